This design comes from an exercise in tuning for small area on the open sky130 flow, not from production work. RTL that was checked went through simulation tests only; none was proved equivalent to the original. Runs are listed by start time; runs that overlapped did not see each other's results, and the first one shown may already differ from the original design. The series may have gaps, and a smaller design here may also do less where the tests do not look. For run 1, only the layout was checked, not whether the RTL still works. The clock cells of runs 7 to 12 come from the design's own scripts or RTL, not from TritonCTS. The clock input has no modelled driver; a real chip could not lean on it and would need a root buffer or a full tree. Power is estimated from default activity; no workload was simulated.

==> design.v <==
module cmsp_tone (
    input  wire        clk,
    input  wire        rst_n,         
    input  wire        cmd_valid,
    output wire        cmd_ready,
    input  wire [31:0] cmd,
    input  wire [31:0] cmd_arg,       
    output wire        busy,          
    output wire [1:0]  seq_mode,      
    output wire        tone_out,      
    output wire        tone_en,       
    output wire [15:0] tone_freq,     
    output wire [31:0] tone_divider,  
    output wire [31:0] ovf_count,     
    output wire        seq_done,      
    output wire        cmd_err,       
    output wire [7:0]  err_code       
);
    localparam [31:0] CLOCK_RATE     = 32'd1000000;
    localparam [31:0] TOP            = 32'd99;
    localparam [31:0] DIV_MAX        = 32'd42949672;    
    localparam [31:0] MS_TICK_CYCLES = CLOCK_RATE / 1000;
    localparam integer MELODY_LEN    = 12;
    localparam [7:0] OP_NOP        = 8'h00;
    localparam [7:0] OP_TONE_ON    = 8'h10;
    localparam [7:0] OP_TONE_OFF   = 8'h11;
    localparam [7:0] OP_SET_FREQ   = 8'h12;
    localparam [7:0] OP_SET_NOTE   = 8'h13;
    localparam [7:0] OP_PLAY_NOTE  = 8'h14;
    localparam [7:0] OP_PLAY_MEL   = 8'h15;
    localparam [7:0] E_ILLEGAL_OPCODE = 8'h01;
    localparam [7:0] E_RESERVED_BITS  = 8'h02;
    localparam [7:0] E_BAD_FREQUENCY  = 8'h05;
    localparam [7:0] E_BAD_NOTE_INDEX = 8'h06;
    localparam [7:0] E_NO_FREQUENCY   = 8'h07;
    localparam [1:0] SEQ_NONE   = 2'd0;
    localparam [1:0] SEQ_NOTE   = 2'd1;
    localparam [1:0] SEQ_MELODY = 2'd2;
    function [15:0] note_hz(input [4:0] idx);
        case (idx)
            5'd0:  note_hz = 16'd262;
            5'd1:  note_hz = 16'd277;
            5'd2:  note_hz = 16'd294;
            5'd3:  note_hz = 16'd311;
            5'd4:  note_hz = 16'd330;
            5'd5:  note_hz = 16'd349;
            5'd6:  note_hz = 16'd370;
            5'd7:  note_hz = 16'd392;
            5'd8:  note_hz = 16'd415;
            5'd9:  note_hz = 16'd440;
            5'd10: note_hz = 16'd466;
            5'd11: note_hz = 16'd494;
            5'd12: note_hz = 16'd523;
            5'd13: note_hz = 16'd554;
            5'd14: note_hz = 16'd587;
            5'd15: note_hz = 16'd622;
            5'd16: note_hz = 16'd659;
            5'd17: note_hz = 16'd698;
            5'd18: note_hz = 16'd740;
            5'd19: note_hz = 16'd784;
            5'd20: note_hz = 16'd831;
            5'd21: note_hz = 16'd880;
            5'd22: note_hz = 16'd932;
            5'd23: note_hz = 16'd988;
            default: note_hz = 16'd0;
        endcase
    endfunction
    function [31:0] melody(input [5:0] step);
        case (step)
            6'd0:  melody = {16'd2, 16'd0};
            6'd1:  melody = {16'd1, 16'd4};
            6'd2:  melody = {16'd2, 16'd7};
            6'd3:  melody = {16'd0, 16'd12};
            6'd4:  melody = {16'd1, 16'd11};
            6'd5:  melody = {16'd3, 16'd9};
            6'd6:  melody = {16'd0, 16'd23};
            6'd7:  melody = {16'd0, 16'd21};
            6'd8:  melody = {16'd2, 16'd16};
            6'd9:  melody = {16'd1, 16'd19};
            6'd10: melody = {16'd2, 16'd14};
            6'd11: melody = {16'd0, 16'd0};
            default: melody = 32'd0;
        endcase
    endfunction
    reg        en_q, pin_q;
    reg [31:0] tcnt_q;
    reg [15:0] freq_q;
    reg [31:0] div_q;
    reg [31:0] ovf_q;
    reg [1:0]  mode_q;
    reg [5:0]  step_q;
    reg [31:0] remain_q;
    reg [9:0]  mscnt_q;
    reg        done_q, err_q;
    reg [7:0]  code_q;
    assign busy         = (mode_q != SEQ_NONE);
    assign cmd_ready    = ~busy;
    assign seq_mode     = mode_q;
    assign tone_out     = pin_q;
    assign tone_en      = en_q;
    assign tone_freq    = freq_q;
    assign tone_divider = div_q;
    assign ovf_count    = ovf_q;
    assign seq_done     = done_q;
    assign cmd_err      = err_q;
    assign err_code     = code_q;
    wire [7:0]  opcode = cmd[7:0];
    wire [7:0]  a8     = cmd[15:8];
    wire [15:0] imm16  = cmd[31:16];
    wire        accept = cmd_valid & cmd_ready;
    wire [6:0] mel_from = busy ? ({1'b0, step_q} + 7'd1) : 7'd0;
    localparam [5:0] MEL_LAST = MELODY_LEN - 1;
    reg        mel_found;
    reg [5:0]  mel_step;
    reg [15:0] mel_ms;
    reg [4:0]  mel_idx;
    reg [31:0] mel_entry;
    integer    s;
    always @(*) begin
        mel_found = 1'b0;
        mel_step  = MEL_LAST;
        mel_ms    = 16'd0;
        mel_entry = melody(MEL_LAST);
        mel_idx   = mel_entry[4:0];
        for (s = MELODY_LEN - 1; s >= 0; s = s - 1) begin
            mel_entry = melody(s[5:0]);
            if (s[6:0] >= mel_from && mel_entry[31:16] != 16'd0) begin
                mel_found = 1'b1;
                mel_step  = s[5:0];
                mel_ms    = mel_entry[31:16];
                mel_idx   = mel_entry[4:0];
            end
        end
    end
    wire mel_any = (mel_from <= {1'b0, MEL_LAST});
    reg [15:0] sel_hz;
    always @(*) begin
        if (busy || opcode == OP_PLAY_MEL)
            sel_hz = note_hz(mel_idx);
        else if (opcode == OP_SET_NOTE)
            sel_hz = note_hz(a8[4:0]);
        else
            sel_hz = imm16;
    end
    wire [31:0] t_val = ({16'd0, sel_hz} * (TOP + 32'd1)) >> 1;
    wire [31:0] d_raw = (t_val == 32'd0) ? DIV_MAX : (CLOCK_RATE / t_val);
    wire [31:0] sel_div = (d_raw > DIV_MAX) ? DIV_MAX :
                          (d_raw == 32'd0)  ? 32'd1   : d_raw;
    wire [31:0] period = div_q * (TOP + 32'd1);
    reg        en_n, pin_n;
    reg [31:0] tcnt_n;
    reg [15:0] freq_n;
    reg [31:0] div_n;
    reg [31:0] ovf_n;
    reg [1:0]  mode_n;
    reg [5:0]  step_n;
    reg [31:0] remain_n;
    reg [9:0]  mscnt_n;
    reg        done_n, err_n;
    reg [7:0]  code_n;
    always @(*) begin
        en_n     = en_q;
        pin_n    = pin_q;
        tcnt_n   = tcnt_q;
        freq_n   = freq_q;
        div_n    = div_q;
        ovf_n    = ovf_q;
        mode_n   = mode_q;
        step_n   = step_q;
        remain_n = remain_q;
        mscnt_n  = mscnt_q;
        done_n   = 1'b0;
        err_n    = 1'b0;
        code_n   = code_q;
        if (en_n) begin
            if (tcnt_n + 32'd1 == period) begin
                tcnt_n = 32'd0;
                pin_n  = ~pin_n;
                ovf_n  = ovf_n + 32'd1;
            end else begin
                tcnt_n = tcnt_n + 32'd1;
            end
        end
        if (mode_n != SEQ_NONE) begin
            if ({22'd0, mscnt_n} + 32'd1 == MS_TICK_CYCLES) begin
                mscnt_n  = 10'd0;
                remain_n = remain_n - 32'd1;
                if (remain_n == 32'd0) begin
                    en_n   = 1'b0;
                    pin_n  = 1'b0;
                    tcnt_n = 32'd0;
                    if (mode_n == SEQ_MELODY && mel_any) begin
                        freq_n = sel_hz;
                        div_n  = sel_div;
                    end
                    if (mode_n == SEQ_MELODY && mel_found) begin
                        step_n   = mel_step;
                        en_n     = 1'b1;
                        remain_n = {16'd0, mel_ms};
                    end else begin
                        mode_n   = SEQ_NONE;
                        remain_n = 32'd0;
                        done_n   = 1'b1;
                    end
                end
            end else begin
                mscnt_n = mscnt_n + 10'd1;
            end
        end
        if (accept) begin
            case (opcode)
                OP_NOP: begin
                    if (cmd[31:8] != 24'd0) begin
                        err_n = 1'b1; code_n = E_RESERVED_BITS;
                    end
                end
                OP_TONE_ON: begin
                    if (cmd[31:8] != 24'd0) begin
                        err_n = 1'b1; code_n = E_RESERVED_BITS;
                    end else if (div_n == 32'd0) begin
                        err_n = 1'b1; code_n = E_NO_FREQUENCY;
                    end else if (!en_n) begin
                        en_n   = 1'b1;
                        tcnt_n = 32'd0;
                    end
                end
                OP_TONE_OFF: begin
                    if (cmd[31:8] != 24'd0) begin
                        err_n = 1'b1; code_n = E_RESERVED_BITS;
                    end else begin
                        en_n   = 1'b0;
                        pin_n  = 1'b0;
                        tcnt_n = 32'd0;
                    end
                end
                OP_SET_FREQ: begin
                    if (a8 != 8'd0) begin
                        err_n = 1'b1; code_n = E_RESERVED_BITS;
                    end else if (imm16 == 16'd0) begin
                        err_n = 1'b1; code_n = E_BAD_FREQUENCY;
                    end else begin
                        freq_n = sel_hz;
                        div_n  = sel_div;
                        if (en_n) tcnt_n = 32'd0;
                    end
                end
                OP_SET_NOTE: begin
                    if (imm16 != 16'd0) begin
                        err_n = 1'b1; code_n = E_RESERVED_BITS;
                    end else if (a8 >= 8'd24) begin
                        err_n = 1'b1; code_n = E_BAD_NOTE_INDEX;
                    end else begin
                        freq_n = sel_hz;
                        div_n  = sel_div;
                        if (en_n) tcnt_n = 32'd0;
                    end
                end
                OP_PLAY_NOTE: begin
                    if (a8 != 8'd0) begin
                        err_n = 1'b1; code_n = E_RESERVED_BITS;
                    end else if (imm16 == 16'd0) begin
                        err_n = 1'b1; code_n = E_BAD_FREQUENCY;
                    end else begin
                        freq_n = sel_hz;
                        div_n  = sel_div;
                        tcnt_n = 32'd0;
                        mscnt_n = 10'd0;
                        if (cmd_arg == 32'd0) begin
                            en_n   = 1'b0;
                            pin_n  = 1'b0;
                            done_n = 1'b1;
                        end else begin
                            en_n     = 1'b1;
                            mode_n   = SEQ_NOTE;
                            remain_n = cmd_arg;
                        end
                    end
                end
                OP_PLAY_MEL: begin
                    if (cmd[31:8] != 24'd0) begin
                        err_n = 1'b1; code_n = E_RESERVED_BITS;
                    end else begin
                        freq_n  = sel_hz;
                        div_n   = sel_div;
                        tcnt_n  = 32'd0;
                        mscnt_n = 10'd0;
                        if (mel_found) begin
                            en_n     = 1'b1;
                            mode_n   = SEQ_MELODY;
                            step_n   = mel_step;
                            remain_n = {16'd0, mel_ms};
                        end else begin
                            en_n   = 1'b0;
                            pin_n  = 1'b0;
                            done_n = 1'b1;
                        end
                    end
                end
                default: begin
                    err_n = 1'b1; code_n = E_ILLEGAL_OPCODE;
                end
            endcase
        end
    end
    always @(posedge clk) begin
        if (!rst_n) begin
            en_q     <= 1'b0;
            pin_q    <= 1'b0;
            tcnt_q   <= 32'd0;
            freq_q   <= 16'd0;
            div_q    <= 32'd0;
            ovf_q    <= 32'd0;
            mode_q   <= SEQ_NONE;
            step_q   <= 6'd0;
            remain_q <= 32'd0;
            mscnt_q  <= 10'd0;
            done_q   <= 1'b0;
            err_q    <= 1'b0;
            code_q   <= 8'd0;
        end else begin
            en_q     <= en_n;
            pin_q    <= pin_n;
            tcnt_q   <= tcnt_n;
            freq_q   <= freq_n;
            div_q    <= div_n;
            ovf_q    <= ovf_n;
            mode_q   <= mode_n;
            step_q   <= step_n;
            remain_q <= remain_n;
            mscnt_q  <= mscnt_n;
            done_q   <= done_n;
            err_q    <= err_n;
            code_q   <= code_n;
        end
    end
endmodule
==> run.sh <==
#!/bin/bash
# synth_recipe.tcl (not shown) runs the flow's synth.tcl, then flattens the netlist and writes it again
# the make line also repeats each setting of config.mk as NAME=value (left out here)
make -C /OpenROAD-flow-scripts/flow DESIGN_CONFIG=/design/flow/config.mk WORK_HOME=/design/flow/orfs CLKGATE_MAP_FILE= SYNTH_SCRIPT=/design/flow/synth_recipe.tcl finish
==> config.mk <==
export PLATFORM = sky130hd
export DESIGN_NAME = cmsp_tone
export DESIGN_NICKNAME = cmsp_tone
export VERILOG_FILES = /design/flow/design.v
export SDC_FILE = /design/flow/constraint.sdc
export NUM_CORES = 4
export LEC_CHECK = 0
export CAP_MARGIN = 20
export CORE_MARGIN = 2
export CORE_UTILIZATION = 40
export SLEW_MARGIN = 20
==> constraint.sdc <==
create_clock -name core_clock -period 1000.0 [get_ports {clk}]
set_input_delay 200.0000 -clock core_clock [delete_from_list [all_inputs] [get_ports {clk}]]
set_output_delay 200.0000 -clock core_clock [all_outputs]
set_load 0.01 [all_outputs]
==> summary.md, run 1 <==
| Metric | Value |
|---|---|
| Startpoint class of the critical path | input port |
| Detail-routed net length per standard cell | 21.0 um |
| Critical Path Source | cmd[3] |
| Synth top cells by count | 575 x nor2_1, 562 x ha_1, 526 x nand2_1, 509 x a21oi_1, 439 x o21ai_0 |
| Clock tree root driver cell | clkbuf_16 |
| Fin. Hold Viols | 0 |
| Placeable core region | 0.104 mm^2 |
| RSZ-0062 raised after global routing | false |
| TritonCTS clock tree | done |
| Combined global-route utilization of all metal layers | 0.279 |
| Critical path destination | tcnt_q[6]$_SDFF_PN0_ |
| Worst-case setup margin in the final layout | 704.20 ns |
| FF-to-FF path depth | 391 |
| Number of warnings printed during yosys synthesis | 1 |
| Vias after detailed routing | 45600 |
| Worst R2R Setup Slack | 902.09 ns |
| Crit path max fanout | 44 |
| Initial Util | 0.404 |
| Worst setup slack after placement | 706.36 ns |
| Final hold slack | 0.475 ns |
| Total detailed-routing wirelength | 156000 um |
| Clock latency of the later-clocked register in the worst-skew pair | 0.49 ns |
| Post-CTS repair timing setup buffer count | 0 |
| Source of the worst register-to-register timing path | step_q[0]$_SDFF_PN0_ |
| Fill cell count | 10700 |
| Number of violations reported at the end of detailed-routing iteration 0 | 4178 |
| Hpwl dp | 122000 um |
| Number of enable flip-flop cells after synthesis | 0 |
| Post-synth top area cell | ha_1 |
| Die height | 328 um |
| Post-synth ARST share | 0 |
| Synthesized cell area | 0.0420 mm^2 |
| Antenna violations before repair | 1 |
| Count of distinct cell types in the synthesized netlist | 124 |
| Weighted congestion reported at the end of routability-driven placement | 0.998 |
| Number of core rows | 118 |
| Slew margin rel. | 0.235 |
| Required time of the critical path | 1000.40 ns |
| Mapped Cells | 6000 |
| IO Count | 163 |
| Ratio of cells with drive above 1 in the final layout | 0.0648 |
| Number of endpoints failing setup at the final stage | 0 |
| Hold bufs inserted after CTS | 0 |
| Instance count after placement with tap cells included | 7395 |
| Crit-path max cell delay | 0.97 ns |
| Final standard cell count with taps included and fillers excluded | 7427 |
| Count leader, synth | nor2_1 |
| Top post-synthesis cells by area | ha_1 17%, dfxtp_1 8.1%, a21oi_1 6.1%, xnor2_1 5.5%, o21ai_0 5.2% |
| Final worst clock skew | 0.0124 ns |
| Ratio of final minimum period to clock period | 0.296 |
| Post-DRT Antenna Nets | 0 |
| # nets final | 6698 |
| Clock slew at reported path FFs | 0.08 ns |
| Min-delay worst type | reg -> reg |
| CTS H-Tree Depth | 4 |
| First-pass GRT wire length | 240000 um |
| Total area of sequential cells | 0.00338 mm^2 |
| End of the worst register-to-register path | tcnt_q[6]$_SDFF_PN0_ |
| Critical Path End Type | flop |
| Floorplan die area | 0.108 mm^2 |
| Number of max-cap violations | 0 |
| Kind of critical path | in -> reg |
| CP most frequent cell | a21oi_1 |
| Number of max-slew violations in the final report | 0 |
| N_diodes | 0 |
| Sequential-to-total area share from yosys stat | 0.0806 |
| CTS max path bufs | 2 |
| Via-per-instance ratio | 6.14 |
| Port Buffers | 157 |
| Pin count of the biggest net entering global routing | 69 |
| Run status | finished clean |
| Most common flop cell mapped by yosys | dfxtp_1 |
| Post-CTS resize count | 0 |
| CTS sink count | 169 |
| Number of clock buffers inserted by TritonCTS | 17 |
| Die X-Extent | 328 um |
| Gr ovfl total | 0 |
| Vias in the first global route | 41800 |
| Highest Clock Rate | 3.38 MHz |
| Pre-antenna DRT Iters | 6 |
| Data arrival time at the worst-slack endpoint | 296.20 ns |
| Average instance area after synthesis | 7.00 um^2 |
| Area added between synthesis and finish | 8.78% |
| Register bit count reported by yosys | 169 |
| Total area of multi-input combinational cells | 0.0366 mm^2 |
| Slowest cell on crit path | nor3_1 |
| Final routed DRC violation total | 0 |
| Setup TNS | 0 ns |
| Fraction of synthesized cell area taken by the top area cell type | 0.168 |
| Time the worst path needs with I/O delays and setup | 295.80 ns |
| Measured slew at the worst slew-check pin | 1.14 ns |
-- worst min-delay path by stage --
stage	to	from	cells past startpoint
floorplan	remain_q[22]$_SDFF_PN0_	remain_q[22]$_SDFF_PN0_	2
finish	freq_q[8]$_SDFF_PN0_	freq_q[8]$_SDFF_PN0_	2
CTS	freq_q[8]$_SDFF_PN0_	freq_q[8]$_SDFF_PN0_	2
detailed placement	freq_q[8]$_SDFF_PN0_	freq_q[8]$_SDFF_PN0_	2
global placement	freq_q[8]$_SDFF_PN0_	freq_q[8]$_SDFF_PN0_	2
global route	freq_q[8]$_SDFF_PN0_	freq_q[8]$_SDFF_PN0_	2
-- state kept, by name (all words and copies together), names as in the netlist --
signal	flops
freq_q	16
div_q	32
code_q	3
step_q	6
done_q	1
pin_q	1
en_q	1
remain_q	32
err_q	1
mode_q	2
mscnt_q	10
ovf_q	32
tcnt_q	32
-- layout make-up --
| cell class | instances | area share |
|---|---|---|
| timing repair buffer | 223 | 0.0452 |
| sequential | 169 | 0.0741 |
| clock inverter | 13 | 0.00356 |
| clock buffer | 19 | 0.00992 |
| multi-input combinational | 5285 | 0.802 |
| inverter | 338 | 0.0278 |
| tap | 1380 | 0.0378 |
-- kinds of logic (layout without fill, tap and decap cells) --
| group | count (synthesis) | after routing | share of synthesized area |
|---|---|---|---|
| AND/OR/NAND/NOR | 2221 | 2221 | 0.266 |
| AO/OA/AOI/OAI | 1932 | 1932 | 0.300 |
| adder cells (fa/ha/maj) | 598 | 598 | 0.184 |
| buffers and inverters | 551 | 593 | 0.0520 |
| XOR/XNOR | 405 | 405 | 0.0847 |
| flip-flops | 169 | 169 | 0.0806 |
| multiplexers | 123 | 123 | 0.0326 |
| other | 1 | 6 | 0.0000893 |
-- per-layer routing --
metal	part of all wire	up-vias	GRT usage	wire, um
met5	0	-	0	0
met4	0.035	0	0.0942	5400
met3	0.074	305	0.0327	11500
met2	0.44	1718	0.444	68700
met1	0.45	21500	0.387	70300
li1	-	22100	-	-
-- layout by cell type (no fill, tap or decap), types with 66 or more instances in the layout --
master / netlist / final
nor2_1: 575 / 572
nor2b_1: 89 / 88
nor4_1: 69 / 67
nand3_1: 146 / 146
buf_4: 17 / 66
ha_1: 562 / 562
clkdlybuf4s50_1: 0 / 156
xor2_1: 141 / 139
and3_1: 76 / 76
nand2b_1: 121 / 120
mux2_2: 84 / 84
a21oi_1: 509 / 509
nor3_1: 187 / 185
inv_1: 333 / 333
dfxtp_1: 169 / 169
o21ai_0: 439 / 438
a21o_1: 209 / 209
or3_1: 75 / 75
o31ai_1: 77 / 77
xnor2_1: 263 / 261
and2_1: 71 / 71
nand2_1: 526 / 525
o21a_1: 113 / 113
-- stage by stage --
stage,utilization,instance area (um^2)
after global routing,0.440,45700
after floorplan,-,42000
after CTS,0.440,45700
after global placement,0.434,45000
final,0.440,45700
after detailed placement,0.434,45000
-- critical path, delay by kind of cell --
family	cells	cell delay [ns]
AOI/OAI and AO/OA	228	53.21
buffers and inverters	17	3.73
adders and majority gates	32	10.60
xor gates and xnor gates	1	0.27
and+or+nand+nor	106	26.76
muxes	4	1.38
Power of run 1 is left out: the tool's default activity adds up to more than one toggle a clock period on the data nets, which glitch-free logic cannot reach.
==> run 2: changes to the inputs <==
==> design.v (replaced) <==
module cmsp_tone (
    input  wire        clk,
    input  wire        rst_n,         
    input  wire        cmd_valid,
    output wire        cmd_ready,
    input  wire [31:0] cmd,
    input  wire [31:0] cmd_arg,       
    output wire        busy,          
    output wire [1:0]  seq_mode,      
    output wire        tone_out,      
    output wire        tone_en,       
    output wire [15:0] tone_freq,     
    output wire [31:0] tone_divider,  
    output wire [31:0] ovf_count,     
    output wire        seq_done,      
    output wire        cmd_err,       
    output wire [7:0]  err_code       
);
    function [9:0] note_hz(input [4:0] idx);
        case (idx)
            5'd0:  note_hz = 10'd262;
            5'd1:  note_hz = 10'd277;
            5'd2:  note_hz = 10'd294;
            5'd3:  note_hz = 10'd311;
            5'd4:  note_hz = 10'd330;
            5'd5:  note_hz = 10'd349;
            5'd6:  note_hz = 10'd370;
            5'd7:  note_hz = 10'd392;
            5'd8:  note_hz = 10'd415;
            5'd9:  note_hz = 10'd440;
            5'd10: note_hz = 10'd466;
            5'd11: note_hz = 10'd494;
            5'd12: note_hz = 10'd523;
            5'd13: note_hz = 10'd554;
            5'd14: note_hz = 10'd587;
            5'd15: note_hz = 10'd622;
            5'd16: note_hz = 10'd659;
            5'd17: note_hz = 10'd698;
            5'd18: note_hz = 10'd740;
            5'd19: note_hz = 10'd784;
            5'd20: note_hz = 10'd831;
            5'd21: note_hz = 10'd880;
            5'd22: note_hz = 10'd932;
            5'd23: note_hz = 10'd988;
            default: note_hz = 10'd0;
        endcase
    endfunction
    function [18:0] mel_rom(input [2:0] k);
        case (k)
            3'd0: mel_rom = {2'd2, 7'd76, 10'd262};
            3'd1: mel_rom = {2'd1, 7'd60, 10'd330};
            3'd2: mel_rom = {2'd2, 7'd51, 10'd392};
            3'd3: mel_rom = {2'd1, 7'd40, 10'd494};
            3'd4: mel_rom = {2'd3, 7'd45, 10'd440};
            3'd5: mel_rom = {2'd2, 7'd30, 10'd659};
            3'd6: mel_rom = {2'd1, 7'd25, 10'd784};
            default: mel_rom = {2'd2, 7'd34, 10'd587};
        endcase
    endfunction
    localparam [29:0] DIV_INIT = {15'd0, 15'd20000};
    reg        en_q, pin_q;
    reg [14:0] hi_q;       
    reg [6:0]  lo_q;       
    reg [15:0] freq_q;
    reg [14:0] div_q;
    reg [31:0] ovf_q;
    reg [1:0]  mode_q;
    reg [2:0]  step_q;     
    reg [31:0] rq_q;       
    reg [3:0]  cnt_q;      
    reg        done_q, err_q;
    reg [2:0]  code_q;
    assign busy = (mode_q != 2'd0);
    assign cmd_ready    = ~busy & (&cnt_q);
    assign seq_mode     = mode_q;
    assign tone_out     = pin_q;
    assign tone_en      = en_q;
    assign tone_freq    = freq_q;
    assign tone_divider = {17'd0, div_q};
    assign ovf_count    = ovf_q;
    assign seq_done     = done_q;
    assign cmd_err      = err_q;
    assign err_code     = {5'd0, code_q};
    wire [7:0]  opcode = cmd[7:0];
    wire [7:0]  a8     = cmd[15:8];
    wire [15:0] imm16  = cmd[31:16];
    wire        accept = cmd_valid & cmd_ready;
    wire        a8_z   = (a8 == 8'd0);
    wire        imm_z  = (imm16 == 16'd0);
    wire [15:0] hz = imm16 | ({16{opcode[0]}} & {6'd0, note_hz(a8[4:0])});
    wire [14:0] r_sh = {rq_q[28:15], rq_q[14]};
    wire [15:0] r_df = {1'b0, r_sh} - {1'b0, hz[14:0]};
    wire        r_ge = ~r_df[15] & ~hz[15];
    wire [29:0] div_stepped = {r_ge ? r_df[14:0] : r_sh, rq_q[13:0], r_ge};
    wire [14:0] new_div = {rq_q[14:1], rq_q[0] | (rq_q[14:0] == 15'd0)};
    wire [14:0] hi_inc = hi_q + 15'd1;
    wire        lo99   = (lo_q == 7'd99);
    wire        wrap   = en_q & lo99 & (hi_inc == div_q);
    wire        ms_tick  = busy & lo99 & (cnt_q == 4'd9);
    wire        note_end = ms_tick & (rq_q == 32'd1);
    wire        mel_cont = mode_q[1] & (step_q != 3'd7);
    wire [2:0]  step_inc = step_q + 3'd1;
    wire [18:0] mel      = mel_rom(step_inc);
    reg        en_n, pin_n;
    reg [15:0] freq_n;
    reg [14:0] div_n;
    reg [1:0]  mode_n;
    reg [2:0]  step_n;
    reg        done_n, err_n;
    reg [2:0]  code_n;
    reg        tclr;        
    reg        ld_arg;      
    reg        ld_mel;      
    always @(*) begin
        en_n   = en_q;
        pin_n  = pin_q ^ wrap;
        freq_n = freq_q;
        div_n  = div_q;
        mode_n = mode_q;
        step_n = step_q;
        done_n = 1'b0;
        err_n  = 1'b0;
        code_n = code_q;
        tclr   = ~en_q | wrap;
        ld_arg = 1'b0;
        ld_mel = 1'b0;
        if (note_end) begin
            pin_n = 1'b0;
            tclr  = 1'b1;
            if (mode_q[1]) begin
                freq_n = {6'd0, mel[9:0]};
                div_n  = {8'd0, mel[16:10]};
            end
            if (mel_cont) begin
                step_n = step_inc;
                ld_mel = 1'b1;
            end else begin
                en_n   = 1'b0;
                mode_n = 2'd0;
                done_n = 1'b1;
            end
        end
        if (accept) begin
            case (opcode)
                8'h00: begin
                    if (!(a8_z && imm_z)) begin err_n = 1'b1; code_n = 3'd2; end
                end
                8'h10: begin
                    if (!(a8_z && imm_z)) begin err_n = 1'b1; code_n = 3'd2; end
                    else if (div_q == 15'd0) begin err_n = 1'b1; code_n = 3'd7; end
                    else en_n = 1'b1;
                end
                8'h11: begin
                    if (!(a8_z && imm_z)) begin err_n = 1'b1; code_n = 3'd2; end
                    else begin en_n = 1'b0; pin_n = 1'b0; end
                end
                8'h12: begin
                    if (!a8_z) begin err_n = 1'b1; code_n = 3'd2; end
                    else if (imm_z) begin err_n = 1'b1; code_n = 3'd5; end
                    else begin freq_n = hz; div_n = new_div; tclr = 1'b1; end
                end
                8'h13: begin
                    if (!imm_z) begin err_n = 1'b1; code_n = 3'd2; end
                    else if (a8 >= 8'd24) begin err_n = 1'b1; code_n = 3'd6; end
                    else begin freq_n = hz; div_n = new_div; tclr = 1'b1; end
                end
                8'h14: begin
                    if (!a8_z) begin err_n = 1'b1; code_n = 3'd2; end
                    else if (imm_z) begin err_n = 1'b1; code_n = 3'd5; end
                    else begin
                        freq_n = hz; div_n = new_div; tclr = 1'b1;
                        if (cmd_arg == 32'd0) begin
                            en_n = 1'b0; pin_n = 1'b0; done_n = 1'b1;
                        end else begin
                            en_n = 1'b1; mode_n = 2'd1; ld_arg = 1'b1;
                        end
                    end
                end
                8'h15: begin
                    if (!(a8_z && imm_z)) begin err_n = 1'b1; code_n = 3'd2; end
                    else begin
                        freq_n = {6'd0, mel[9:0]};
                        div_n  = {8'd0, mel[16:10]};
                        step_n = step_inc;
                        tclr   = 1'b1;
                        en_n   = 1'b1;
                        mode_n = 2'd2;
                        ld_mel = 1'b1;
                    end
                end
                default: begin err_n = 1'b1; code_n = 3'd1; end
            endcase
        end
    end
    reg [31:0] rq_n;
    reg [3:0]  cnt_n;
    always @(*) begin
        if (ld_arg) begin
            rq_n  = cmd_arg;
            cnt_n = 4'd0;
        end else if (ld_mel) begin
            rq_n  = {30'd0, mel[18:17]};
            cnt_n = 4'd0;
        end else if (busy && !note_end) begin
            rq_n  = ms_tick ? rq_q - 32'd1 : rq_q;
            cnt_n = lo99 ? (ms_tick ? 4'd0 : cnt_q + 4'd1) : cnt_q;
        end else if (!cmd_valid || accept || busy) begin
            rq_n  = {2'd0, DIV_INIT};
            cnt_n = 4'd0;
        end else begin
            rq_n  = {2'd0, div_stepped};
            cnt_n = cnt_q + 4'd1;
        end
    end
    always @(posedge clk) begin
        if (!rst_n) begin
            en_q   <= 1'b0;
            pin_q  <= 1'b0;
            freq_q <= 16'd0;
            div_q  <= 15'd0;
            ovf_q  <= 32'd0;
            mode_q <= 2'd0;
            step_q <= 3'd7;
            rq_q   <= {2'd0, DIV_INIT};
            cnt_q  <= 4'd0;
            done_q <= 1'b0;
            err_q  <= 1'b0;
            code_q <= 3'd0;
        end else begin
            en_q   <= en_n;
            pin_q  <= pin_n;
            freq_q <= freq_n;
            div_q  <= div_n;
            ovf_q  <= ovf_q + {31'd0, wrap};
            mode_q <= mode_n;
            step_q <= step_n;
            rq_q   <= rq_n;
            cnt_q  <= cnt_n;
            done_q <= done_n;
            err_q  <= err_n;
            code_q <= code_n;
        end
    end
    always @(posedge clk) begin
        if (tclr) begin
            hi_q <= 15'd0;
            lo_q <= 7'd0;
        end else if (lo99) begin
            hi_q <= hi_inc;
            lo_q <= 7'd0;
        end else begin
            lo_q <= lo_q + 7'd1;
        end
    end
endmodule
==> summary.md, run 2 <==
| Metric | Value |
|---|---|
| Area added between synthesis and finish | 21.2% |
| End-of-flow core utilization | 0.494 |
| Gr ovfl total | 0 |
| Synth top cells by count | 133 x dfxtp_1, 124 x nand2_1, 98 x nor2_1, 91 x a21oi_1, 72 x o21ai_0 |
| Count leader, synth | dfxtp_1 |
| Number of max-slew violations in the final report | 0 |
| Fin. Hold Viols | 0 |
| Number of max-cap violations | 0 |
| IO Count | 163 |
| Ratio of final minimum period to clock period | 0.204 |
| Crit-path max cell delay | 0.76 ns |
| Floorplan die area | 0.0253 mm^2 |
| Setup TNS | 0 ns |
| Worst supply voltage drop on vdd | 0.000923 mV |
| # nets final | 1433 |
| Post-synth ARST share | 0 |
| Number of core rows | 56 |
| TritonCTS clock tree | done |
| Time the worst path needs with I/O delays and setup | 203.95 ns |
| Final worst clock skew | 0.0191 ns |
| Via-per-instance ratio | 5.82 |
| Most common flop cell mapped by yosys | dfxtp_1 |
| Family with the most delay on the worst path | compound AO/OA/AOI/OAI gates |
| Sequential-to-total area share from yosys stat | 0.277 |
| Weighted congestion reported at the end of routability-driven placement | 0.895 |
| CTS max path bufs | 2 |
| Kind of critical path | in -> reg |
| Number of violations reported at the end of detailed-routing iteration 0 | 801 |
| Pin count of the biggest net entering global routing | 56 |
| Post-synth top area cell | dfxtp_1 |
| Clock tree root driver cell | clkbuf_16 |
| Required time of the critical path | 1000.36 ns |
| Post-CTS resize count | 0 |
| Data arrival time at the worst-slack endpoint | 204.32 ns |
| Min-delay worst type | reg -> reg |
| Detail-routed net length per standard cell | 18.5 um |
| Highest Clock Rate | 4.90 MHz |
| Clock latency of the later-clocked register in the worst-skew pair | 0.43 ns |
| Combined global-route utilization of all metal layers | 0.237 |
| Mapped Cells | 1229 |
| Vias after detailed routing | 9642 |
| Antenna violations before repair | 0 |
| Post-CTS repair timing setup buffer count | 0 |
| Metal2 WL | 13600 um |
| N_diodes | 0 |
| Final routed DRC violation total | 0 |
| Average instance area after synthesis | 7.81 um^2 |
| Register bit count reported by yosys | 133 |
| Total detailed-routing wirelength | 30700 um |
| Clock slew at reported path FFs | 0.07 ns |
| Vias in the first global route | 8857 |
| Met3 WL post-DR | 2140 um |
| Hpwl dp | 22800 um |
| Pre-antenna DRT Iters | 6 |
| Top post-synthesis cells by area | dfxtp_1 28%, ha_1 5.1%, nand2_1 4.8%, a21oi_1 4.7%, xnor2_1 4.6% |
| Most used cells in the layout excluding fill and tap cells | 140 x clkdlybuf4s50_1, 133 x dfxtp_1, 124 x nand2_1 |
| Leakage power | 4.19 nW |
| Die height | 159 um |
| Port Buffers | 140 |
| Routed length on met1 | 14300 um |
| Slew margin rel. | 0.354 |
| Critical Path End Type | flop |
| Most common cell after layout, fill and taps aside | clkdlybuf4s50_1 |
| Slowest cell on crit path | clkdlybuf4s50_1 |
| Ratio of cells with drive above 1 in the final layout | 0.0680 |
| CTS H-Tree Depth | 4 |
| Pwr/cell area | 1.11 mW/mm^2 |
| Placeable core region | 0.0235 mm^2 |
| Number of endpoints failing setup at the final stage | 0 |
| Number of enable flip-flop cells after synthesis | 0 |
| Crit path max fanout | 15 |
| Startpoint class of the critical path | input port |
| Number of clock buffers inserted by TritonCTS | 17 |
| Hold bufs inserted after CTS | 0 |
| CTS sink count | 133 |
| First-pass GRT wire length | 48700 um |
| Count of distinct cell types in the synthesized netlist | 90 |
| Initial Util | 0.408 |
| Top Metal Used | met4 |
| CP most frequent cell | a21oi_1 |
| Die X-Extent | 159 um |
| Instance count after placement with tap cells included | 1626 |
| Measured slew at the worst slew-check pin | 0.968 ns |
| RSZ-0062 raised after global routing | false |
| Post-DRT Antenna Nets | 0 |
| Synthesized cell area | 0.00960 mm^2 |
| Number of warnings printed during yosys synthesis | 1 |
| Run status | finished clean |
| Final standard cell count with taps included and fillers excluded | 1658 |
| Fraction of synthesized cell area taken by the top area cell type | 0.277 |
| Critical path, cell by cell | clkdlybuf4s50_1, clkinv_1, and3_1, a21oi_1, o21ai_0, a21oi_1, ha_1, a21o_1, a221oi_1, a21oi_1, or3_1, nand2_1, a22oi_1, a31oi_1 |
| Buffers and inverters on the worst path | 2 |
| Largest registers | ovf_q: 32 flops, rq_q: 32 flops, freq_q: 16 flops |
-- run 2: final cells by class --
cell class                      instances  area, um^2
Multi-Input combinational cell        979        6340
Tap cell                              319         399
Timing Repair Buffer                  150        1480
Inverter                               45         169
Clock buffer                           18         429
Clock inverter                         14         151
Sequential cell                       133        2660
Fill cell                            2377       11900
-- run 2: final timing paths --
kind | start | end | slack, ns | cells after the start
max | cmd[10] | rq_q[21]$_SDFFE_PN0P_ | 796.05 | 14
min | freq_q[10]$_SDFF_PN0_ | freq_q[10]$_SDFF_PN0_ | 0.46 | 2
max reg2reg | hi_q[0]$_SDFFE_PP0N_ | ovf_q[27]$_SDFF_PN0_ | 995.09 | 15
min reg2reg | freq_q[10]$_SDFF_PN0_ | freq_q[10]$_SDFF_PN0_ | 0.46 | 2
-- run 2: metrics by stage --
stage / hold WS (ns) / power, mW / worst slack [ns] / area [um^2]
after floorplan: 0.433 / 0.00621 / 797.10 / 9680
after global placement: 0.448 / 0.00671 / 795.78 / 11000
after detailed placement: 0.445 / 0.00669 / 795.71 / 11100
after CTS: 0.459 / 0.0130 / 796.14 / 11600
after global routing: 0.484 / 0.0133 / 795.69 / 11600
final: 0.458 / 0.0129 / 796.05 / 11600
-- run 2: worst reg2reg max path, delay by kind of cell, from the launching register on --
family / cells / cell delay (ns)
DFF: 1 / 0.43
xor gates and xnor gates: 2 / 0.32
adders and majority gates: 2 / 0.66
AOI/OAI and AO/OA: 2 / 0.38
and+or+nand+nor: 9 / 3.01
-- run 2: power by group --
part | internal, mW | total, mW | switching (mW)
clock network | 0.00369 | 0.00631 | 0.00262
logic | 0.000512 | 0.00123 | 0.000711
registers | 0.00532 | 0.00538 | 0.0000562
total | 0.00953 | 0.0129 | 0.00338
-- run 2: logic make-up (layout without fill, tap and decap cells) --
| logic type | count (synthesis) | after routing | share of synthesized area |
|---|---|---|---|
| AND/OR/NAND/NOR | 479 | 479 | 0.266 |
| other | 1 | 22 | 0.000391 |
| adder cells (fa/ha/maj) | 40 | 40 | 0.0529 |
| AO/OA/AOI/OAI | 320 | 320 | 0.219 |
| flip-flops | 133 | 133 | 0.277 |
| XOR/XNOR | 94 | 94 | 0.0858 |
| buffers and inverters | 138 | 227 | 0.0717 |
| multiplexers | 24 | 24 | 0.0262 |
-- run 2: routing by layer --
| layer | GRT usage | vias to the layer above |
|---|---|---|
| met4 | 0.0674 | 0 |
| met5 | 0 | - |
| met1 | 0.339 | 4578 |
| met2 | 0.368 | 385 |
| met3 | 0.0379 | 38 |
| li1 | - | 4641 |
==> run 3: changes to the inputs <==
--- a/design.v
+++ b/design.v
@@ -59,4 +59,44 @@
     endfunction
     localparam [29:0] DIV_INIT = {15'd0, 15'd20000};
+    function [31:0] inc32(input [31:0] a, input ci);
+        integer i;
+        reg c;
+        begin
+            c = ci;
+            for (i = 0; i < 32; i = i + 1) begin
+                inc32[i] = a[i] ^ c;
+                c = c & a[i];
+            end
+        end
+    endfunction
+    function [31:0] dec32(input [31:0] a);
+        integer i;
+        reg b;
+        begin
+            b = 1'b1;
+            for (i = 0; i < 32; i = i + 1) begin
+                dec32[i] = a[i] ^ b;
+                b = b & ~a[i];
+            end
+        end
+    endfunction
+    function [31:0] rev32(input [31:0] a);
+        integer i;
+        begin
+            for (i = 0; i < 32; i = i + 1) rev32[i] = a[31 - i];
+        end
+    endfunction
+    function [15:0] sub15(input [14:0] a, input [14:0] b);
+        integer i;
+        reg c;
+        begin
+            c = 1'b1;
+            for (i = 0; i < 15; i = i + 1) begin
+                sub15[i] = a[i] ^ ~b[i] ^ c;
+                c = (a[i] & ~b[i]) | (a[i] & c) | (~b[i] & c);
+            end
+            sub15[15] = c;
+        end
+    endfunction
     reg        en_q, pin_q;
     reg [14:0] hi_q;       
@@ -68,4 +108,6 @@
     reg [2:0]  step_q;     
     reg [31:0] rq_q;       
+    reg        bq_q;       
+    reg        nz_q;       
     reg [3:0]  cnt_q;      
     reg        done_q, err_q;
@@ -90,16 +132,24 @@
     wire [15:0] hz = imm16 | ({16{opcode[0]}} & {6'd0, note_hz(a8[4:0])});
     wire [14:0] r_sh = {rq_q[28:15], rq_q[14]};
-    wire [15:0] r_df = {1'b0, r_sh} - {1'b0, hz[14:0]};
-    wire        r_ge = ~r_df[15] & ~hz[15];
-    wire [29:0] div_stepped = {r_ge ? r_df[14:0] : r_sh, rq_q[13:0], r_ge};
+    wire [15:0] r_df = sub15(r_sh, hz[14:0]);
+    wire        r_ge = ~busy & r_df[15] & ~hz[15];
+    wire        s_in = busy ? (rq_q[31] ^ bq_q) : r_ge;
+    wire [31:0] rq_sh = {rq_q[30:29], r_ge ? r_df[14:0] : r_sh, rq_q[13:0], s_in};
     wire [14:0] new_div = {rq_q[14:1], rq_q[0] | (rq_q[14:0] == 15'd0)};
-    wire [14:0] hi_inc = hi_q + 15'd1;
     wire        lo99   = (lo_q == 7'd99);
-    wire        wrap   = en_q & lo99 & (hi_inc == div_q);
+    wire [31:0] hi_dec_w  = dec32({17'd0, hi_q});
+    wire [14:0] hi_dec    = hi_dec_w[14:0];
+    wire [31:0] lo_inc_w  = inc32({25'd0, lo_q}, 1'b1);
+    wire [6:0]  lo_inc    = lo_inc_w[6:0];
+    wire [31:0] cnt_inc_w = inc32({28'd0, cnt_q}, 1'b1);
+    wire [3:0]  cnt_inc   = cnt_inc_w[3:0];
+    wire [31:0] step_inc_w = inc32({29'd0, step_q}, 1'b1);
+    wire [2:0]  step_inc  = step_inc_w[2:0];
+    wire        wrap   = en_q & lo99 & (hi_q == 15'd1);
     wire        ms_tick  = busy & lo99 & (cnt_q == 4'd9);
-    wire        note_end = ms_tick & (rq_q == 32'd1);
-    wire        mel_cont = mode_q[1] & (step_q != 3'd7);
-    wire [2:0]  step_inc = step_q + 3'd1;
-    wire [18:0] mel      = mel_rom(step_inc);
+    wire        note_end = ms_tick & ~nz_q;
+    wire        sh_win   = busy & (cnt_q == 4'd0) & (lo_q[6:5] == 2'd0);
+    wire        mel_cont = mode_q[1] & (step_q != 3'd0);
+    wire [18:0] mel      = mel_rom(step_q);
     reg        en_n, pin_n;
     reg [15:0] freq_n;
@@ -132,6 +182,6 @@
                 div_n  = {8'd0, mel[16:10]};
             end
+            step_n = step_inc;
             if (mel_cont) begin
-                step_n = step_inc;
                 ld_mel = 1'b1;
             end else begin
@@ -162,5 +212,5 @@
                 8'h13: begin
                     if (!imm_z) begin err_n = 1'b1; code_n = 3'd2; end
-                    else if (a8 >= 8'd24) begin err_n = 1'b1; code_n = 3'd6; end
+                    else if (a8[7:5] != 3'd0 || (a8[4] && a8[3])) begin err_n = 1'b1; code_n = 3'd6; end
                     else begin freq_n = hz; div_n = new_div; tclr = 1'b1; end
                 end
@@ -180,11 +230,10 @@
                     if (!(a8_z && imm_z)) begin err_n = 1'b1; code_n = 3'd2; end
                     else begin
-                        freq_n = {6'd0, mel[9:0]};
-                        div_n  = {8'd0, mel[16:10]};
-                        step_n = step_inc;
+                        freq_n = hz; div_n = new_div;
+                        step_n = 3'd1;
                         tclr   = 1'b1;
                         en_n   = 1'b1;
                         mode_n = 2'd2;
-                        ld_mel = 1'b1;
+                        ld_arg = 1'b1;
                     end
                 end
@@ -197,18 +246,18 @@
     always @(*) begin
         if (ld_arg) begin
-            rq_n  = cmd_arg;
+            rq_n  = opcode[0] ? 32'h4000_0000 : rev32(cmd_arg);
             cnt_n = 4'd0;
         end else if (ld_mel) begin
-            rq_n  = {30'd0, mel[18:17]};
+            rq_n  = {mel[17], mel[18], 30'd0};
             cnt_n = 4'd0;
         end else if (busy && !note_end) begin
-            rq_n  = ms_tick ? rq_q - 32'd1 : rq_q;
-            cnt_n = lo99 ? (ms_tick ? 4'd0 : cnt_q + 4'd1) : cnt_q;
+            rq_n  = sh_win ? rq_sh : rq_q;
+            cnt_n = lo99 ? (ms_tick ? 4'd0 : cnt_inc) : cnt_q;
         end else if (!cmd_valid || accept || busy) begin
             rq_n  = {2'd0, DIV_INIT};
             cnt_n = 4'd0;
         end else begin
-            rq_n  = {2'd0, div_stepped};
-            cnt_n = cnt_q + 4'd1;
+            rq_n  = rq_sh;
+            cnt_n = cnt_inc;
         end
     end
@@ -221,5 +270,4 @@
             ovf_q  <= 32'd0;
             mode_q <= 2'd0;
-            step_q <= 3'd7;
             rq_q   <= {2'd0, DIV_INIT};
             cnt_q  <= 4'd0;
@@ -232,5 +280,5 @@
             freq_q <= freq_n;
             div_q  <= div_n;
-            ovf_q  <= ovf_q + {31'd0, wrap};
+            ovf_q  <= inc32(ovf_q, wrap);
             mode_q <= mode_n;
             step_q <= step_n;
@@ -243,12 +291,16 @@
     end
     always @(posedge clk) begin
+        bq_q <= sh_win ? (bq_q & ~rq_q[31]) : 1'b1;
+        if (sh_win) nz_q <= (nz_q & (lo_q != 7'd0)) | s_in;
+    end
+    always @(posedge clk) begin
         if (tclr) begin
-            hi_q <= 15'd0;
+            hi_q <= div_n;
             lo_q <= 7'd0;
         end else if (lo99) begin
-            hi_q <= hi_inc;
+            hi_q <= hi_dec;
             lo_q <= 7'd0;
         end else begin
-            lo_q <= lo_q + 7'd1;
+            lo_q <= lo_inc;
         end
     end
==> summary.md, run 3 <==
| Metric | Value |
|---|---|
| Leakage power | 3.93 nW |
| Die X-Extent | 146 um |
| Initial Util | 0.411 |
| Mapped Cells | 893 |
| Floorplan die area | 0.0213 mm^2 |
| Power share of the combinational group | 0.085 |
| Fraction of synthesized cell area taken by the top area cell type | 0.288 |
| Pwr/cell area | 1.27 mW/mm^2 |
| Number of core rows | 51 |
| Met3 WL post-DR | 1560 um |
| Min-delay worst type | reg -> reg |
| Number of clock buffers inserted by TritonCTS | 17 |
| Post-CTS resize count | 0 |
| Worst-case setup margin in the final layout | 792.18 ns |
| Combined global-route utilization of all metal layers | 0.217 |
| Buffers and inverters on the worst path | 4 |
| Required time of the critical path | 1000.36 ns |
| Detail-routed net length per standard cell | 18.0 um |
| Register bit count reported by yosys | 135 |
| Slew margin rel. | 0.359 |
| Die height | 146 um |
| Post-synth ARST share | 0 |
| Antenna violations before repair | 0 |
| # nets final | 1155 |
| Sw Share | 0.257 |
| CP most frequent cell | fa_1 |
| Routed length on met1 | 10700 um |
| Final worst clock skew | 0.00821 ns |
| Average instance area after synthesis | 9.04 um^2 |
| Top Metal Used | met4 |
| Ratio of final minimum period to clock period | 0.208 |
| Post-synth top area cell | dfxtp_1 |
| Via-per-instance ratio | 5.45 |
| N_diodes | 0 |
| Hold bufs inserted after CTS | 0 |
| Number of enable flip-flop cells after synthesis | 19 |
| Post-CTS repair timing setup buffer count | 0 |
| Number of max-cap violations | 0 |
| Final routed DRC violation total | 0 |
| Number of violations reported at the end of detailed-routing iteration 0 | 578 |
| Number of warnings printed during yosys synthesis | 1 |
| Clock latency of the later-clocked register in the worst-skew pair | 0.43 ns |
| Synthesized cell area | 0.00807 mm^2 |
| Gr ovfl total | 0 |
| Most used cells in the layout excluding fill and tap cells | 139 x clkdlybuf4s50_1, 116 x dfxtp_1, 72 x nor2_1 |
| Sw power | 0.00330 mW |
| Run status | finished clean |
| End-of-flow core utilization | 0.514 |
| Area added between synthesis and finish | 25.2% |
| Synth top cells by count | 116 x dfxtp_1, 72 x nor2_1, 69 x ha_1, 68 x a21oi_1, 58 x o21ai_0 |
| First-pass GRT wire length | 36700 um |
| Vias after detailed routing | 6992 |
| Portion of total power attributed to the clock network | 0.481 |
| Hpwl dp | 17300 um |
| Weighted congestion reported at the end of routability-driven placement | 0.874 |
| Count of distinct cell types in the synthesized netlist | 80 |
| Pre-antenna DRT Iters | 5 |
| Count leader, synth | dfxtp_1 |
| Worst setup slack after placement | 791.78 ns |
| Critical Path End Type | flop |
| Ratio of cells with drive above 1 in the final layout | 0.0727 |
| Highest Clock Rate | 4.81 MHz |
| Sequential-to-total area share from yosys stat | 0.359 |
| Measured slew at the worst slew-check pin | 0.958 ns |
| Setup TNS | 0 ns |
| Port Buffers | 140 |
| CTS sink count | 135 |
| Part of the total power dissipated in sequential elements | 0.434 |
| Vias in the first global route | 6682 |
| CTS max path bufs | 2 |
| Startpoint class of the critical path | input port |
| Kind of critical path | in -> reg |
| CTS H-Tree Depth | 4 |
| Crit-path max cell delay | 0.90 ns |
| Most common cell after layout, fill and taps aside | clkdlybuf4s50_1 |
| Pin count of the biggest net entering global routing | 70 |
| Post-DRT Antenna Nets | 0 |
| Most common flop cell mapped by yosys | dfxtp_1 |
| Number of endpoints failing setup at the final stage | 0 |
| Worst supply voltage drop on vdd | 0.00113 mV |
| Crit path max fanout | 20 |
| Placeable core region | 0.0197 mm^2 |
| Number of max-slew violations in the final report | 0 |
| Largest registers | ovf_q: 32 flops, rq_q: 32 flops, freq_q: 16 flops |
| Clock slew at reported path FFs | 0.07 ns |
| TritonCTS clock tree | done |
| Instance count after placement with tap cells included | 1251 |
| Data arrival time at the worst-slack endpoint | 208.18 ns |
| Clock tree root driver cell | clkbuf_16 |
| Metal2 WL | 10500 um |
| RSZ-0062 raised after global routing | false |
| Time the worst path needs with I/O delays and setup | 207.82 ns |
| Final standard cell count with taps included and fillers excluded | 1283 |
| Slowest cell on crit path | clkdlybuf4s50_1 |
| Fin. Hold Viols | 0 |
| Top post-synthesis cells by area | dfxtp_1 29%, ha_1 11%, edfxtp_1 7.1%, a21oi_1 4.2%, o21ai_0 3.6% |
| Family with the most delay on the worst path | adder cells |
| Final hold slack | 0.475 ns |
| Int Power | 0.00954 mW |
| Total detailed-routing wirelength | 23100 um |
| IO Count | 163 |
[run 3: changes by cell type in the layout (fill, tap and decap cells not counted), moves of 22 or more]
cell and delta:
ha_1 +30, xnor2_1 -45, xor2_1 -43, nand2_1 -77, nor2_1 -26, a21oi_1 -23
and2_1 +22
[run 3: worst paths after layout]
| path | from | to | slack, ns | depth (start not counted) |
|---|---|---|---|---|
| min reg2reg | freq_q[8]$_SDFF_PN0_ | freq_q[8]$_SDFF_PN0_ | 0.47 | 1 |
| max reg2reg | lo_q[0]$_SDFF_PP0_ | ovf_q[30]$_SDFF_PN0_ | 992.77 | 36 |
| min | freq_q[8]$_SDFF_PN0_ | freq_q[8]$_SDFF_PN0_ | 0.47 | 1 |
| max | cmd[10] | rq_q[18]$_SDFFE_PN0P_ | 792.18 | 28 |
[run 3: cells by family after synthesis]
group	count (synthesis)	synth area share
AOI/OAI and AO/OA	238	0.197
xor gates and xnor gates	6	0.00651
adders and majority gates	84	0.143
buffers and inverters	124	0.0751
DFF	135	0.359
muxes	20	0.0257
other	1	0.000465
and+or+nand+nor	285	0.194
[run 3: per-layer routing]
layer,vias up,global-route usage
li1,3444,-
met1,3272,0.300
met2,256,0.342
met3,20,0.0484
met4,0,0.0568
met5,-,0
[run 3: worst register-to-register path: cells and delay by family (launching register included)]
| family | cells | cell delay [ns] |
|---|---|---|
| flip-flops | 1 | 0.33 |
| AND/OR/NAND/NOR | 4 | 0.88 |
| adder cells (fa/ha/maj) | 32 | 5.96 |
[run 3: power by group through the flow]
stage	registers, mW	clock network [mW]	logic [mW]
floorplan	0.00566	0	0.000659
global placement	0.00569	0	0.00109
detailed placement	0.00569	0	0.00108
CTS	0.00557	0.00626	0.00109
global route	0.00557	0.00650	0.00120
finish	0.00557	0.00618	0.00109
[run 3: through the flow]
step           power, mW  instance area [um^2]
5_1_grt           0.0133                 10100
3_3_place_gp     0.00677                  9520
3_5_place_dp     0.00676                  9520
2_1_floorplan    0.00632                  8150
6_report          0.0128                 10100
4_1_cts           0.0129                 10100
[run 3: cell type report]
cell class / count / area (um^2)
sequential: 135 / 2890
tap: 265 / 332
multi-input combinational: 655 / 4670
clock buffer: 18 / 439
timing repair buffer: 148 / 1460
fill: 1931 / 9550
clock inverter: 14 / 138
inverter: 48 / 180
==> run 4: changes to the inputs <==
==> flow/run.sh (new file) <==
#!/bin/bash
# Standard layout (standard synthesis unchanged), with:
#  - port buffers of the smallest buffer (buf_1) instead of clkdlybuf4s50_1
#  - a clock tree of small clock buffers without dummy loads
set -u
bash standard.sh \
  "BUFFER_PORTS_ARGS=-buffer_cell sky130_fd_sc_hd__buf_1" \
  "CTS_ARGS=-sink_clustering_enable -repair_clock_nets -dont_use_dummy_load -buf_list {sky130_fd_sc_hd__clkbuf_4 sky130_fd_sc_hd__clkbuf_8} -sink_clustering_size 30 -sink_clustering_max_diameter 100" \
  finish > make_finish.log 2>&1
==> standard.sh (new file) <==
#!/bin/bash
# synth_recipe.tcl (not shown) runs the flow's synth.tcl, then flattens the netlist and writes it again
# the make line also repeats each setting of config.mk as NAME=value (left out here)
make -C /OpenROAD-flow-scripts/flow DESIGN_CONFIG=/design/flow/config.mk WORK_HOME=/design/flow/orfs CLKGATE_MAP_FILE= SYNTH_SCRIPT=/design/flow/synth_recipe.tcl "${@:-finish}"
removed: run.sh
==> summary.md, run 4 <==
| Metric | Value |
|---|---|
| Pin count of the biggest net entering global routing | 70 |
| Slew margin rel. | 0.389 |
| Die X-Extent | 146 um |
| Synthesized cell area | 0.00807 mm^2 |
| Number of endpoints failing setup at the final stage | 0 |
| Weighted congestion reported at the end of routability-driven placement | 0.896 |
| Number of enable flip-flop cells after synthesis | 19 |
| Number of clock buffers inserted by TritonCTS | 17 |
| Most common flop cell mapped by yosys | dfxtp_1 |
| Total detailed-routing wirelength | 22800 um |
| Hold bufs inserted after CTS | 0 |
| Final standard cell count with taps included and fillers excluded | 1267 |
| Area added between synthesis and finish | 10.0% |
| Post-DRT Antenna Nets | 0 |
| Startpoint class of the critical path | input port |
| Mapped Cells | 893 |
| Gr ovfl total | 0 |
| Fraction of synthesized cell area taken by the top area cell type | 0.288 |
| Worst supply voltage drop on vdd | 0.000776 mV |
| Clock slew at reported path FFs | 0.06 ns |
| N_diodes | 0 |
| Via-per-instance ratio | 5.51 |
| Final routed DRC violation total | 0 |
| Time the worst path needs with I/O delays and setup | 207.52 ns |
| Average instance area after synthesis | 9.04 um^2 |
| Min-delay worst type | reg -> reg |
| Crit path max fanout | 20 |
| Count leader, synth | dfxtp_1 |
| Initial Util | 0.411 |
| Top post-synthesis cells by area | dfxtp_1 29%, ha_1 11%, edfxtp_1 7.1%, a21oi_1 4.2%, o21ai_0 3.6% |
| Post-CTS repair timing setup buffer count | 0 |
| IO Count | 163 |
| Sequential-to-total area share from yosys stat | 0.359 |
| Measured slew at the worst slew-check pin | 0.914 ns |
| Register bit count reported by yosys | 135 |
| Pwr/cell area | 1.11 mW/mm^2 |
| Floorplan die area | 0.0213 mm^2 |
| Leakage power | 3.43 nW |
| Port Buffers | 140 |
| Count of distinct cell types in the synthesized netlist | 80 |
| TritonCTS clock tree | done |
| Post-CTS resize count | 0 |
| Number of core rows | 51 |
| Detail-routed net length per standard cell | 18.0 um |
| Synth top cells by count | 116 x dfxtp_1, 72 x nor2_1, 69 x ha_1, 68 x a21oi_1, 58 x o21ai_0 |
| RSZ-0062 raised after global routing | false |
| Source of the worst hold timing path | freq_q[8]$_SDFF_PN0_ |
| Clock tree root driver cell | clkbuf_8 |
| Source of the worst register-to-register timing path | lo_q[0]$_SDFF_PP0_ |
| Number of warnings printed during yosys synthesis | 1 |
| CTS max path bufs | 2 |
| Final worst clock skew | 0.0302 ns |
| Ratio of cells with drive above 1 in the final layout | 0.0579 |
| Number of violations reported at the end of detailed-routing iteration 0 | 462 |
| First-pass GRT wire length | 36200 um |
| Post-synth top area cell | dfxtp_1 |
| Setup TNS | 0 ns |
| Data arrival time at the worst-slack endpoint | 207.89 ns |
| Most common cell after layout, fill and taps aside | buf_1 |
| Ratio of final minimum period to clock period | 0.208 |
| Required time of the critical path | 1000.37 ns |
| CTS sink count | 135 |
| Hpwl dp | 17100 um |
| Most used cells in the layout excluding fill and tap cells | 139 x buf_1, 116 x dfxtp_1, 72 x nor2_1 |
| Antenna violations before repair | 0 |
| Instance count after placement with tap cells included | 1250 |
| Critical Path End Type | flop |
| Clock latency of the later-clocked register in the worst-skew pair | 0.45 ns |
| Placeable core region | 0.0197 mm^2 |
| Run status | finished clean |
| Vias after detailed routing | 6987 |
| # nets final | 1154 |
| Number of max-cap violations | 0 |
| Highest Clock Rate | 4.82 MHz |
| Post-synth ARST share | 0 |
| Largest registers | ovf_q: 32 flops, rq_q: 32 flops, freq_q: 16 flops |
| Critical Path Source | cmd[10] |
| Pre-antenna DRT Iters | 5 |
| Fin. Hold Viols | 0 |
| Vias in the first global route | 6473 |
| CTS H-Tree Depth | 4 |
| Combined global-route utilization of all metal layers | 0.214 |
| Kind of critical path | in -> reg |
| Die height | 146 um |
| Number of max-slew violations in the final report | 0 |
run 4: report_power, final:
group / leakage (nW) / switching, mW / internal (mW)
clock: 0.122 / 0.00186 / 0.00150
sequential: 1.16 / 0.0000507 / 0.00551
combinational: 2.14 / 0.000614 / 0.000300
run 4: routing by layer:
layer	vias up	part of all wire	GRT usage
met2	256	0.45	0.337
met1	3278	0.47	0.298
met3	26	0.066	0.0466
li1	3427	-	-
met5	-	0	0
met4	0	0.016	0.0578
run 4: path summary, 6_finish.rpt:
| check | to | slack [ns] | cells past startpoint |
|---|---|---|---|
| worst max-delay path | rq_q[21]$_SDFFE_PN0P_ | 792.48 | 28 |
| worst min-delay path | freq_q[8]$_SDFF_PN0_ | 0.47 | 1 |
| worst max register to register | ovf_q[31]$_SDFF_PN0_ | 992.75 | 37 |
| worst min register to register | freq_q[8]$_SDFF_PN0_ | 0.47 | 1 |
run 4: cell type report:
class	count	area, um^2
Timing Repair Buffer	147	579
Sequential cell	135	2890
Fill cell	2019	10800
Multi-Input combinational cell	655	4660
Tap cell	265	332
Inverter	48	180
Clock buffer	17	234
run 4: stage by stage:
step / setup slack, ns / power, mW / cell area (um^2) / util / hold WS, ns
global placement: 792.21 / 0.00659 / 8640 / 0.440 / 0.453
finish: 792.48 / 0.00984 / 8880 / 0.452 / 0.472
CTS: 792.56 / 0.00992 / 8880 / 0.452 / 0.477
global route: 791.99 / 0.0103 / 8880 / 0.452 / 0.492
floorplan: 792.98 / 0.00632 / 8150 / - / 0.427
detailed placement: 792.14 / 0.00659 / 8640 / 0.440 / 0.460
run 4: logic make-up (layout without fill, tap and decap cells):
logic type / Yosys count / after routing / share of synthesized area
DFF: 135 / 135 / 0.359
other: 1 / 22 / 0.000465
and+or+nand+nor: 285 / 285 / 0.194
AOI/OAI and AO/OA: 238 / 238 / 0.197
muxes: 20 / 20 / 0.0257
buffers and inverters: 124 / 212 / 0.0751
xor gates and xnor gates: 6 / 6 / 0.00651
adders and majority gates: 84 / 84 / 0.143
run 4: worst max-delay path, cell delays in order:
cell and delay, ns:
buf_1 0.60, inv_1 0.25, mux2i_1 0.18, a21oi_1 0.17
o22ai_1 0.10, a21o_1 0.25, ha_1 0.20, fa_1 0.39
fa_1 0.43, fa_1 0.43, fa_1 0.42, fa_1 0.43
fa_1 0.43, fa_1 0.43, fa_1 0.44, fa_1 0.40
inv_1 0.08, fa_1 0.19, fa_1 0.20, fa_1 0.19
fa_1 0.18, fa_1 0.18, nor3b_2 0.58, buf_4 0.31
nor2_1 0.05, a211oi_1 0.18, a21oi_1 0.06, a21oi_1 0.14
==> run 5: changes to the inputs <==
--- a/design.v
+++ b/design.v
@@ -43,5 +43,12 @@
             5'd22: note_hz = 10'd932;
             5'd23: note_hz = 10'd988;
-            default: note_hz = 10'd0;
+            5'd24: note_hz = 10'd659;
+            5'd25: note_hz = 10'd698;
+            5'd26: note_hz = 10'd740;
+            5'd27: note_hz = 10'd784;
+            5'd28: note_hz = 10'd831;
+            5'd29: note_hz = 10'd880;
+            5'd30: note_hz = 10'd932;
+            5'd31: note_hz = 10'd988;
         endcase
     endfunction
@@ -81,4 +88,10 @@
         end
     endfunction
+    function [14:0] rev15(input [14:0] a);
+        integer i;
+        begin
+            for (i = 0; i < 15; i = i + 1) rev15[i] = a[14 - i];
+        end
+    endfunction
     function [31:0] rev32(input [31:0] a);
         integer i;
@@ -101,4 +114,6 @@
     reg        en_q, pin_q;
     reg [14:0] hi_q;       
+    reg        hb_q;       
+    reg        hnz_q;      
     reg [6:0]  lo_q;       
     reg [15:0] freq_q;
@@ -138,6 +153,6 @@
     wire [14:0] new_div = {rq_q[14:1], rq_q[0] | (rq_q[14:0] == 15'd0)};
     wire        lo99   = (lo_q == 7'd99);
-    wire [31:0] hi_dec_w  = dec32({17'd0, hi_q});
-    wire [14:0] hi_dec    = hi_dec_w[14:0];
+    wire        h_win  = (lo_q[6:4] == 3'd0) & (lo_q[3:0] != 4'd15);
+    wire        h_in   = hi_q[14] ^ hb_q;
     wire [31:0] lo_inc_w  = inc32({25'd0, lo_q}, 1'b1);
     wire [6:0]  lo_inc    = lo_inc_w[6:0];
@@ -146,5 +161,5 @@
     wire [31:0] step_inc_w = inc32({29'd0, step_q}, 1'b1);
     wire [2:0]  step_inc  = step_inc_w[2:0];
-    wire        wrap   = en_q & lo99 & (hi_q == 15'd1);
+    wire        wrap   = en_q & lo99 & ~hnz_q;
     wire        ms_tick  = busy & lo99 & (cnt_q == 4'd9);
     wire        note_end = ms_tick & ~nz_q;
@@ -296,12 +311,12 @@
     always @(posedge clk) begin
         if (tclr) begin
-            hi_q <= div_n;
-            lo_q <= 7'd0;
-        end else if (lo99) begin
-            hi_q <= hi_dec;
-            lo_q <= 7'd0;
-        end else begin
-            lo_q <= lo_inc;
+            hi_q <= rev15(div_n);
+        end else if (h_win) begin
+            hi_q <= {hi_q[13:0], h_in};
         end
+        if (tclr || lo99) lo_q <= 7'd0;
+        else              lo_q <= lo_inc;
+        hb_q <= (h_win & ~tclr) ? (hb_q & ~hi_q[14]) : 1'b1;
+        if (h_win) hnz_q <= (hnz_q & (lo_q != 7'd0)) | h_in;
     end
 endmodule
--- a/flow/run.sh
+++ b/flow/run.sh
@@ -3,7 +3,9 @@
 #  - port buffers of the smallest buffer (buf_1) instead of clkdlybuf4s50_1
 #  - a clock tree of small clock buffers without dummy loads
+#  - one tie cell per constant instead of one per constant output
 set -u
 bash standard.sh \
   "BUFFER_PORTS_ARGS=-buffer_cell sky130_fd_sc_hd__buf_1" \
   "CTS_ARGS=-sink_clustering_enable -repair_clock_nets -dont_use_dummy_load -buf_list {sky130_fd_sc_hd__clkbuf_4 sky130_fd_sc_hd__clkbuf_8} -sink_clustering_size 30 -sink_clustering_max_diameter 100" \
+  SKIP_REPAIR_TIE_FANOUT=1 \
   finish > make_finish.log 2>&1
--- a/config.mk
+++ b/config.mk
@@ -8,4 +8,4 @@
 export CAP_MARGIN = 20
 export CORE_MARGIN = 2
-export CORE_UTILIZATION = 40
+export CORE_UTILIZATION = 60
 export SLEW_MARGIN = 20
==> summary.md, run 5 <==
| Metric | Value |
|---|---|
| Run status | finished clean |
| Pre-antenna DRT Iters | 7 |
| Most used cells in the layout excluding fill and tap cells | 139 x buf_1, 117 x dfxtp_1, 62 x nor2_1 |
| Kind of critical path | in -> reg |
| Number of max-cap violations | 0 |
| Most common cell after layout, fill and taps aside | buf_1 |
| Hold bufs inserted after CTS | 0 |
| Fraction of synthesized cell area taken by the top area cell type | 0.301 |
| Number of clock buffers inserted by TritonCTS | 17 |
| Post-CTS repair timing setup buffer count | 0 |
| Average instance area after synthesis | 9.21 um^2 |
| Worst setup slack after placement | 792.38 ns |
| First-pass GRT wire length | 32400 um |
| Via-per-instance ratio | 6.14 |
| N_diodes | 0 |
| Post-synth ARST share | 0 |
| Largest registers | ovf_q: 32 flops, rq_q: 32 flops, freq_q: 16 flops |
| Mapped Cells | 844 |
| Combined global-route utilization of all metal layers | 0.289 |
| Register bit count reported by yosys | 137 |
| Weighted congestion reported at the end of routability-driven placement | 0.890 |
| Worst-case setup margin in the final layout | 792.82 ns |
| Ratio of cells with drive above 1 in the final layout | 0.0734 |
| Gr ovfl total | 0 |
| Crit path max fanout | 26 |
| Number of core rows | 41 |
| Sw Share | 0.243 |
| Initial Util | 0.616 |
| Leakage power | 3.30 nW |
| Highest Clock Rate | 4.83 MHz |
| # nets final | 1078 |
| Count leader, synth | dfxtp_1 |
| CTS sink count | 137 |
| Part of the total power dissipated in sequential elements | 0.578 |
| Number of violations reported at the end of detailed-routing iteration 0 | 754 |
| Final design area excluding fillers | 0.00849 mm^2 |
| Placed cell area | 0.00823 mm^2 |
| Time the worst path needs with I/O delays and setup | 207.18 ns |
| Required time of the critical path | 1000.33 ns |
| Synth top cells by count | 117 x dfxtp_1, 62 x nor2_1, 61 x nand2_1, 55 x ha_1, 52 x and2_1 |
| Number of enable flip-flop cells after synthesis | 20 |
| Min-delay worst type | reg -> reg |
| Critical Path End Type | flop |
| Int Power | 0.00739 mW |
| Detail-routed net length per standard cell | 18.2 um |
| Setup TNS | 0 ns |
| Data arrival time at the worst-slack endpoint | 207.51 ns |
| Startpoint class of the critical path | input port |
| TritonCTS clock tree | done |
| Count of distinct cell types in the synthesized netlist | 71 |
| RSZ-0062 raised after global routing | false |
| Power share of the combinational group | 0.086 |
| Final routed DRC violation total | 0 |
| Clock latency of the later-clocked register in the worst-skew pair | 0.44 ns |
| Die X-Extent | 118 um |
| Placeable core region | 0.0126 mm^2 |
| CP most frequent cell | fa_1 |
| Post-CTS resize count | 0 |
| Crit-path max cell delay | 0.52 ns |
| Vias after detailed routing | 6825 |
| Measured slew at the worst slew-check pin | 0.979 ns |
| Antenna violations before repair | 0 |
| Sequential-to-total area share from yosys stat | 0.379 |
| CTS max path bufs | 2 |
| Number of max-slew violations in the final report | 0 |
| Top post-synthesis cells by area | dfxtp_1 30%, ha_1 8.9%, edfxtp_1 7.7%, and2_1 4.2%, fa_1 3.6% |
| Family with the most delay on the worst path | adder cells |
| Number of endpoints failing setup at the final stage | 0 |
| Buffers and inverters on the worst path | 3 |
| Area added between synthesis and finish | 9.25% |
| CTS H-Tree Depth | 4 |
| Pin count of the biggest net entering global routing | 74 |
| Ratio of final minimum period to clock period | 0.207 |
| Post-synth top area cell | dfxtp_1 |
| Fin. Hold Viols | 0 |
| Pwr/cell area | 1.15 mW/mm^2 |
| Total detailed-routing wirelength | 20200 um |
| Portion of total power attributed to the clock network | 0.336 |
| Worst supply voltage drop on vdd | 0.00146 mV |
| Slowest cell on crit path | a2111oi_0 |
| Hpwl dp | 15100 um |
| IO Count | 163 |
| Die height | 118 um |
| Synthesized cell area | 0.00777 mm^2 |
| Post-DRT Antenna Nets | 0 |
| Most common flop cell mapped by yosys | dfxtp_1 |
| Clock tree root driver cell | clkbuf_8 |
| Number of warnings printed during yosys synthesis | 1 |
| Port Buffers | 140 |
| Final worst clock skew | 0.0225 ns |
| Clock slew at reported path FFs | 0.07 ns |
| Slew margin rel. | 0.345 |
| Floorplan die area | 0.0139 mm^2 |
| Vias in the first global route | 6578 |
| Sw power | 0.00238 mW |
| Fill cell count | 1114 |
-- run 5: cell types whose count changed in the layout (fill, tap and decap cells not counted), sizes merged, moves of 13 or more --
| cell | change |
|---|---|
| and2 | +20 |
| o211ai | +14 |
| ha | -14 |
| a21oi | -27 |
| mux2 | +13 |
| nand2 | +14 |
| o21ai | -22 |
| conb | -21 |
-- run 5: layer usage --
metal / share of wire / vias to the layer above / global-route usage
li1: - / 3229 / -
met1: 0.42 / 3271 / 0.363
met2: 0.50 / 284 / 0.491
met3: 0.062 / 41 / 0.0649
met4: 0.024 / 0 / 0.101
met5: 0 / - / 0
-- run 5: metrics by stage --
stage | hold WS (ns) | power, mW | cells | util
global route | 0.491 | 0.0101 | 1112 | 0.673
detailed placement | 0.459 | 0.00658 | 1094 | 0.652
finish | 0.463 | 0.00977 | 1112 | 0.673
CTS | 0.468 | 0.00980 | 1111 | 0.671
global placement | 0.429 | 0.00657 | 1094 | 0.652
floorplan | 0.417 | 0.00633 | 844 | -
-- run 5: cell type report --
class	instances	area (um^2)	area share
multi-input combinational	599	4340	0.511
sequential	137	2940	0.346
timing repair buffer	150	622	0.0732
clock buffer	17	234	0.0275
tap	172	215	0.0253
inverter	37	139	0.0163
-- run 5: logic make-up (layout without fill, tap and decap cells) --
family | count (synthesis) | count (layout) | share of synthesized area
AO/OA/AOI/OAI | 197 | 197 | 0.179
XOR/XNOR | 7 | 7 | 0.00789
adder cells (fa/ha/maj) | 70 | 70 | 0.126
buffers and inverters | 108 | 204 | 0.0666
flip-flops | 137 | 137 | 0.379
multiplexers | 30 | 30 | 0.0417
other | 1 | 1 | 0.000482
AND/OR/NAND/NOR | 294 | 294 | 0.200
-- run 5: worst paths after layout --
check,slack (ns),from,cells after the start,end
worst max-delay path,792.82,cmd[10],25,rq_q[28]$_SDFFE_PN0P_
worst min-delay path,0.46,lo_q[0]$_SDFF_PP0_,1,lo_q[0]$_SDFF_PP0_
worst max register to register,992.91,lo_q[0]$_SDFF_PP0_,36,ovf_q[30]$_SDFF_PN0_
worst min register to register,0.46,lo_q[0]$_SDFF_PP0_,1,lo_q[0]$_SDFF_PP0_
-- run 5: power by group through the flow --
stage               Combinational, mW  Clock (mW)  Sequential, mW
floorplan                    0.000586           0         0.00575
CTS                          0.000817     0.00334         0.00564
finish                       0.000839     0.00329         0.00564
detailed placement           0.000814           0         0.00576
global placement             0.000807           0         0.00576
global route                 0.000925     0.00358         0.00564
-- run 5: worst reg2reg max path, delay by kind of cell, from the launching register on --
kind          cells  cell delay [ns]
flops             1             0.33
fa+ha+maj        32             5.94
simple gates      4             0.70
==> run 6: changes to the inputs <==
--- a/flow/run.sh
+++ b/flow/run.sh
@@ -1,8 +1,42 @@
 #!/bin/bash
-# Standard layout (standard synthesis unchanged), with:
+# Layout flow: the standard synthesis, then its combinational logic re-mapped
+# for area with ABC (flip-flops kept as they are, by name and cell type; the
+# result is proven equivalent with Yosys or dropped), then the standard
+# layout with:
 #  - port buffers of the smallest buffer (buf_1) instead of clkdlybuf4s50_1
 #  - a clock tree of small clock buffers without dummy loads
 #  - one tie cell per constant instead of one per constant output
 set -u
+HERE=$PWD
+F=$HERE/flow
+R=$HERE/orfs/results/$FLOW_PLATFORM/cmsp_tone/base
+export LIB=$FLOW_HOME/platforms/sky130hd/lib/sky130_fd_sc_hd__tt_025C_1v80.lib
+export DONTUSE=$F/dontuse.txt
+
+bash standard.sh $R/1_2_yosys.v > make_synth.log 2>&1 || exit 1
+cp $R/1_2_yosys.v $HERE/synth_standard.v
+
+best=""
+best_area=""
+for s in area1 area2; do
+  IN=$HERE/synth_standard.v OUT=$HERE/resyn_$s.v SCRIPT=$F/$s.abc \
+    yosys -c $F/resyn.tcl > resyn_$s.log 2>&1 || continue
+  GOLD=$HERE/synth_standard.v GATE=$HERE/resyn_$s.v \
+    yosys -c $F/equiv.tcl > equiv_$s.log 2>&1 || continue
+  # same flip-flops, by cell type and name
+  if ! diff <(grep -oE "sky130_fd_sc_hd__e?dfxtp_[0-9]+ [^ ]+" $HERE/synth_standard.v | sort) \
+            <(grep -oE "sky130_fd_sc_hd__e?dfxtp_[0-9]+ [^ ]+" $HERE/resyn_$s.v | sort) > /dev/null; then
+    continue
+  fi
+  a=$(grep "Chip area for module" resyn_$s.log | tail -1 | awk '{print $NF}')
+  if [[ -z "$best" ]] || awk "BEGIN{exit !($a < $best_area)}"; then best=$s; best_area=$a; fi
+done
+echo "standard: $(grep 'Chip area' orfs/reports/$FLOW_PLATFORM/cmsp_tone/base/synth_stat.txt)" > resyn_choice.log
+echo "chosen: ${best:-standard} $best_area" >> resyn_choice.log
+if [[ -n "$best" ]]; then
+  cp $HERE/resyn_$best.v $R/1_2_yosys.v
+  touch $R/1_2_yosys.v
+fi
+
 bash standard.sh \
   "BUFFER_PORTS_ARGS=-buffer_cell sky130_fd_sc_hd__buf_1" \
==> flow/area1.abc (new file) <==
&get -n
&st
&synch2
&dch -f
&put
amap -m
topo
==> flow/area2.abc (new file) <==
&get -n
&st
&synch2
&dch -f
&put
amap -m
mfs2 -a
strash
&get -n
&st
&synch2
&dch -f
&put
amap -m
topo
==> flow/dontuse.txt (new file) <==
sky130_fd_sc_hd__probe_p_8 sky130_fd_sc_hd__probec_p_8 sky130_fd_sc_hd__lpflow_bleeder_1 sky130_fd_sc_hd__lpflow_clkbufkapwr_1 sky130_fd_sc_hd__lpflow_clkbufkapwr_16 sky130_fd_sc_hd__lpflow_clkbufkapwr_2 sky130_fd_sc_hd__lpflow_clkbufkapwr_4 sky130_fd_sc_hd__lpflow_clkbufkapwr_8 sky130_fd_sc_hd__lpflow_clkinvkapwr_1 sky130_fd_sc_hd__lpflow_clkinvkapwr_16 sky130_fd_sc_hd__lpflow_clkinvkapwr_2 sky130_fd_sc_hd__lpflow_clkinvkapwr_4 sky130_fd_sc_hd__lpflow_clkinvkapwr_8 sky130_fd_sc_hd__lpflow_decapkapwr_12 sky130_fd_sc_hd__lpflow_decapkapwr_3 sky130_fd_sc_hd__lpflow_decapkapwr_4 sky130_fd_sc_hd__lpflow_decapkapwr_6 sky130_fd_sc_hd__lpflow_decapkapwr_8 sky130_fd_sc_hd__lpflow_inputiso0n_1 sky130_fd_sc_hd__lpflow_inputiso0p_1 sky130_fd_sc_hd__lpflow_inputiso1n_1 sky130_fd_sc_hd__lpflow_inputiso1p_1 sky130_fd_sc_hd__lpflow_inputisolatch_1 sky130_fd_sc_hd__lpflow_isobufsrc_1 sky130_fd_sc_hd__lpflow_isobufsrc_16 sky130_fd_sc_hd__lpflow_isobufsrc_2 sky130_fd_sc_hd__lpflow_isobufsrc_4 sky130_fd_sc_hd__lpflow_isobufsrc_8 sky130_fd_sc_hd__lpflow_isobufsrckapwr_16 sky130_fd_sc_hd__lpflow_lsbuf_lh_hl_isowell_tap_1 sky130_fd_sc_hd__lpflow_lsbuf_lh_hl_isowell_tap_2 sky130_fd_sc_hd__lpflow_lsbuf_lh_hl_isowell_tap_4 sky130_fd_sc_hd__lpflow_lsbuf_lh_isowell_4 sky130_fd_sc_hd__lpflow_lsbuf_lh_isowell_tap_1 sky130_fd_sc_hd__lpflow_lsbuf_lh_isowell_tap_2 sky130_fd_sc_hd__lpflow_lsbuf_lh_isowell_tap_4 sky130_fd_sc_hd__fill_1 sky130_fd_sc_hd__fill_2 sky130_fd_sc_hd__fill_4 sky130_fd_sc_hd__fill_8 
==> flow/equiv.tcl (new file) <==
# env: GOLD GATE LIB ; asserts the two netlists are equivalent
yosys -import
read_liberty -ignore_miss_func $::env(LIB)
read_verilog $::env(GOLD)
yosys rename cmsp_tone gold
read_verilog $::env(GATE)
yosys rename cmsp_tone gate
flatten gold gate
opt_clean
equiv_make gold gate equiv
hierarchy -top equiv
equiv_simple -seq 2
equiv_induct
equiv_status -assert
==> flow/resyn.tcl (new file) <==
# Re-map the combinational logic of the standard synthesis netlist with ABC
# for area; flip-flops (and tie cells) are kept as they are, by name.
# env: IN OUT SCRIPT LIB DONTUSE (a file listing the cells not to use)
yosys -import
set lib $::env(LIB)
read_liberty -ignore_miss_func $lib
read_verilog $::env(IN)
hierarchy -top cmsp_tone
set keepcells {}
foreach m [list sky130_fd_sc_hd__dfxtp_1 sky130_fd_sc_hd__dfxtp_2 sky130_fd_sc_hd__dfxtp_4 sky130_fd_sc_hd__edfxtp_1 sky130_fd_sc_hd__conb_1] {
  catch { setattr -mod -set blackbox 1 $m }
}
select -module cmsp_tone
setattr -set keep 1 t:*dfxtp* t:*edfxtp* t:*conb*
select -clear
flatten
opt_clean -purge
set du {}
set fh [open $::env(DONTUSE)]
set dul [string trim [read $fh]]
close $fh
foreach c [split $dul " "] { if {$c ne ""} { lappend du -dont_use $c } }
abc -liberty $lib {*}$du -script $::env(SCRIPT)
opt_clean -purge
yosys rename -hide w:*.*
splitnets
opt_clean -purge
hilomap -singleton -hicell sky130_fd_sc_hd__conb_1 HI -locell sky130_fd_sc_hd__conb_1 LO
insbuf -buf sky130_fd_sc_hd__buf_4 A X
opt_clean -purge
read_liberty -lib -ignore_redef $lib
stat -liberty $lib
check -assert
write_verilog -noattr -noexpr -nohex -nodec $::env(OUT)
==> summary.md, run 6 <==
| Metric | Value |
|---|---|
| Pwr/cell area | 1.28 mW/mm^2 |
| Slew margin rel. | 0.412 |
| Post-CTS repair timing setup buffer count | 0 |
| Vias in the first global route | 6571 |
| Die X-Extent | 110 um |
| Clock slew at reported path FFs | 0.07 ns |
| CTS max path bufs | 2 |
| Hold bufs inserted after CTS | 0 |
| Number of violations reported at the end of detailed-routing iteration 0 | 958 |
| Hpwl dp | 15000 um |
| Largest registers | ovf_q: 32 flops, rq_q: 32 flops, freq_q: 16 flops |
| Family with the most delay on the worst path | compound AO/OA/AOI/OAI gates |
| Time the worst path needs with I/O delays and setup | 206.28 ns |
| Combined global-route utilization of all metal layers | 0.340 |
| Final routed DRC violation total | 0 |
| Startpoint class of the critical path | input port |
| Pre-antenna DRT Iters | 6 |
| Crit-path max cell delay | 0.48 ns |
| RSZ-0062 raised after global routing | false |
| Final worst clock skew | 0.0301 ns |
| Gr ovfl total | 0 |
| Antenna violations before repair | 0 |
| Floorplan die area | 0.0120 mm^2 |
| Number of warnings printed during yosys synthesis | 1 |
| Via-per-instance ratio | 6.39 |
| Initial Util | 0.616 |
| Slowest cell on crit path | clkinv_1 |
| Run status | finished clean |
| FF-to-FF path depth | 34 |
| Worst R2R Setup Slack | 994.05 ns |
| TritonCTS clock tree | done |
| Most used cells in the layout excluding fill and tap cells | 179 x nor2_1, 140 x buf_1, 117 x dfxtp_1 |
| Highest Clock Rate | 4.85 MHz |
| Mapped Cells | 856 |
| Vias after detailed routing | 7279 |
| Final hold slack | 0.457 ns |
| Pin count of the biggest net entering global routing | 73 |
| Leakage power | 2.56 nW |
| Clock tree root driver cell | clkbuf_8 |
| Detail-routed net length per standard cell | 17.6 um |
| Total detailed-routing wirelength | 20100 um |
| N_diodes | 0 |
| Number of endpoints failing setup at the final stage | 0 |
| Setup TNS | 0 ns |
| Post-DRT Antenna Nets | 0 |
| Number of max-cap violations | 0 |
| CTS sink count | 137 |
| IO Count | 163 |
| Placeable core region | 0.0109 mm^2 |
| Critical Path Source | cmd[8] |
| Port Buffers | 140 |
| Ratio of cells with drive above 1 in the final layout | 0.0280 |
| Area added between synthesis and finish | 12.6% |
| Source of the worst register-to-register timing path | rq_q[15]$_SDFFE_PN0P_ |
| Crit path max fanout | 18 |
| Weighted congestion reported at the end of routability-driven placement | 0.918 |
| Most common cell after layout, fill and taps aside | nor2_1 |
| Post-CTS resize count | 0 |
| Average instance area after synthesis | 7.84 um^2 |
| Number of clock buffers inserted by TritonCTS | 17 |
| Number of max-slew violations in the final report | 0 |
| Die height | 110 um |
| End of the worst register-to-register path | rq_q[17]$_SDFFE_PN0P_ |
| Worst supply voltage drop on vdd | 0.00117 mV |
| Clock latency of the later-clocked register in the worst-skew pair | 0.45 ns |
| Required time of the critical path | 1000.34 ns |
| Ratio of final minimum period to clock period | 0.206 |
| First-pass GRT wire length | 31800 um |
| Buffers and inverters on the worst path | 6 |
| Number of cells on the critical path | 38 |
| CTS H-Tree Depth | 4 |
| Kind of critical path | in -> reg |
| Min-delay worst type | reg -> reg |
| # nets final | 1068 |
| Number of core rows | 38 |
| Measured slew at the worst slew-check pin | 0.871 ns |
| Data arrival time at the worst-slack endpoint | 206.63 ns |
| Synthesized cell area | 0.00671 mm^2 |
| Critical path destination | rq_q[17]$_SDFFE_PN0P_ |
| Critical Path End Type | flop |
| Fin. Hold Viols | 0 |
==> run 6: power breakdown <==
group / internal, mW / total, mW / switching (mW)
Clock: 0.00149 / 0.00327 / 0.00178
Sequential: 0.00560 / 0.00564 / 0.0000408
Combinational: 0.000214 / 0.000746 / 0.000531
==> run 6: metal layers <==
layer,routed length (um),up-vias,part of all wire,global-route usage
met1,8140,3360,0.41,0.447
met4,847,0,0.042,0.172
met3,2050,68,0.10,0.0759
li1,-,3413,-,-
met5,0,-,0,0
met2,9060,438,0.45,0.526
==> run 6: worst min-delay path by stage <==
stage                            from                endpoint  slack [ns]  cells past startpoint
2_1_floorplan      lo_q[0]$_SDFF_PP0_      lo_q[0]$_SDFF_PP0_        0.42                      1
3_3_place_gp       lo_q[0]$_SDFF_PP0_      lo_q[0]$_SDFF_PP0_        0.43                      1
3_5_place_dp   code_q[1]$_SDFFE_PN0P_  code_q[1]$_SDFFE_PN0P_        0.45                      2
4_1_cts        code_q[1]$_SDFFE_PN0P_  code_q[1]$_SDFFE_PN0P_        0.46                      2
5_1_grt        code_q[1]$_SDFFE_PN0P_  code_q[1]$_SDFFE_PN0P_        0.48                      2
6_report       code_q[1]$_SDFFE_PN0P_  code_q[1]$_SDFFE_PN0P_        0.46                      2
==> run 6: per-stage QoR <==
step	util	cell area (um^2)	worst slack, ns	instances	total power, mW
after floorplan	-	6710	795.02	856	0.00621
after global placement	0.672	7310	793.83	1122	0.00648
after detailed placement	0.672	7310	793.56	1122	0.00648
after CTS	0.693	7550	794.01	1139	0.00965
after global routing	0.694	7550	792.93	1139	0.00994
final	0.694	7550	793.72	1139	0.00966
==> run 6: worst min-delay path, delay by kind of cell (launching register included) <==
kind             cells  cell delay (ns)
AO/OA/AOI/OAI        1             0.05
flip-flops           1             0.31
AND/OR/NAND/NOR      1             0.05
==> run 6: final cells by class <==
| cell class | instances | area [um^2] |
|---|---|---|
| Inverter | 68 | 255 |
| Fill cell | 918 | 3330 |
| Sequential cell | 137 | 2940 |
| Tap cell | 140 | 175 |
| Timing Repair Buffer | 147 | 578 |
| Clock buffer | 17 | 234 |
| Multi-Input combinational cell | 630 | 3370 |
==> run 7: changes to the inputs <==
--- a/flow/run.sh
+++ b/flow/run.sh
@@ -5,5 +5,5 @@
 # layout with:
 #  - port buffers of the smallest buffer (buf_1) instead of clkdlybuf4s50_1
-#  - a clock tree of small clock buffers without dummy loads
+#  - a small balanced two-level clock tree of inverters (flow/clock_tree.tcl)
 #  - one tie cell per constant instead of one per constant output
 set -u
@@ -41,5 +41,5 @@
 bash standard.sh \
   "BUFFER_PORTS_ARGS=-buffer_cell sky130_fd_sc_hd__buf_1" \
-  "CTS_ARGS=-sink_clustering_enable -repair_clock_nets -dont_use_dummy_load -buf_list {sky130_fd_sc_hd__clkbuf_4 sky130_fd_sc_hd__clkbuf_8} -sink_clustering_size 30 -sink_clustering_max_diameter 100" \
+  "PRE_CTS_TCL=$F/clock_tree.tcl" \
   SKIP_REPAIR_TIE_FANOUT=1 \
   finish > make_finish.log 2>&1
==> flow/clock_tree.tcl (new file) <==
# PRE_CTS_TCL hook: a small two-level clock tree built here in place of
# TritonCTS (whose H-tree uses 17 clock buffers for ~140 flip-flops).
# clk -> one root inverter -> NLEAF leaf inverters, each driving a cluster
# of nearby flip-flops (two inversions, so the flip-flops see clk itself).
# The tree is balanced: every flip-flop is two cells from the clock port.

proc out_iterm {inst} {
  foreach it [$inst getITerms] {
    if {[$it isOutputSignal]} { return $it }
  }
  error "no output on [$inst getName]"
}

proc small_clock_tree {root_cell leaf_cell nleaf} {
  set db [ord::get_db]
  set block [ord::get_db_block]
  set clk [$block findNet clk]
  set sinks {}
  foreach it [$clk getITerms] {
    set xy [$it getAvgXY]
    lappend sinks [list $it [lindex $xy 1] [lindex $xy 2]]
  }
  set ns [llength $sinks]
  # clusters: columns by x, then rows by y within each column
  set ncol [expr {int(ceil(sqrt($nleaf)))}]
  set nrow [expr {int(ceil(double($nleaf) / $ncol))}]
  set byx [lsort -integer -index 1 $sinks]
  set per_col [expr {int(ceil(double($ns) / $ncol))}]
  set groups {}
  for {set c 0} {$c < $ncol} {incr c} {
    set col [lrange $byx [expr {$c * $per_col}] [expr {($c + 1) * $per_col - 1}]]
    if {[llength $col] == 0} continue
    set col [lsort -integer -index 2 $col]
    set nr [expr {int(ceil(double([llength $col]) / $nrow))}]
    for {set r 0} {$r < $nrow} {incr r} {
      set g [lrange $col [expr {$r * $nr}] [expr {($r + 1) * $nr - 1}]]
      if {[llength $g]} { lappend groups $g }
    }
  }
  set rootnet [odb::dbNet_create $block clknet_root]
  $rootnet setSigType CLOCK
  set root [odb::dbInst_create $block [$db findMaster $root_cell] clkinv_root]
  set sx 0
  set sy 0
  foreach s $sinks {
    set sx [expr {$sx + [lindex $s 1]}]
    set sy [expr {$sy + [lindex $s 2]}]
  }
  $root setLocation [expr {$sx / $ns}] [expr {$sy / $ns}]
  $root setPlacementStatus PLACED
  set i 0
  foreach g $groups {
    set net [odb::dbNet_create $block clknet_leaf_$i]
    $net setSigType CLOCK
    set inst [odb::dbInst_create $block [$db findMaster $leaf_cell] clkinv_leaf_$i]
    set gx 0
    set gy 0
    foreach s $g {
      set it [lindex $s 0]
      $it disconnect
      $it connect $net
      set gx [expr {$gx + [lindex $s 1]}]
      set gy [expr {$gy + [lindex $s 2]}]
    }
    $inst setLocation [expr {$gx / [llength $g]}] [expr {$gy / [llength $g]}]
    $inst setPlacementStatus PLACED
    [$inst findITerm A] connect $rootnet
    [out_iterm $inst] connect $net
    incr i
  }
  [$root findITerm A] connect $clk
  [out_iterm $root] connect $rootnet
  puts "small_clock_tree: $ns sinks, [llength $groups] leaves of $leaf_cell, root $root_cell"
}

rename clock_tree_synthesis tritoncts_clock_tree_synthesis
proc clock_tree_synthesis {args} {
  small_clock_tree sky130_fd_sc_hd__inv_16 sky130_fd_sc_hd__inv_8 9
  set_propagated_clock [all_clocks]
}
==> summary.md, run 7 <==
| Metric | Value |
|---|---|
| Die height | 110 um |
| Startpoint class of the critical path | input port |
| Area added between synthesis and finish | 10.9% |
| GR Layer Usage met1 | 0.448 |
| Met2 usage in global routing | 0.522 |
| Total area of multi-input combinational cells | 0.00337 mm^2 |
| Crit path max fanout | 18 |
| Required time of the critical path | 1000.09 ns |
| End-of-flow core utilization | 0.684 |
| Antenna violations before repair | 0 |
| Most used cells in the layout excluding fill and tap cells | 179 x nor2_1, 140 x buf_1, 117 x dfxtp_1 |
| Worst supply voltage drop on vdd | 0.00119 mV |
| First-pass GRT wire length | 31900 um |
| Kind of critical path | in -> reg |
| Setup TNS | 0 ns |
| Leakage power | 2.51 nW |
| Number of endpoints failing setup at the final stage | 0 |
| Number of max-cap violations | 0 |
| Total area of sequential cells | 0.00294 mm^2 |
| Floorplan die area | 0.0120 mm^2 |
| N_diodes | 0 |
| IO Count | 163 |
| Layer with the highest usage after global routing | met2 |
| Ratio of final minimum period to clock period | 0.207 |
| Most common cell after layout, fill and taps aside | nor2_1 |
| Source of the worst hold timing path | code_q[1]$_SDFFE_PN0P_ |
| Post-DRT Antenna Nets | 0 |
| Fill cell count | 936 |
| Total detailed-routing wirelength | 20000 um |
| Global-route track usage on met3 | 0.0539 |
| Post-CTS repair timing setup buffer count | 0 |
| Slowest cell on crit path | clkinv_1 |
| Vias in the first global route | 6554 |
| Source of the worst register-to-register timing path | rq_q[15]$_SDFFE_PN0P_ |
| Die X-Extent | 110 um |
| Combined global-route utilization of all metal layers | 0.327 |
| Worst-case setup margin in the final layout | 793.48 ns |
| # nets final | 1061 |
| Highest Clock Rate | 4.84 MHz |
| Post-CTS resize count | 0 |
| Initial Util | 0.616 |
| Average instance area after synthesis | 7.84 um^2 |
| Data arrival time at the worst-slack endpoint | 206.61 ns |
| Critical Path Source | cmd[8] |
| Min-delay worst type | reg -> reg |
| Run status | finished clean |
| Number of violations reported at the end of detailed-routing iteration 0 | 1020 |
| Clock slew at reported path FFs | 0.09 ns |
| Fin. Hold Viols | 0 |
| RSZ-0062 raised after global routing | false |
| Synthesized cell area | 0.00671 mm^2 |
| Final routed DRC violation total | 0 |
| Ratio of cells with drive above 1 in the final layout | 0.0212 |
| Pre-antenna DRT Iters | 6 |
| Number of max-slew violations in the final report | 0 |
| Via-per-instance ratio | 6.40 |
| Slew margin rel. | 0.408 |
| Hold bufs inserted after CTS | 0 |
| Time the worst path needs with I/O delays and setup | 206.52 ns |
| Worst setup slack after placement | 793.56 ns |
| Placeable core region | 0.0109 mm^2 |
| Weighted congestion reported at the end of routability-driven placement | 0.918 |
| Number of core rows | 38 |
| Vias after detailed routing | 7243 |
| Final worst clock skew | 0.0213 ns |
| Measured slew at the worst slew-check pin | 0.877 ns |
| Gr ovfl total | 0 |
| Number of warnings printed during yosys synthesis | 1 |
| Mapped Cells | 856 |
| Clock latency of the later-clocked register in the worst-skew pair | 0.18 ns |
| Hpwl dp | 15000 um |
| Critical Path End Type | flop |
| Crit-path max cell delay | 0.49 ns |
| Detail-routed net length per standard cell | 17.7 um |
| Largest registers | ovf_q: 32 flops, rq_q: 32 flops, freq_q: 16 flops |
| Port Buffers | 140 |
| Pwr/cell area | 1.19 mW/mm^2 |
| Pin count of the biggest net entering global routing | 73 |
run 7: layout make-up:
cell class,count,share of cell area
Tap cell,140,0.0235
Sequential cell,137,0.395
Inverter,78,0.0506
Multi-Input combinational cell,630,0.453
Timing Repair Buffer,147,0.0777
run 7: routing by layer:
| layer | share of wire | vias up |
|---|---|---|
| met4 | 0.043 | 0 |
| met2 | 0.44 | 447 |
| met5 | 0 | - |
| li1 | - | 3417 |
| met1 | 0.41 | 3306 |
| met3 | 0.11 | 73 |
run 7: worst max-delay path: cells and delay by family:
family | cells | cell delay, ns
compound gates | 19 | 2.70
simple gates | 13 | 2.42
buf+inv | 6 | 1.46
run 7: metrics by stage:
| stage | cell area (um^2) | std cells | power [mW] | hold WS (ns) |
|---|---|---|---|---|
| 2_1_floorplan | 6710 | 856 | 0.00621 | 0.423 |
| 3_3_place_gp | 7310 | 1122 | 0.00648 | 0.433 |
| 3_5_place_dp | 7310 | 1122 | 0.00648 | 0.451 |
| 4_1_cts | 7440 | 1132 | 0.00884 | 0.462 |
| 5_1_grt | 7440 | 1132 | 0.00915 | 0.481 |
| 6_report | 7440 | 1132 | 0.00886 | 0.458 |
run 7: power breakdown:
part / internal, mW / switching [mW]
logic: 0.000214 / 0.000535
registers: 0.00559 / 0.0000404
clock network: 0.000396 / 0.00207
run 7: worst paths after layout:
kind / endpoint / slack, ns / cells past startpoint
worst max-delay path: rq_q[17]$_SDFFE_PN0P_ / 793.48 / 38
worst min-delay path: code_q[1]$_SDFFE_PN0P_ / 0.46 / 2
worst max register to register: rq_q[17]$_SDFFE_PN0P_ / 994.04 / 34
worst min register to register: code_q[1]$_SDFFE_PN0P_ / 0.46 / 2
==> run 8: changes to the inputs <==
--- a/flow/run.sh
+++ b/flow/run.sh
@@ -19,5 +19,5 @@
 best=""
 best_area=""
-for s in area1 area2; do
+for s in area1 area2 area3 area4 area5 area6; do
   IN=$HERE/synth_standard.v OUT=$HERE/resyn_$s.v SCRIPT=$F/$s.abc \
     yosys -c $F/resyn.tcl > resyn_$s.log 2>&1 || continue
==> flow/area3.abc (new file) <==
&get -n
&st
&synch2
&dch -f
&put
amap -m
mfs2 -a
strash
&get -n
&st
&synch2
&dch -f
&put
amap -m
mfs2 -a
strash
&get -n
&st
&synch2
&dch -f
&put
amap -m
topo
==> flow/area4.abc (new file) <==
&get -n
&st
&synch2
&dch -f
&nf -R 1000 -a
&put
mfs2 -a
strash
&get -n
&st
&synch2
&dch -f
&nf -R 1000
&put
topo
==> flow/area5.abc (new file) <==
&get -n
&st
&synch2
&dch -f
&put
amap -m -F 500
topo
==> flow/area6.abc (new file) <==
strash
dch -f
amap -m
topo
==> summary.md, run 8 <==
| Metric | Value |
|---|---|
| Source of the worst hold timing path | lo_q[0]$_SDFF_PP0_ |
| Kind of critical path | in -> reg |
| Total detailed-routing wirelength | 18900 um |
| Average instance area after synthesis | 8.21 um^2 |
| Min-delay worst type | reg -> reg |
| Number of endpoints failing setup at the final stage | 0 |
| Worst-case setup margin in the final layout | 794.02 ns |
| IO Count | 163 |
| Via-per-instance ratio | 6.19 |
| Weighted congestion reported at the end of routability-driven placement | 0.870 |
| Vias in the first global route | 6169 |
| Run status | finished clean |
| First-pass GRT wire length | 29900 um |
| Fin. Hold Viols | 0 |
| Largest registers | ovf_q: 32 flops, rq_q: 32 flops, freq_q: 16 flops |
| Sw Share | 0.295 |
| Crit path max fanout | 20 |
| Gr ovfl total | 0 |
| Synthesized cell area | 0.00663 mm^2 |
| Post-DRT Antenna Nets | 0 |
| RSZ-0062 raised after global routing | false |
| Clock latency of the later-clocked register in the worst-skew pair | 0.17 ns |
| Startpoint class of the critical path | input port |
| Pin count of the biggest net entering global routing | 48 |
| Number of violations reported at the end of detailed-routing iteration 0 | 606 |
| Met2 usage in global routing | 0.524 |
| # nets final | 1013 |
| Buffers and inverters on the worst path | 1 |
| Clock slew at reported path FFs | 0.08 ns |
| Post-CTS repair timing setup buffer count | 0 |
| Number of warnings printed during yosys synthesis | 1 |
| Worst setup slack after placement | 793.98 ns |
| Worst supply voltage drop on vdd | 0.00150 mV |
| Final routed DRC violation total | 0 |
| Number of max-slew violations in the final report | 0 |
| Critical Path Source | cmd[12] |
| Hold bufs inserted after CTS | 0 |
| Number of cells on the critical path | 27 |
| Most used cells in the layout excluding fill and tap cells | 139 x buf_1, 138 x nor2_1, 117 x dfxtp_1 |
| Part of the total power dissipated in sequential elements | 0.639 |
| Post-CTS resize count | 0 |
| Number of max-cap violations | 0 |
| Final standard cell count with taps included and fillers excluded | 1084 |
| Hpwl dp | 13800 um |
| Time the worst path needs with I/O delays and setup | 205.98 ns |
| Portion of total power attributed to the clock network | 0.275 |
| Global-route track usage on met3 | 0.0263 |
| Die X-Extent | 109 um |
| Leakage power | 2.61 nW |
| Antenna violations before repair | 0 |
| Cells on Worst Hold Path | 1 |
| Most common cell after layout, fill and taps aside | buf_1 |
| Floorplan die area | 0.0119 mm^2 |
| Required time of the critical path | 1000.06 ns |
| Setup TNS | 0 ns |
| Critical Path End Type | flop |
| Die height | 109 um |
| Family with the most delay on the worst path | compound AO/OA/AOI/OAI gates |
| Crit-path max cell delay | 0.56 ns |
| Placed cell area | 0.00724 mm^2 |
| Sw power | 0.00260 mW |
| Initial Util | 0.615 |
| Pre-antenna DRT Iters | 6 |
| Number of core rows | 38 |
| Vias after detailed routing | 6710 |
| Final worst clock skew | 0.0130 ns |
| Mapped Cells | 808 |
| Int Power | 0.00623 mW |
| N_diodes | 0 |
| CP most frequent cell | nor2_1 |
| Ratio of final minimum period to clock period | 0.206 |
| Data arrival time at the worst-slack endpoint | 206.04 ns |
| Slew margin rel. | 0.298 |
| Source of the worst register-to-register timing path | lo_q[1]$_SDFF_PP0_ |
| Power share of the combinational group | 0.085 |
| FF-to-FF path depth | 25 |
| Ratio of cells with drive above 1 in the final layout | 0.0233 |
| Highest Clock Rate | 4.85 MHz |
| Measured slew at the worst slew-check pin | 1.05 ns |
| Placeable core region | 0.0108 mm^2 |
| Combined global-route utilization of all metal layers | 0.311 |
| Detail-routed net length per standard cell | 17.4 um |
| Instance count after placement with tap cells included | 1073 |
| Pwr/cell area | 1.20 mW/mm^2 |
| Port Buffers | 140 |
| GR Layer Usage met1 | 0.410 |
| Slowest cell on crit path | buf_1 |
| Layer with the highest usage after global routing | met2 |
| Final design area excluding fillers | 0.00737 mm^2 |
| Area added between synthesis and finish | 11.1% |
run 8: final timing paths:
kind	endpoint	slack, ns
max reg2reg	ovf_q[31]$_SDFF_PN0_	993.84
max	rq_q[17]$_SDFFE_PN0P_	794.02
min reg2reg	lo_q[0]$_SDFF_PP0_	0.44
min	lo_q[0]$_SDFF_PP0_	0.44
run 8: metal layers:
| layer | routed length (um) | vias to the layer above |
|---|---|---|
| met1 | 7970 | 3151 |
| li1 | - | 3228 |
| met2 | 8950 | 271 |
| met3 | 1110 | 60 |
| met4 | 817 | 0 |
| met5 | 0 | - |
run 8: power groups by stage:
stage,clock (mW),combinational [mW],sequential (mW)
after global placement,0,0.000720,0.00578
after global routing,0.00270,0.000834,0.00566
after floorplan,0,0.000463,0.00576
final,0.00243,0.000755,0.00565
after detailed placement,0,0.000735,0.00578
after CTS,0.00251,0.000738,0.00565
run 8: layout make-up:
| cell class | count | area, um^2 |
|---|---|---|
| Fill cell | 926 | 3420 |
| Inverter | 21 | 163 |
| Timing Repair Buffer | 147 | 579 |
| Sequential cell | 137 | 2940 |
| Tap cell | 140 | 175 |
| Multi-Input combinational cell | 639 | 3510 |
run 8: stage by stage:
stage                     total power, mW   util  hold WS [ns]
final                             0.00884  0.683         0.441
after floorplan                   0.00622      -         0.408
after global routing              0.00919  0.683         0.470
after global placement            0.00650  0.671         0.419
after detailed placement          0.00651  0.671         0.425
after CTS                         0.00890  0.682         0.441
==> run 9: changes to the inputs <==
--- a/design.v
+++ b/design.v
@@ -121,5 +121,4 @@
     reg [31:0] ovf_q;
     reg [1:0]  mode_q;
-    reg [2:0]  step_q;     
     reg [31:0] rq_q;       
     reg        bq_q;       
@@ -159,17 +158,17 @@
     wire [31:0] cnt_inc_w = inc32({28'd0, cnt_q}, 1'b1);
     wire [3:0]  cnt_inc   = cnt_inc_w[3:0];
-    wire [31:0] step_inc_w = inc32({29'd0, step_q}, 1'b1);
-    wire [2:0]  step_inc  = step_inc_w[2:0];
     wire        wrap   = en_q & lo99 & ~hnz_q;
     wire        ms_tick  = busy & lo99 & (cnt_q == 4'd9);
     wire        note_end = ms_tick & ~nz_q;
     wire        sh_win   = busy & (cnt_q == 4'd0) & (lo_q[6:5] == 2'd0);
+    wire [2:0]  step_q   = {rq_q[27], rq_q[28], rq_q[29]};
     wire        mel_cont = mode_q[1] & (step_q != 3'd0);
     wire [18:0] mel      = mel_rom(step_q);
+    wire [31:0] step_inc_w = inc32({29'd0, step_q}, 1'b1);
+    wire [2:0]  step_inc  = step_inc_w[2:0];
     reg        en_n, pin_n;
     reg [15:0] freq_n;
     reg [14:0] div_n;
     reg [1:0]  mode_n;
-    reg [2:0]  step_n;
     reg        done_n, err_n;
     reg [2:0]  code_n;
@@ -183,5 +182,4 @@
         div_n  = div_q;
         mode_n = mode_q;
-        step_n = step_q;
         done_n = 1'b0;
         err_n  = 1'b0;
@@ -197,5 +195,4 @@
                 div_n  = {8'd0, mel[16:10]};
             end
-            step_n = step_inc;
             if (mel_cont) begin
                 ld_mel = 1'b1;
@@ -246,5 +243,4 @@
                     else begin
                         freq_n = hz; div_n = new_div;
-                        step_n = 3'd1;
                         tclr   = 1'b1;
                         en_n   = 1'b1;
@@ -261,8 +257,8 @@
     always @(*) begin
         if (ld_arg) begin
-            rq_n  = opcode[0] ? 32'h4000_0000 : rev32(cmd_arg);
+            rq_n  = opcode[0] ? rev32(32'd6) : rev32(cmd_arg);
             cnt_n = 4'd0;
         end else if (ld_mel) begin
-            rq_n  = {mel[17], mel[18], 30'd0};
+            rq_n  = rev32({27'd0, step_inc, mel[18:17]});
             cnt_n = 4'd0;
         end else if (busy && !note_end) begin
@@ -297,5 +293,4 @@
             ovf_q  <= inc32(ovf_q, wrap);
             mode_q <= mode_n;
-            step_q <= step_n;
             rq_q   <= rq_n;
             cnt_q  <= cnt_n;
@@ -307,5 +302,6 @@
     always @(posedge clk) begin
         bq_q <= sh_win ? (bq_q & ~rq_q[31]) : 1'b1;
-        if (sh_win) nz_q <= (nz_q & (lo_q != 7'd0)) | s_in;
+        if (sh_win) nz_q <= (nz_q & (lo_q != 7'd0)) |
+                            (s_in & ~(mode_q[1] & (lo_q[4:1] != 4'd0)));
     end
     always @(posedge clk) begin
==> summary.md, run 9 <==
| Metric | Value |
|---|---|
| Run status | finished clean |
| Gr ovfl total | 0 |
| # nets final | 1033 |
| Fill cell count | 961 |
| Worst supply voltage drop on vdd | 0.00109 mV |
| Slowest cell on crit path | buf_1 |
| Min-delay worst type | reg -> reg |
| Antenna violations before repair | 0 |
| Synthesized cell area | 0.00673 mm^2 |
| Die height | 110 um |
| Post-CTS resize count | 0 |
| IO Count | 163 |
| RSZ-0062 raised after global routing | false |
| Post-DRT Antenna Nets | 0 |
| End-of-flow core utilization | 0.687 |
| Area added between synthesis and finish | 11.1% |
| Time the worst path needs with I/O delays and setup | 206.89 ns |
| Detail-routed net length per standard cell | 18.3 um |
| Required time of the critical path | 1000.05 ns |
| Largest registers | ovf_q: 32 flops, rq_q: 32 flops, freq_q: 16 flops |
| Initial Util | 0.618 |
| Weighted congestion reported at the end of routability-driven placement | 0.931 |
| Placeable core region | 0.0109 mm^2 |
| First-pass GRT wire length | 31200 um |
| Critical Path End Type | flop |
| Number of endpoints failing setup at the final stage | 0 |
| Floorplan die area | 0.0121 mm^2 |
| Pre-antenna DRT Iters | 6 |
| Worst R2R Setup Slack | 993.08 ns |
| Ratio of final minimum period to clock period | 0.207 |
| Final worst clock skew | 0.0144 ns |
| Crit-path max cell delay | 0.53 ns |
| Ratio of cells with drive above 1 in the final layout | 0.0239 |
| CP most frequent cell | maj3_1 |
| Slew margin rel. | 0.353 |
| Kind of critical path | in -> reg |
| Number of max-slew violations in the final report | 0 |
| Number of violations reported at the end of detailed-routing iteration 0 | 761 |
| Number of max-cap violations | 0 |
| Placed cell area | 0.00736 mm^2 |
| Number of core rows | 38 |
| Die X-Extent | 110 um |
| Leakage power | 2.65 nW |
| Vias after detailed routing | 6973 |
| Measured slew at the worst slew-check pin | 0.970 ns |
| Highest Clock Rate | 4.83 MHz |
| Clock latency of the later-clocked register in the worst-skew pair | 0.18 ns |
| Number of warnings printed during yosys synthesis | 1 |
| Pin count of the biggest net entering global routing | 47 |
| Final design area excluding fillers | 0.00748 mm^2 |
| Fin. Hold Viols | 0 |
| Final routed DRC violation total | 0 |
| Hpwl dp | 14400 um |
| Most common cell after layout, fill and taps aside | buf_1 |
| Crit path max fanout | 20 |
| Total detailed-routing wirelength | 20200 um |
| Vias in the first global route | 6303 |
| Combined global-route utilization of all metal layers | 0.323 |
| Pwr/cell area | 1.16 mW/mm^2 |
| Setup TNS | 0 ns |
| Data arrival time at the worst-slack endpoint | 206.95 ns |
| N_diodes | 0 |
| Via-per-instance ratio | 6.32 |
| Startpoint class of the critical path | input port |
| Mapped Cells | 827 |
| Most used cells in the layout excluding fill and tap cells | 139 x buf_1, 117 x dfxtp_1, 104 x nor2_1 |
| Average instance area after synthesis | 8.14 um^2 |
| Clock slew at reported path FFs | 0.08 ns |
| Port Buffers | 140 |
| Hold bufs inserted after CTS | 0 |
| Post-CTS repair timing setup buffer count | 0 |
run 9: area by class of cell:
type	instances	area, um^2	share of cell area
timing repair buffer	148	587	0.0785
sequential	134	2850	0.381
multi-input combinational	656	3680	0.492
inverter	26	181	0.0243
tap	140	175	0.0234
run 9: final timing paths:
path         depth (start not counted)                     to               start
min reg2reg                          1     lo_q[0]$_SDFF_PP0_  lo_q[0]$_SDFF_PP0_
max                                 26  rq_q[20]$_SDFFE_PN0P_              cmd[8]
max reg2reg                         24   ovf_q[31]$_SDFF_PN0_  lo_q[2]$_SDFF_PP0_
min                                  1     lo_q[0]$_SDFF_PP0_  lo_q[0]$_SDFF_PP0_
run 9: per-layer routing:
| metal | wire length [um] | global-route usage |
|---|---|---|
| met5 | 0 | 0 |
| met4 | 495 | 0.0886 |
| met3 | 2150 | 0.0516 |
| met2 | 9110 | 0.525 |
| met1 | 8470 | 0.446 |
run 9: power by group:
group | internal, mW | switching (mW) | leakage (nW) | total [mW]
Combinational | 0.000233 | 0.000514 | 1.44 | 0.000748
Sequential | 0.00545 | 0.0000335 | 1.15 | 0.00548
Clock | 0.000396 | 0.00208 | 0.0642 | 0.00247
Total | 0.00608 | 0.00262 | 2.65 | 0.00870
run 9: stage by stage:
stage | hold WS, ns | setup slack, ns | total power, mW | cells
floorplan | 0.409 | 794.20 | 0.00604 | 827
global placement | 0.417 | 793.23 | 0.00631 | 1094
detailed placement | 0.431 | 792.99 | 0.00633 | 1094
CTS | 0.448 | 793.17 | 0.00872 | 1104
global route | 0.474 | 792.63 | 0.00897 | 1104
finish | 0.441 | 793.11 | 0.00870 | 1104
run 9: worst max-delay path: cells and delay by family:
kind                     cells  cell delay, ns
buffers and inverters        1            0.53
XOR/XNOR                     1            0.16
AND/OR/NAND/NOR              5            0.66
adder cells (fa/ha/maj)      8            3.23
AO/OA/AOI/OAI               11            2.34
==> run 10: changes to the inputs <==
==> design.v: back to that of run 5 <==
--- a/flow/run.sh
+++ b/flow/run.sh
@@ -19,5 +19,5 @@
 best=""
 best_area=""
-for s in area1 area2 area3 area4 area5 area6; do
+for s in area1 area2 area3 area4 area5 area6 area7 area8; do
   IN=$HERE/synth_standard.v OUT=$HERE/resyn_$s.v SCRIPT=$F/$s.abc \
     yosys -c $F/resyn.tcl > resyn_$s.log 2>&1 || continue
==> flow/area7.abc (new file) <==
&get -n
&st
&synch2
&dch -f
&nf -R 1000 -a
&put
mfs2 -a
strash
&get -n
&st
&synch2
&dch -f
&nf -R 1000 -a
&put
mfs2 -a
strash
&get -n
&st
&synch2
&dch -f
&nf -R 1000
&put
topo
==> flow/area8.abc (new file) <==
&get -n
&st
&synch2
&dch -f
&nf -R 1000 -a
&put
mfs2 -a -e
strash
&get -n
&st
&synch2
&dch -f
&nf -R 1000
&put
mfs2 -a -e
strash
&get -n
&st
&dch -f
&nf -R 1000
&put
topo
==> summary.md, run 10 <==
| Metric | Value |
|---|---|
| Post-CTS resize count | 0 |
| Number of violations reported at the end of detailed-routing iteration 0 | 559 |
| Via-per-instance ratio | 6.01 |
| Antenna violations before repair | 0 |
| Die height | 109 um |
| Port Buffers | 140 |
| Min-delay worst type | reg -> reg |
| Hpwl dp | 13400 um |
| Final Power | 0.00880 mW |
| Slew margin rel. | 0.264 |
| Family with the most delay on the worst path | simple AND/OR/NAND/NOR gates |
| Detail-routed net length per standard cell | 16.6 um |
| Gr ovfl total | 0 |
| Number of max-cap violations | 0 |
| End-of-flow core utilization | 0.678 |
| Synthesized cell area | 0.00656 mm^2 |
| N_diodes | 0 |
| Post-CTS repair timing setup buffer count | 0 |
| Leakage power | 2.53 nW |
| Ratio of cells with drive above 1 in the final layout | 0.0223 |
| Total detailed-routing wirelength | 17900 um |
| Time the worst path needs with I/O delays and setup | 205.70 ns |
| Floorplan die area | 0.0118 mm^2 |
| Highest Clock Rate | 4.86 MHz |
| Initial Util | 0.610 |
| Most common cell after layout, fill and taps aside | buf_1 |
| Slowest cell on crit path | nor2_1 |
| Weighted congestion reported at the end of routability-driven placement | 1.03 |
| Fin. Hold Viols | 0 |
| Kind of critical path | in -> reg |
| Area added between synthesis and finish | 11.2% |
| Buffers and inverters on the worst path | 1 |
| Crit path max fanout | 16 |
| Clock slew at reported path FFs | 0.08 ns |
| Average instance area after synthesis | 8.13 um^2 |
| Combined global-route utilization of all metal layers | 0.297 |
| Measured slew at the worst slew-check pin | 1.09 ns |
| Final routed DRC violation total | 0 |
| IO Count | 163 |
| Worst R2R Setup Slack | 993.78 ns |
| Required time of the critical path | 1000.10 ns |
| Hold bufs inserted after CTS | 0 |
| Final worst clock skew | 0.0145 ns |
| Pin count of the biggest net entering global routing | 50 |
| Vias after detailed routing | 6506 |
| CP most frequent cell | maj3_1 |
| Fill cell count | 974 |
| Startpoint class of the critical path | input port |
| Number of core rows | 38 |
| Post-DRT Antenna Nets | 0 |
| Ratio of final minimum period to clock period | 0.206 |
| Placeable core region | 0.0107 mm^2 |
| Clock latency of the later-clocked register in the worst-skew pair | 0.18 ns |
| Worst supply voltage drop on vdd | 0.00116 mV |
| Die X-Extent | 109 um |
| Number of endpoints failing setup at the final stage | 0 |
| Pre-antenna DRT Iters | 5 |
| Largest registers | ovf_q: 32 flops, rq_q: 32 flops, freq_q: 16 flops |
| Run status | finished clean |
| Data arrival time at the worst-slack endpoint | 205.80 ns |
| Setup TNS | 0 ns |
| RSZ-0062 raised after global routing | false |
| Number of warnings printed during yosys synthesis | 1 |
| Most used cells in the layout excluding fill and tap cells | 139 x buf_1, 117 x dfxtp_1, 113 x a21oi_1 |
| Mapped Cells | 806 |
| Critical Path End Type | flop |
| Crit-path max cell delay | 0.71 ns |
| First-pass GRT wire length | 28500 um |
| # nets final | 1011 |
| Vias in the first global route | 5962 |
| Pwr/cell area | 1.21 mW/mm^2 |
| Number of max-slew violations in the final report | 0 |
-- run 10: changes by cell type in the layout (fill, tap and decap cells not counted), moves of 5 or more --
| cell | delta |
|---|---|
| clkinv_1 | -5 |
| a22oi_1 | +7 |
| o22ai_1 | +11 |
| a221oi_1 | -8 |
| nor2_1 | -5 |
| nor2b_1 | -5 |
| nand3_1 | +5 |
| a21o_1 | -9 |
| o21ai_0 | -20 |
| nand2b_1 | -9 |
| a31oi_1 | -7 |
| nand2_1 | +20 |
| and2_0 | +6 |
| a21oi_1 | +21 |
-- run 10: through the flow --
step / setup WS [ns] / area, um^2 / hold WS (ns) / instances
floorplan: 795.04 / 6560 / 0.408 / 806
global placement: 794.42 / 7170 / 0.421 / 1072
detailed placement: 794.21 / 7170 / 0.430 / 1072
CTS: 794.39 / 7290 / 0.443 / 1082
global route: 793.77 / 7290 / 0.478 / 1082
finish: 794.30 / 7290 / 0.443 / 1082
-- run 10: per-layer routing --
layer  vias to the layer above  track usage  routed length, um
met2                       235        0.508               8430
li1                       3198            -                  -
met3                        46       0.0265               1200
met1                      3027        0.395               7640
met5                         -            0                  0
met4                         0        0.101                659
-- run 10: layout make-up --
class | count | area (um^2) | area share
inverters | 21 | 163 | 0.0223
multi-input cells | 637 | 3430 | 0.470
flip-flops and latches | 137 | 2940 | 0.404
well taps | 140 | 175 | 0.0240
repair buffers | 147 | 579 | 0.0795
-- run 10: final timing paths --
path / from / to / depth (start not counted)
worst min register to register: lo_q[0]$_SDFF_PP0_ / lo_q[0]$_SDFF_PP0_ / 1
worst max register to register: lo_q[0]$_SDFF_PP0_ / ovf_q[31]$_SDFF_PN0_ / 25
worst min-delay path: lo_q[0]$_SDFF_PP0_ / lo_q[0]$_SDFF_PP0_ / 1
worst max-delay path: cmd[8] / rq_q[28]$_SDFFE_PN0P_ / 26
-- run 10: report_power, final --
group	switching [mW]	leakage, nW	internal [mW]	total (mW)
combinational	0.000476	1.29	0.000225	0.000702
clock	0.00206	0.0642	0.000396	0.00246
sequential	0.0000508	1.18	0.00559	0.00564
total	0.00259	2.53	0.00621	0.00880
==> run 11: changes to the inputs <==
--- a/config.mk
+++ b/config.mk
@@ -8,4 +8,4 @@
 export CAP_MARGIN = 20
 export CORE_MARGIN = 2
-export CORE_UTILIZATION = 60
+export CORE_UTILIZATION = 70
 export SLEW_MARGIN = 20
==> summary.md, run 11 <==
| Metric | Value |
|---|---|
| Time the worst path needs with I/O delays and setup | 205.96 ns |
| RSZ-0062 raised after global routing | false |
| Measured slew at the worst slew-check pin | 1.10 ns |
| Post-DRT Antenna Nets | 0 |
| Pwr/cell area | 1.22 mW/mm^2 |
| Startpoint class of the critical path | input port |
| Slew margin rel. | 0.260 |
| Clock latency of the later-clocked register in the worst-skew pair | 0.18 ns |
| Source of the worst register-to-register timing path | lo_q[0]$_SDFF_PP0_ |
| Synthesized cell area | 0.00656 mm^2 |
| Critical Path End Type | flop |
| IO Count | 163 |
| Worst supply voltage drop on vdd | 0.00134 mV |
| Number of endpoints failing setup at the final stage | 0 |
| Port Buffers | 140 |
| Vias after detailed routing | 6780 |
| Number of max-cap violations | 0 |
| Initial Util | 0.716 |
| Number of max-slew violations in the final report | 0 |
| Crit path max fanout | 15 |
| Total detailed-routing wirelength | 18600 um |
| Ratio of final minimum period to clock period | 0.206 |
| Final standard cell count with taps included and fillers excluded | 1051 |
| Total area of multi-input combinational cells | 0.00343 mm^2 |
| Gr ovfl total | 0 |
| Final Power | 0.00882 mW |
| Largest registers | ovf_q: 32 flops, rq_q: 32 flops, freq_q: 16 flops |
| Ratio of cells with drive above 1 in the final layout | 0.0202 |
| Critical Path Source | cmd[12] |
| Average instance area after synthesis | 8.13 um^2 |
| Number of core rows | 35 |
| Setup TNS | 0 ns |
| Final routed DRC violation total | 0 |
| Number of violations reported at the end of detailed-routing iteration 0 | 521 |
| Detail-routed net length per standard cell | 17.7 um |
| Final worst clock skew | 0.0156 ns |
| Vias in the first global route | 6052 |
| Hpwl dp | 13700 um |
| Run status | finished clean |
| Kind of critical path | in -> reg |
| Post-CTS repair timing setup buffer count | 0 |
| Instance count after placement with tap cells included | 1041 |
| Source of the worst hold timing path | freq_q[13]$_SDFF_PN0_ |
| Die height | 101 um |
| Min-delay worst type | reg -> reg |
| Placeable core region | 0.00915 mm^2 |
| Pre-antenna DRT Iters | 5 |
| Via-per-instance ratio | 6.45 |
| Most used cells in the layout excluding fill and tap cells | 139 x buf_1, 117 x dfxtp_1, 113 x a21oi_1 |
| First-pass GRT wire length | 29600 um |
| Combined global-route utilization of all metal layers | 0.356 |
| Area added between synthesis and finish | 10.4% |
| Required time of the critical path | 1000.05 ns |
| Post-CTS resize count | 0 |
| # nets final | 1009 |
| Clock slew at reported path FFs | 0.08 ns |
| Total area of sequential cells | 0.00294 mm^2 |
| Die X-Extent | 101 um |
| Floorplan die area | 0.0102 mm^2 |
| Most common cell after layout, fill and taps aside | buf_1 |
| Number of warnings printed during yosys synthesis | 1 |
| Mapped Cells | 806 |
| Highest Clock Rate | 4.86 MHz |
| Antenna violations before repair | 0 |
| N_diodes | 0 |
| Pin count of the biggest net entering global routing | 50 |
| Hold bufs inserted after CTS | 0 |
| Weighted congestion reported at the end of routability-driven placement | 0.990 |
| Leakage power | 2.52 nW |
| Fill cell count | 645 |
| Fin. Hold Viols | 0 |
| Data arrival time at the worst-slack endpoint | 206.01 ns |
## run 11: stage by stage
stage               hold WS, ns  setup WS (ns)   util  area (um^2)
floorplan                 0.408         795.04      -         6560
global placement          0.422         794.37  0.778         7120
detailed placement        0.440         794.09  0.778         7120
CTS                       0.476         794.19  0.791         7240
global route              0.503         793.63  0.791         7240
finish                    0.479         794.04  0.791         7240
## run 11: where the power goes
group	total, mW	internal (mW)	switching, mW
logic	0.000703	0.000220	0.000481
registers	0.00565	0.00559	0.0000535
clock network	0.00247	0.000397	0.00208
total	0.00882	0.00621	0.00261
## run 11: final cells by class
cell class | count | share of cell area
timing repair buffer | 145 | 0.0780
inverter | 21 | 0.0225
tap | 111 | 0.0192
multi-input combinational | 637 | 0.474
sequential | 137 | 0.407
## run 11: path summary, 6_finish.rpt
check | slack, ns | depth (start not counted) | endpoint
min reg2reg | 0.48 | 1 | freq_q[13]$_SDFF_PN0_
max reg2reg | 993.46 | 25 | ovf_q[31]$_SDFF_PN0_
min | 0.48 | 1 | freq_q[13]$_SDFF_PN0_
max | 794.04 | 26 | rq_q[0]$_SDFFE_PN0P_
## run 11: routing by layer
metal,up-vias,track usage,share of wire
li1,3205,-,-
met1,3162,0.472,0.41
met2,354,0.611,0.48
met3,59,0.0354,0.079
met4,0,0.116,0.033
met5,-,0,0
## run 11: critical path, cell delays in order
cell and delay, ns:
buf_1 0.38, nor2_1 0.21, o31ai_1 0.27, a21oi_1 0.17, nor2_1 0.25, a21oi_1 0.14, maj3_1 0.40, maj3_1 0.38
maj3_1 0.41, maj3_1 0.39, maj3_1 0.38, and2_0 0.19, nor2_1 0.09, nor2_1 0.07, maj3_1 0.41, o211ai_1 0.10
nand3_1 0.12, o21ai_0 0.14, nand2_1 0.10, o21ai_0 0.17, nand2_1 0.13, nand2_1 0.11, a311o_1 0.22, nor2_1 0.22
a2111oi_0 0.47, nor3_1 0.09
==> run 12: changes to the inputs <==
--- a/flow/clock_tree.tcl
+++ b/flow/clock_tree.tcl
@@ -76,5 +76,5 @@
 rename clock_tree_synthesis tritoncts_clock_tree_synthesis
 proc clock_tree_synthesis {args} {
-  small_clock_tree sky130_fd_sc_hd__inv_16 sky130_fd_sc_hd__inv_8 9
+  small_clock_tree sky130_fd_sc_hd__inv_12 sky130_fd_sc_hd__inv_6 9
   set_propagated_clock [all_clocks]
 }
--- a/config.mk
+++ b/config.mk
@@ -8,4 +8,4 @@
 export CAP_MARGIN = 20
 export CORE_MARGIN = 2
-export CORE_UTILIZATION = 70
+export CORE_UTILIZATION = 75
 export SLEW_MARGIN = 20
==> summary.md, run 12 <==
| Metric | Value |
|---|---|
| Run status | finished clean |
| N_diodes | 0 |
| Detail-routed net length per standard cell | 17.7 um |
| End point of the worst hold path | lo_q[0]$_SDFF_PP0_ |
| Final routed DRC violation total | 0 |
| Post-CTS resize count | 0 |
| Clock slew at reported path FFs | 0.11 ns |
| Critical Path End Type | flop |
| Via-per-instance ratio | 6.55 |
| Area added between synthesis and finish | 10.2% |
| End of the worst register-to-register path | ovf_q[31]$_SDFF_PN0_ |
| Setup TNS | 0 ns |
| Final design area excluding fillers | 0.00722 mm^2 |
| # nets final | 1011 |
| Worst R2R Setup Slack | 993.52 ns |
| Highest Clock Rate | 4.86 MHz |
| Port Buffers | 140 |
| Weighted congestion reported at the end of routability-driven placement | 1.10 |
| IO Count | 163 |
| Number of max-slew violations in the final report | 0 |
| Number of max-cap violations | 0 |
| Cells on Worst Hold Path | 1 |
| Number of endpoints failing setup at the final stage | 0 |
| Total area of sequential cells | 0.00294 mm^2 |
| Pre-antenna DRT Iters | 5 |
| Part of the total power dissipated in sequential elements | 0.654 |
| Synthesized cell area | 0.00656 mm^2 |
| Hold bufs inserted after CTS | 0 |
| Antenna violations before repair | 0 |
| Initial Util | 0.763 |
| Number of core rows | 34 |
| Source of the worst hold timing path | lo_q[0]$_SDFF_PP0_ |
| Number of violations reported at the end of detailed-routing iteration 0 | 726 |
| Kind of critical path | in -> reg |
| Ratio of final minimum period to clock period | 0.206 |
| Worst-case setup margin in the final layout | 794.13 ns |
| Data arrival time at the worst-slack endpoint | 205.95 ns |
| Gr ovfl total | 0 |
| Largest registers | ovf_q: 32 flops, rq_q: 32 flops, freq_q: 16 flops |
| Hpwl dp | 13500 um |
| FF-to-FF path depth | 25 |
| Crit path max fanout | 15 |
| Required time of the critical path | 1000.07 ns |
| Pwr/cell area | 1.19 mW/mm^2 |
| Most common cell after layout, fill and taps aside | buf_1 |
| Source of the worst register-to-register timing path | lo_q[4]$_SDFF_PP0_ |
| Combined global-route utilization of all metal layers | 0.373 |
| Measured slew at the worst slew-check pin | 1.08 ns |
| Min-delay worst type | reg -> reg |
| Int Power | 0.00612 mW |
| Final worst clock skew | 0.0242 ns |
| Startpoint class of the critical path | input port |
| Die height | 97.5 um |
| Vias after detailed routing | 6875 |
| Clock latency of the later-clocked register in the worst-skew pair | 0.19 ns |
| RSZ-0062 raised after global routing | false |
| Most used cells in the layout excluding fill and tap cells | 139 x buf_1, 117 x dfxtp_1, 113 x a21oi_1 |
| Fin. Hold Viols | 0 |
| Worst supply voltage drop on vdd | 0.00118 mV |
| Ratio of cells with drive above 1 in the final layout | 0.0223 |
| Pin count of the biggest net entering global routing | 50 |
| Post-DRT Antenna Nets | 0 |
| Placeable core region | 0.00859 mm^2 |
| Total area of multi-input combinational cells | 0.00343 mm^2 |
| Average instance area after synthesis | 8.13 um^2 |
| Sw Share | 0.291 |
| Sw power | 0.00251 mW |
| Floorplan die area | 0.00951 mm^2 |
| Number of warnings printed during yosys synthesis | 1 |
| Post-CTS repair timing setup buffer count | 0 |
| Leakage power | 2.51 nW |
| Worst setup slack after placement | 794.05 ns |
| Slew margin rel. | 0.278 |
| Portion of total power attributed to the clock network | 0.263 |
| Total detailed-routing wirelength | 18600 um |
| Placed cell area | 0.00713 mm^2 |
| Fill cell count | 520 |
| Die X-Extent | 97.5 um |
| First-pass GRT wire length | 29800 um |
| Time the worst path needs with I/O delays and setup | 205.88 ns |
| Final Power | 0.00863 mW |
| Mapped Cells | 806 |
| Power share of the combinational group | 0.082 |
| Vias in the first global route | 6244 |
-- run 12: worst max path at each step --
stage,slack (ns),endpoint,start
6_report,794.13,rq_q[0]$_SDFFE_PN0P_,cmd[12]
2_1_floorplan,795.04,rq_q[0]$_SDFFE_PN0P_,cmd[12]
5_1_grt,793.81,rq_q[17]$_SDFFE_PN0P_,cmd[8]
4_1_cts,794.26,rq_q[0]$_SDFFE_PN0P_,cmd[12]
3_3_place_gp,794.42,rq_q[0]$_SDFFE_PN0P_,cmd[12]
3_5_place_dp,794.05,rq_q[0]$_SDFFE_PN0P_,cmd[12]
-- run 12: power groups by stage --
stage / Combinational [mW] / Sequential [mW] / Clock (mW)
global route: 0.000768 / 0.00565 / 0.00243
floorplan: 0.000435 / 0.00576 / 0
detailed placement: 0.000681 / 0.00577 / 0
finish: 0.000710 / 0.00565 / 0.00227
CTS: 0.000684 / 0.00564 / 0.00226
global placement: 0.000655 / 0.00577 / 0
-- run 12: area by class of cell --
type	count	area share
multi-input combinational	637	0.475
sequential	137	0.407
inverter	21	0.0189
timing repair buffer	147	0.0802
tap	108	0.0187
-- run 12: routing by layer --
layer	global-route usage	vias up	part of all wire
met5	0	-	0
met4	0.159	0	0.047
met3	0.0432	76	0.092
met2	0.632	404	0.48
met1	0.485	3193	0.38
li1	-	3202	-
-- run 12: through the flow --
stage | util | hold slack (ns) | cells
floorplan | - | 0.408 | 806
global placement | 0.829 | 0.421 | 1040
detailed placement | 0.829 | 0.439 | 1040
CTS | 0.841 | 0.453 | 1050
global route | 0.841 | 0.474 | 1050
finish | 0.841 | 0.450 | 1050
-- run 12: critical path, cell delays in order --
cell and delay (ns):
buf_1 0.38, nor2_1 0.22, o31ai_1 0.27, a21oi_1 0.16
nor2_1 0.22, a21oi_1 0.13, maj3_1 0.40, maj3_1 0.38
maj3_1 0.41, maj3_1 0.39, maj3_1 0.39, and2_0 0.20
nor2_1 0.12, nor2_1 0.09, maj3_1 0.41, o211ai_1 0.11
nand3_1 0.13, o21ai_0 0.12, nand2_1 0.08, o21ai_0 0.10
or2_0 0.22, a21oi_1 0.11, nor2_1 0.15, nor2_1 0.22
a2111oi_0 0.42, nor3_1 0.10

==> what the ideal ports hide <==
The results above use ideal ports. As a check the final layouts listed here were re-extracted and re-timed, cells and wires unchanged.
Step 1: set_driving_cell puts a clkbuf_16 on clk and a buf_2 on each other input, an assumption about the parent block.
Step 2 moves the port delays by t, midway between the first and last clock arrival at a register: inputs arrive t later, outputs are due t later. That takes back most of the time a late clock gives input paths.
Slacks: no drivers / after step 1 / after step 2; pairs: no drivers / after step 1.
run	shift t [ns]	setup WS [ns]	hold WS [ns]	latest minus earliest clock arrival (ns)
run 1	0.538	704.204 / 704.235 / 703.697	0.475 / 0.475 / 0.475	0.012 / 0.013
run 2	0.467	796.046 / 796.065 / 795.599	0.458 / 0.458 / 0.458	0.019 / 0.019
run 3	0.473	792.184 / 792.207 / 791.734	0.475 / 0.475 / 0.475	0.009 / 0.009
run 4	0.476	792.478 / 792.491 / 792.015	0.472 / 0.472 / 0.472	0.030 / 0.030
run 5	0.469	792.823 / 792.841 / 792.373	0.463 / 0.463 / 0.463	0.023 / 0.023
run 6	0.476	793.716 / 793.725 / 793.249	0.457 / 0.457 / 0.457	0.030 / 0.030
run 7	0.239	793.481 / 793.521 / 793.282	0.458 / 0.458 / 0.458	0.022 / 0.021
run 8	0.232	794.019 / 794.032 / 793.799	0.441 / 0.441 / 0.441	0.013 / 0.013
run 9	0.242	793.105 / 793.150 / 792.908	0.441 / 0.441 / 0.441	0.015 / 0.014
run 10	0.235	794.303 / 794.342 / 794.107	0.443 / 0.443 / 0.443	0.014 / 0.014
run 11	0.238	794.039 / 794.085 / 793.847	0.479 / 0.479 / 0.479	0.015 / 0.015
run 12	0.240	794.125 / 794.159 / 793.919	0.450 / 0.450 / 0.450	0.024 / 0.024
After both steps every run listed still meets setup and hold. The setup slack of run 1, which loses most, moves by +0.031 ns with the drivers and by -0.507 ns with both steps.
